Context: an optimization exercise on an open-source flow, tuned for small area. The choices shown serve that exercise and are no tape-out recipe.
Function was checked by simulation only, so behaviour that the tests miss may differ from the original.
Runs are listed by start time; runs that overlapped did not see each other's results, and the first one shown may already differ from the original design.
Not every run is shown, and edits may drop behaviour that the tests do not exercise.

--- design/flow/design.v ---
module text2matrix (
    input  wire        clk,
    input  wire        rst,
    input  wire        invert,
    input  wire        cmd_valid,
    output wire        cmd_ready,
    input  wire [31:0] cmd,
    output wire [1:0]  status,
    output wire [7:0]  row,
    output wire [7:0]  col
);
    localparam [5:0] BLANK = 6'd3;
    localparam [5:0] TERM  = 6'd63;
    localparam [2:0] S_IDLE  = 3'd0;
    localparam [2:0] S_WTXT  = 3'd1;
    localparam [2:0] S_WFRM  = 3'd2;
    localparam [2:0] S_ENC   = 3'd3;
    localparam [2:0] S_INIT  = 3'd4;
    localparam [2:0] S_FILL  = 3'd5;
    localparam [2:0] S_SYNC  = 3'd6;
    localparam [2:0] S_SHOW  = 3'd7;
    reg  [7:0] font [0:511];
    initial $readmemh("font.hex", font);
    reg  [5:0]   t;           
    reg  [191:0] txr;         
    reg  [191:0] snr;         
    reg  [63:0]  ufr;         
    reg          inv;
    reg          busy;
    reg          pbv;
    reg  [2:0]   st;
    reg          draw;
    reg          render;
    reg          wphase;      
    reg          term;        
    reg  [5:0]   len;
    reg  [15:0]  arg;         
    reg  [7:0]   k;           
    reg  [2:0]   o;           
    reg  [2:0]   rp;          
    reg          pend;        
    reg  [5:0]   w0, w1, w2;  
    reg  [5:0]   pc;          
    reg          pv;
    reg  [5:0]   pidx;        
    reg  [7:0]   sh;          
    reg  [7:0]   cf;          
    reg  [2:0]   s;           
    reg          rv;          
    assign cmd_ready = ~busy;
    assign status    = {pbv, busy};
    assign row       = (rv ? (8'd1 << s) : 8'd0) ^ {8{inv}};
    assign col       = ~(cf ^ {8{inv}});
    wire [3:0]  op  = cmd[31:28];
    wire [3:0]  rsv = cmd[27:24];
    wire [15:0] a16 = cmd[23:8];
    wire [7:0]  a8  = cmd[7:0];
    wire accept = cmd_valid && !busy;
    wire ok_wtxt    = rsv == 4'd0 && op == 4'h1 && a16 < 16'd32;
    wire ok_wfrm    = rsv == 4'd0 && op == 4'h2 && a16 < 16'd8;
    wire ok_encode  = rsv == 4'd0 && op == 4'h3 && a8 == 8'd0 && a16 <= 16'd32 && !pbv;
    wire ok_animate = rsv == 4'd0 && op == 4'h4 && a16 == 16'd0 && a8 != 8'd0 && pbv;
    wire ok_release = rsv == 4'd0 && op == 4'h5 && a16 == 16'd0 && a8 == 8'd0 && pbv;
    wire ok_render  = rsv == 4'd0 && op == 4'h6 && a16 <= 16'd32 && a8 != 8'd0 && !pbv;
    wire ok_draw    = rsv == 4'd0 && op == 4'h7 && a8 == 8'd0;
    function [6:0] hold_of(input [7:0] sp);
        if      (sp > 8'd100) hold_of = 7'd0;
        else if (sp > 8'd50)  hold_of = 7'd1;
        else if (sp > 8'd33)  hold_of = 7'd2;
        else if (sp > 8'd25)  hold_of = 7'd3;
        else if (sp > 8'd20)  hold_of = 7'd4;
        else if (sp > 8'd16)  hold_of = 7'd5;
        else if (sp > 8'd14)  hold_of = 7'd6;
        else if (sp > 8'd12)  hold_of = 7'd7;
        else if (sp > 8'd11)  hold_of = 7'd8;
        else if (sp > 8'd10)  hold_of = 7'd9;
        else if (sp > 8'd9)   hold_of = 7'd10;
        else if (sp > 8'd8)   hold_of = 7'd11;
        else if (sp > 8'd7)   hold_of = 7'd12;
        else if (sp > 8'd6)   hold_of = 7'd14;
        else if (sp > 8'd5)   hold_of = 7'd16;
        else if (sp > 8'd4)   hold_of = 7'd20;
        else if (sp > 8'd3)   hold_of = 7'd25;
        else if (sp > 8'd2)   hold_of = 7'd33;
        else if (sp > 8'd1)   hold_of = 7'd50;
        else                  hold_of = 7'd100;
    endfunction
    function [5:0] code_of(input [7:0] ch);
        if (ch == 8'd0)                 code_of = TERM;
        else if (ch[7:6] != 2'b01)      code_of = BLANK;
        else if (ch[5:0] == 6'd63)      code_of = 6'd1;
        else                            code_of = ch[5:0];
    endfunction
    wire [3:0] pos  = {1'b0, o} + {1'b0, t[2:0]};
    wire [1:0] wsel = (pos >= 4'd12) ? 2'd2 : (pos >= 4'd6) ? 2'd1 : 2'd0;
    wire [3:0] gcol = pos - (wsel == 2'd2 ? 4'd12 : wsel == 2'd1 ? 4'd6 : 4'd0);
    wire [5:0] wch  = wsel == 2'd2 ? w2 : wsel == 2'd1 ? w1 : w0;
    wire [7:0] gdat = font[{wch, rp}];
    wire       gbit = gdat[3'd7 - gcol[2:0]];
    wire [2:0] utap = t[5:3] - rp;
    wire       ubit = ufr[{utap, 3'b000}];
    wire [7:0] sh_n = {sh[6:0], draw ? ubit : gbit};
    wire        bnd    = t[3:0] == 4'd15;
    wire        lo_nz  = arg[7:1] != 7'd0;
    wire        hi_nz  = draw && arg[15:8] != 8'd0;
    wire [14:0] dec    = arg[15:1] - 15'd1;
    wire [15:0] cnt_n  = (lo_nz || hi_nz) ? {dec, arg[0]} : {draw ? 8'd0 : arg[15:8], 8'd0};
    wire        more   = draw ? (cnt_n != 16'd0) : (cnt_n[7:0] != 8'd0);
    wire [7:0]  nb6    = {2'b00, len} * 8'd6 + 8'd7;
    wire        last_k = k[2:0] == 3'd7 && k[7:3] == nb6[7:3];
    wire        fetch  = !pv && t[4:0] == pidx[4:0];
    wire        tx_wr  = st == S_WTXT && t[4:0] == arg[12:8];
    wire [5:0]  tx0    = txr[5:0];
    wire        sn_wr  = st == S_ENC && wphase;
    wire [5:0]  sn_d   = (term || tx0 == TERM || {1'b0, t[4:0]} >= len) ? BLANK : tx0;
    wire        uf_wr  = st == S_WFRM && (wphase || t[5:0] == {arg[10:8], 3'b000});
    always @(posedge clk) begin
        txr <= {txr[185:0], txr[191:186]};
        if (tx_wr)
            txr[11:6] <= code_of(arg[7:0]);
        snr <= {snr[185:0], snr[191:186]};
        if (sn_wr)
            snr[11:6] <= sn_d;
        ufr <= {ufr[62:0], ufr[63]};
        if (uf_wr)
            ufr[1] <= arg[3'd7 - t[2:0]];
        sh <= sh_n;
    end
    always @(posedge clk) begin
        if (rst) begin
            inv    <= invert;
            t      <= 6'd0;
            busy   <= 1'b0;
            pbv    <= 1'b0;
            st     <= S_IDLE;
            rv     <= 1'b0;
            cf     <= 8'h00;
        end else begin
            t <= t + 6'd1;
            if (fetch) begin
                pc <= pidx[5] ? BLANK : snr[5:0];
                pv <= 1'b1;
            end
            case (st)
            S_IDLE: begin
                if (accept) begin
                    draw   <= 1'b0;
                    render <= ok_render;
                    wphase <= 1'b0;
                    if (ok_wtxt || ok_wfrm)
                        arg <= cmd[15:0];
                    if (ok_draw)
                        arg <= a16;
                    if (ok_animate || ok_render)
                        arg <= {1'b0, hold_of(a8), 1'b0, hold_of(a8)};
                    if (ok_encode || ok_render)
                        len <= a16[5:0];
                    if (ok_release)
                        pbv <= 1'b0;
                    if (ok_draw)
                        draw <= 1'b1;
                    if (ok_wtxt || ok_wfrm || ok_encode || ok_animate || ok_render || ok_draw)
                        busy <= 1'b1;
                    if (ok_wtxt)
                        st <= S_WTXT;
                    if (ok_wfrm)
                        st <= S_WFRM;
                    if (ok_encode || ok_render)
                        st <= S_ENC;
                    if (ok_animate || ok_draw)
                        st <= S_INIT;
                end
            end
            S_WTXT: begin
                if (tx_wr) begin
                    busy <= 1'b0;
                    st   <= S_IDLE;
                end
            end
            S_WFRM: begin
                if (uf_wr)
                    wphase <= 1'b1;
                if (wphase && t[2:0] == 3'd7) begin
                    busy <= 1'b0;
                    st   <= S_IDLE;
                end
            end
            S_ENC: begin
                if (sn_wr)
                    term <= term || tx0 == TERM;
                if (t[4:0] == 5'd31) begin
                    term   <= 1'b0;
                    wphase <= 1'b1;
                    if (wphase) begin
                        pbv <= 1'b1;
                        if (render)
                            st <= S_INIT;
                        else begin
                            busy <= 1'b0;
                            st   <= S_IDLE;
                        end
                    end
                end
            end
            S_INIT: begin
                rp   <= 3'd0;
                k    <= 8'd0;
                o    <= 3'd5;
                w0   <= BLANK;
                w1   <= BLANK;
                w2   <= BLANK;
                pv   <= 1'b0;
                pidx <= 6'd0;
                if (draw ? arg == 16'd0 : arg[7:0] == 8'd0) begin
                    busy <= 1'b0;
                    if (render)
                        pbv <= 1'b0;
                    st <= S_IDLE;
                end else
                    st <= draw ? S_SYNC : S_FILL;
            end
            S_FILL: begin
                if (pv) begin
                    if (pidx[0])
                        st <= S_SYNC;
                    else begin
                        w0   <= w1;
                        w1   <= w2;
                        w2   <= pc;
                        pv   <= 1'b0;
                        pidx <= pidx + 6'd1;
                    end
                end
            end
            S_SYNC: begin
                pend <= 1'b1;
                if (t[3:0] == 4'd7)
                    st <= S_SHOW;
            end
            S_SHOW: begin
                if (bnd) begin
                    if (!pend) begin
                        busy <= 1'b0;
                        if (render)
                            pbv <= 1'b0;
                        st <= S_IDLE;
                    end else begin
                        cf <= sh_n;
                        s  <= rp;
                        rv <= 1'b1;
                        if (more || draw) begin
                            arg  <= cnt_n;
                            rp   <= rp + 3'd1;
                            pend <= more;
                        end else if (last_k) begin
                            pend <= 1'b0;
                        end else begin
                            arg[7:0] <= arg[15:8];
                            rp <= 3'd0;
                            k  <= k + 8'd1;
                            if (o == 3'd5) begin
                                o    <= 3'd0;
                                w0   <= w1;
                                w1   <= w2;
                                w2   <= pc;
                                pv   <= 1'b0;
                                pidx <= pidx + 6'd1;
                            end else
                                o <= o + 3'd1;
                        end
                    end
                end
            end
            endcase
        end
    end
endmodule
--- design/flow/font.hex ---
c0
00
00
00
00
00
00
00
ff
ff
ff
ff
ff
ff
ff
ff
aa
55
aa
55
aa
55
aa
55
00
00
00
00
00
00
00
00
40
16
59
9e
8a
9e
2b
ba
42
2f
d9
e1
4d
d8
9d
59
89
e1
43
c9
12
c9
ec
13
e6
00
e1
55
98
97
80
8d
a8
86
d5
23
3d
dc
5e
38
98
2f
a6
52
96
90
ec
15
26
0b
f9
d6
38
2a
01
70
c9
fc
46
72
d2
c7
51
fd
98
6a
26
55
13
42
55
a8
6a
99
61
69
35
5f
0a
40
a4
6f
a9
81
c8
d9
fc
a1
5c
b5
b1
7d
13
26
f6
15
4c
31
b0
21
ee
1c
44
1d
9b
fb
d8
bc
80
09
55
0c
4a
54
a5
37
f8
6c
96
03
4f
17
3d
fa
c9
96
20
92
59
a4
df
9e
24
a2
fe
05
97
f7
3c
fb
33
86
eb
65
f5
96
61
8e
eb
f1
d7
22
07
20
6d
84
32
a6
be
ff
1a
02
f1
a1
39
a5
d4
bb
fe
1a
22
cb
23
67
ca
3f
76
7a
92
4f
e3
5a
0d
b6
2c
e0
5a
5e
79
54
e3
34
c3
e4
2e
5e
f9
e9
53
7c
bd
55
d0
f1
fd
b3
ca
27
b3
b6
7c
3a
04
5a
26
cb
1a
24
44
5f
05
f7
9a
fd
97
39
74
a2
82
4b
ae
cd
a3
61
c0
c8
92
a1
4d
b7
92
c1
8b
3d
20
7d
fb
6d
02
5d
32
4f
aa
b3
c0
c9
19
94
97
58
1f
bc
27
b5
59
a8
f8
d8
68
64
11
90
26
5d
52
bf
a4
ab
74
e1
5c
61
f8
b4
61
32
2d
80
70
48
0b
86
7d
03
57
10
78
69
fd
e7
da
6f
e3
de
09
20
44
30
c4
07
48
81
f1
75
7a
32
09
ab
6e
55
56
4a
b7
6c
a9
94
c9
d7
a6
4c
b3
7d
52
e6
2e
04
06
ef
8a
82
06
d9
65
4e
64
84
72
fe
16
73
30
0a
e9
4a
7d
4e
14
42
72
8a
a9
3e
1a
1e
95
16
2d
e2
d7
42
44
09
0a
62
73
92
56
fe
ff
57
69
e1
f8
5d
7c
19
3c
d5
82
44
2b
1d
04
2d
e0
96
76
b3
7f
44
1f
f8
0d
0b
bd
ff
e4
47
55
12
08
33
4a
7f
c8
1c
f7
e6
e1
b7
6e
84
b8
60
22
78
10
54
91
b6
b4
20
35
bf
86
fd
29
67
4b
34
3f
75
44
77
ba
d4
b3
12
e3
8d
b9
1f
00
12
5e
6d
4c
3d
51
06
cb
9c
12
0e
30
59
d5
2d
10
06
40
45
fc
fc
fc
fc
fc
fc
fc
fc
--- design/flow/config.mk ---
export PLATFORM = sky130hd
export DESIGN_NAME = text2matrix
export DESIGN_NICKNAME = text2matrix
export VERILOG_FILES = /design/flow/design.v
export SDC_FILE = /design/flow/constraint.sdc
export NUM_CORES = 4
export LEC_CHECK = 0
export CAP_MARGIN = 20
export CORE_MARGIN = 2
export CORE_UTILIZATION = 60
export PLACE_DENSITY = 0.7
export SLEW_MARGIN = 20
--- design/flow/run.sh ---
#!/bin/bash
# synth_recipe.tcl (not shown) runs the flow's synth.tcl, then flattens the netlist and writes it again
# the make line also repeats each setting of config.mk as NAME=value (left out here)
make -C /OpenROAD-flow-scripts/flow DESIGN_CONFIG=/design/flow/config.mk WORK_HOME=/design/flow/orfs CLKGATE_MAP_FILE= SYNTH_SCRIPT=/design/flow/synth_recipe.tcl finish
--- design/flow/constraint.sdc ---
create_clock -name core_clock -period 14.0 [get_ports {clk}]
set_input_delay 2.8000 -clock core_clock [delete_from_list [all_inputs] [get_ports {clk}]]
set_output_delay 2.8000 -clock core_clock [all_outputs]
set_load 0.01 [all_outputs]
==> notes.md, run 1 <==
- Outcome: aborted with a tool error
- Fail Step: global routing
- Stop Error: [ERROR GRT-0232] Routing congestion too high. Check the congestion heatmap in the GUI.
- Starting density of the core: 0.605
- IO Pins: 55
- Post-synth cell types: 99
- Die X: 196 µm
- Die Ht: 196 µm
- Yosys reg bits: 551
- Worst slack at placement: 7.30 ns
- DP Area: 22,800 µm²
- Asr flop ratio synth: 0
- Post-synth top area share: 0.432
- Seq/Total Area, Yosys: 0.536
- Clk buf depth: 3
- Synth Net Count: 2,308
- Syn Area/Cell: 9.93 µm²
- Post-detail-place hpwl: 60,900 µm
- Synth Instances: 2,216
- GP Congestion: 1.14
- Yosys warns: 1
- Post-synth top area cell: dfxtp_1
- Top cells by instance count after synthesis: 475 x dfxtp_1, 198 x nor2_1, 191 x nand2_1
- Area contributors post-synth: dfxtp_1 43%, edfxtp_1 10%, nor2_1 3.4%
- Cell Rows: 70
- H-tree depth: 2
- Postcts setup bufs: 0
- Most used DFF post-synth: dfxtp_1
- CTS resizes: 0
- Post-synth EDFFs: 76
- Total Routing Usage GR: 0.630
- Clk sinks: 551
- Clock root buffer: clkbuf_16
- Synthesized area: 22,000 µm²
- GRT overflow: 3
- Largest net degree at the start of global routing: 169
- Antenna violations before repair: 22
- Most common cell in the netlist: dfxtp_1
- Num CTS Buffers: 49
- Buffers on Ports: 54
- Hold Buf Count CTS: 0
==> cells by family after synthesis <==
| family | Yosys count | synth area share |
|---|---|---|
| AND/OR/NAND/NOR | 713 | 0.153 |
| XOR/XNOR | 67 | 0.0270 |
| flip-flops | 551 | 0.536 |
| buffers and inverters | 201 | 0.0437 |
| AO/OA/AOI/OAI | 598 | 0.190 |
| multiplexers | 30 | 0.0171 |
| adder cells (fa/ha/maj) | 56 | 0.0329 |
==> metrics by stage <==
| step | hold slack (ns) | instances |
|---|---|---|
| after global placement | 0.310 | 2630 |
| after detailed placement | 0.312 | 2630 |
| after floorplan | 0.310 | 2216 |
| after CTS | 0.323 | 2722 |
==> how the worst min path moves through the flow <==
stage | to | slack [ns] | depth (start not counted)
detailed placement | snr[58] | 0.31 | 0
global placement | ufr[15] | 0.31 | 0
floorplan | snr[0] | 0.31 | 0
CTS | ufr[56] | 0.32 | 0
==> layer usage <==
metal	overflow	global-route usage
met4	2	0.591
met5	0	0.203
met1	0	0.643
met3	0	0.460
met2	1	0.806
## Run 2: large edit since run 1, in outline
design/flow/design.v: 277 -> 3852 lines; modules unchanged: 0
  text2matrix: edited, 277 -> 307 lines
  t2m_fontrom: new, 3545 lines, shown in part
==> module text2matrix, changes in run 2 <==
@@ -20,6 +20,4 @@
     localparam [2:0] S_SYNC  = 3'd6;
     localparam [2:0] S_SHOW  = 3'd7;
-    reg  [7:0] font [0:511];
-    initial $readmemh("font.hex", font);
     reg  [5:0]   t;           
     reg  [191:0] txr;         
@@ -36,5 +34,4 @@
     reg  [5:0]   len;
     reg  [15:0]  arg;         
-    reg  [7:0]   k;           
     reg  [2:0]   o;           
     reg  [2:0]   rp;          
@@ -86,4 +83,40 @@
         else                  hold_of = 7'd100;
     endfunction
+    function [8:0] endpos(input [5:0] L);
+        endpos =
+            L == 6'd0 ? {6'd3, 3'd0} :
+            L == 6'd1 ? {6'd4, 3'd2} :
+            L == 6'd2 ? {6'd5, 3'd4} :
+            L == 6'd3 ? {6'd7, 3'd0} :
+            L == 6'd4 ? {6'd7, 3'd0} :
+            L == 6'd5 ? {6'd8, 3'd2} :
+            L == 6'd6 ? {6'd9, 3'd4} :
+            L == 6'd7 ? {6'd11, 3'd0} :
+            L == 6'd8 ? {6'd11, 3'd0} :
+            L == 6'd9 ? {6'd12, 3'd2} :
+            L == 6'd10 ? {6'd13, 3'd4} :
+            L == 6'd11 ? {6'd15, 3'd0} :
+            L == 6'd12 ? {6'd15, 3'd0} :
+            L == 6'd13 ? {6'd16, 3'd2} :
+            L == 6'd14 ? {6'd17, 3'd4} :
+            L == 6'd15 ? {6'd19, 3'd0} :
+            L == 6'd16 ? {6'd19, 3'd0} :
+            L == 6'd17 ? {6'd20, 3'd2} :
+            L == 6'd18 ? {6'd21, 3'd4} :
+            L == 6'd19 ? {6'd23, 3'd0} :
+            L == 6'd20 ? {6'd23, 3'd0} :
+            L == 6'd21 ? {6'd24, 3'd2} :
+            L == 6'd22 ? {6'd25, 3'd4} :
+            L == 6'd23 ? {6'd27, 3'd0} :
+            L == 6'd24 ? {6'd27, 3'd0} :
+            L == 6'd25 ? {6'd28, 3'd2} :
+            L == 6'd26 ? {6'd29, 3'd4} :
+            L == 6'd27 ? {6'd31, 3'd0} :
+            L == 6'd28 ? {6'd31, 3'd0} :
+            L == 6'd29 ? {6'd32, 3'd2} :
+            L == 6'd30 ? {6'd33, 3'd4} :
+            L == 6'd31 ? {6'd35, 3'd0} :
+                          {6'd35, 3'd0};
+    endfunction
     function [5:0] code_of(input [7:0] ch);
         if (ch == 8'd0)                 code_of = TERM;
@@ -96,6 +129,6 @@
     wire [3:0] gcol = pos - (wsel == 2'd2 ? 4'd12 : wsel == 2'd1 ? 4'd6 : 4'd0);
     wire [5:0] wch  = wsel == 2'd2 ? w2 : wsel == 2'd1 ? w1 : w0;
-    wire [7:0] gdat = font[{wch, rp}];
-    wire       gbit = gdat[3'd7 - gcol[2:0]];
+    wire       gbit;
+    t2m_fontrom u_rom (.ch(wch), .r(rp), .c(gcol[2:0]), .o(gbit));
     wire [2:0] utap = t[5:3] - rp;
     wire       ubit = ufr[{utap, 3'b000}];
@@ -107,6 +140,5 @@
     wire [15:0] cnt_n  = (lo_nz || hi_nz) ? {dec, arg[0]} : {draw ? 8'd0 : arg[15:8], 8'd0};
     wire        more   = draw ? (cnt_n != 16'd0) : (cnt_n[7:0] != 8'd0);
-    wire [7:0]  nb6    = {2'b00, len} * 8'd6 + 8'd7;
-    wire        last_k = k[2:0] == 3'd7 && k[7:3] == nb6[7:3];
+    wire        last_k = {pidx, o} == endpos(len);
     wire        fetch  = !pv && t[4:0] == pidx[4:0];
     wire        tx_wr  = st == S_WTXT && t[4:0] == arg[12:8];
@@ -205,5 +237,4 @@
             S_INIT: begin
                 rp   <= 3'd0;
-                k    <= 8'd0;
                 o    <= 3'd5;
                 w0   <= BLANK;
@@ -258,5 +289,4 @@
                             arg[7:0] <= arg[15:8];
                             rp <= 3'd0;
-                            k  <= k + 8'd1;
                             if (o == 3'd5) begin
                                 o    <= 3'd0;
==> module t2m_fontrom as of run 2, first 118 of 3545 lines <==
module t2m_fontrom(ch, r, c, o);
  input [5:0] ch;
  wire [5:0] ch;
  input [2:0] r;
  wire [2:0] r;
  input [2:0] c;
  wire [2:0] c;
  output o;
  wire o;
  wire _0000_;
  wire _0001_;
  wire _0002_;
  wire _0003_;
  wire _0004_;
  wire _0005_;
  wire _0006_;
  wire _0007_;
  wire _0008_;
  wire _0009_;
  wire _0010_;
  wire _0011_;
  wire _0012_;
  wire _0013_;
  wire _0014_;
  wire _0015_;
  wire _0016_;
  wire _0017_;
  wire _0018_;
  wire _0019_;
  wire _0020_;
  wire _0021_;
  wire _0022_;
  wire _0023_;
  wire _0024_;
  wire _0025_;
  wire _0026_;
  wire _0027_;
  wire _0028_;
  wire _0029_;
  wire _0030_;
  wire _0031_;
  wire _0032_;
  wire _0033_;
  wire _0034_;
  wire _0035_;
  wire _0036_;
  wire _0037_;
  wire _0038_;
  wire _0039_;
  wire _0040_;
  wire _0041_;
  wire _0042_;
  wire _0043_;
  wire _0044_;
  wire _0045_;
  wire _0046_;
  wire _0047_;
  wire _0048_;
  wire _0049_;
  wire _0050_;
  wire _0051_;
  wire _0052_;
  wire _0053_;
  wire _0054_;
  wire _0055_;
  wire _0056_;
  wire _0057_;
  wire _0058_;
  wire _0059_;
  wire _0060_;
  wire _0061_;
  wire _0062_;
  wire _0063_;
  wire _0064_;
  wire _0065_;
  wire _0066_;
  wire _0067_;
  wire _0068_;
  wire _0069_;
  wire _0070_;
  wire _0071_;
  wire _0072_;
  wire _0073_;
  wire _0074_;
  wire _0075_;
  wire _0076_;
  wire _0077_;
  wire _0078_;
  wire _0079_;
  wire _0080_;
  wire _0081_;
  wire _0082_;
  wire _0083_;
  wire _0084_;
  wire _0085_;
  wire _0086_;
  wire _0087_;
  wire _0088_;
  wire _0089_;
  wire _0090_;
  wire _0091_;
  wire _0092_;
  wire _0093_;
  wire _0094_;
  wire _0095_;
  wire _0096_;
  wire _0097_;
  wire _0098_;
  wire _0099_;
  wire _0100_;
  wire _0101_;
  wire _0102_;
  wire _0103_;
  wire _0104_;
  wire _0105_;
  wire _0106_;
  wire _0107_;
  wire _0108_;
removed: design/flow/font.hex
--- a/design/flow/config.mk
+++ b/design/flow/config.mk
@@ -8,5 +8,5 @@
 export CAP_MARGIN = 20
 export CORE_MARGIN = 2
-export CORE_UTILIZATION = 60
-export PLACE_DENSITY = 0.7
+export CORE_UTILIZATION = 50
+export PLACE_DENSITY = 0.6
 export SLEW_MARGIN = 20
==> run 2 against run 1 <==
  * Now clean on timing, DRC and antenna
  * Synthesized cell count is 11% lower
  * Area after synthesis shrank 8.2%
==> notes.md, run 2 <==
- Outcome: timing/DRC/antenna clean
- Ratio of cells with drive above 1 in the final layout: 0.0890
- Post-synthesis compound-gate area fraction: 0.178 (-0.0118)
- Global-route wire length before repair: 98,900 µm
- Critical-path top delay cell: buf_4
- Hold Path Class: flip-flop to flip-flop
- Routed vias/inst: 6.29
- XOR/XNOR Fraction of Synth Area: 0.0234 (-0.00365)
- Worst stage delay on the critical path: 0.70 ns
- Drt first pass iters: 8
- Synth Net Count: 2,041 (-12%)
- Num CTS Buffers: 49 (unchanged)
- Setup slack, reg-to-reg: 7.46 ns
- Most common cell in the netlist: dfxtp_1
- Setup TNS: 0 ns
- Clock root buffer: clkbuf_16
- Crit path max fanout: 68
- Starting density of the core: 0.507 (-0.0982)
- Total Routing Usage GR: 0.315
- Post-detail-place hpwl: 43,300 µm (-29%)
- GP Congestion: 1.05 (-7.7%)
- Maxcap violations: 0
- Area contributors post-synth: dfxtp_1 47%, edfxtp_1 10%, nand2_1 2.9%
- Hold Buf Count CTS: 0 (unchanged)
- Final Hold Vio Count: 0
- Cell count of the worst reg-to-reg path: 16
- Clock transition at path regs: 0.06 ns
- Total number of vias: 16,000
- Die X: 205 µm (+4.8%)
- Post-synth top area share: 0.471 (+0.0387)
- Fin nets: 2,042
- Most common cell after layout, fill and taps aside: dfxtp_1
- CP startpoint kind: flip-flop
- Vias in the first global route: 15,600
- IO Pins: 55 (unchanged)
- Count of pins over their slew limit: 0
- Worst setup path startpoint: t[0]
- Largest family of logic cells by synthesized area: compound AO/OA/AOI/OAI gates
- Post-synth EDFFs: 68 (-11%)
- Post-synth top area cell: dfxtp_1
- CTS resizes: 0 (unchanged)
- Post-layout min period: 6.54 ns
- Cell Rows: 73 (+4.3%)
- Post-route ant nets: 0
- Max Freq: 153 MHz
- Mux contribution to synthesized area: 0.0195 (+0.00234)
- Syn Area/Cell: 10.2 µm² (+3.1%)
- Worst R2R End: cf[0]
- Post-synth cell types: 91 (-8.1%)
- Buffers on Ports: 54 (unchanged)
- Top cells by instance count after synthesis: 475 x dfxtp_1, 158 x nand2_1, 151 x nor2_1
- Cell Chain, Critical Path: ha_1 -> inv_1 -> fa_1 -> xnor2_2 -> mux2_4 -> o22ai_4 -> buf_4 -> inv_2 -> buf_4 -> mux2i_1 -> a2111oi_2 -> nor4b_1 -> or4b_1 -> a2111oi_0 -> o211ai_1 -> a31oi_1
- Final Cycle Share: 0.467
- Clk sinks: 543 (-1.5%)
- GRT overflow: 0
- Antenna violations before repair: 3
- Slew Limit Headroom: 0.149
- Simple-gate share of the synthesized area: 0.147 (-0.00658)
- Clk buf depth: 3 (unchanged)
- Commonest cells after routing, fill and taps aside: 475 x dfxtp_1, 158 x nand2_1, 150 x nor2_1
- Synthesized area: 20,200 µm² (-8.2%)
- TritonCTS clock tree: built
- Yosys reg bits: 543 (-1.5%)
- Worst r2r src: t[0]
- RSZ-0062 raised after global routing: no
- Worst EP required: 14.51 ns
- Seq/Total Area, Yosys: 0.572 (+0.0361)
- Setup crit end: cf[0]
- Layout fillers: 3,397
- H-tree depth: 2 (unchanged)
- Register Area: 11,600 µm²
- Fin Clk Skew: 0.0448 ns
- DRC viols: 0
- CP arrival: 7.05 ns
- Worst slew pin tran: 1.28 ns
- Critical path class: flip-flop to flip-flop
- Multi-input gate area: 7880 µm²
- Yosys warns: 1 (unchanged)
- Adder and majority cell fraction of the synthesized area: 0.0206 (-0.0123)
- Iteration-0 DRC count of the detailed router: 1,864
- Largest registers: snr x192, txr x192, ufr x64
- Die Ht: 205 µm (+4.8%)
- Asr flop ratio synth: 0 (unchanged)
- Postcts setup bufs: 0 (unchanged)
- Routed len/inst: 25.9 µm
- Top cell by count, worst path: buf_4
- Setup violations, final: 0
- Die ar.: 42,000 µm²
- Clk Latency, worst-skew pair: 0.60 ns
- Most used DFF post-synth: dfxtp_1
- Largest net degree at the start of global routing: 69
- Synth Instances: 1,973 (-11%)
- Crit end category: flip-flop
- Core Footprint: 39,800 µm²
- Synthesis-to-layout area growth: 13.4%
- Final WL: 65,800 µm
## run 2: cell count changes after synthesis, sizes merged, moves of 31 or more
| cell | change |
|---|---|
| buf | -33 |
| nor2 | -49 |
| clkbuf | +31 |
| nand2 | -32 |
| o21ai | -31 |
## run 2: worst min path at each step
stage             start  endpoint  slack [ns]  cells past startpoint
2_1_floorplan  snr[186]    snr[0]        0.31                      0
3_3_place_gp    txr[96]  txr[102]        0.31                      0
3_5_place_dp   txr[165]  txr[171]        0.31                      0
4_1_cts        txr[138]  txr[144]        0.29                      0
5_1_grt         ufr[54]   ufr[55]        0.30                      0
6_report       txr[138]  txr[144]        0.30                      0
## run 2: area by class of cell
class | instances | area share
Sequential cell | 543 | 0.505
Multi-Input combinational cell | 1234 | 0.344
Clock buffer | 63 | 0.0586
Timing Repair Buffer | 102 | 0.0393
Tap cell | 525 | 0.0287
Clock inverter | 25 | 0.0171
Inverter | 44 | 0.00721
Antenna cell | 2 | 0.000219
## run 2: worst max-delay path, delay by kind of cell (launching register included)
family,cells,cell delay (ns)
buffers and inverters,4,1.59
adders and majority gates,2,0.76
DFF,1,0.56
muxes,2,0.59
and+or+nand+nor,2,0.64
AOI/OAI and AO/OA,5,1.53
xor gates and xnor gates,1,0.67
## run 2: logic make-up (layout without fill, tap and decap cells)
kind of cell,after synthesis,after routing
other,0,2
AOI/OAI and AO/OA,506,506
muxes,33,33
and+or+nand+nor,610,610
adders and majority gates,32,32
DFF,543,543
buffers and inverters,196,234
xor gates and xnor gates,53,53
## run 2: routing by layer
layer | vias up | track usage | routed length [µm]
met4 | 4 | 0.180 | 4000
met5 | - | 0 | 27
met1 | 7580 | 0.403 | 25900
met2 | 946 | 0.492 | 29500
li1 | 7209 | - | -
met3 | 230 | 0.0703 | 6340
## run 2: metrics by stage
stage                util  instance area, µm²  worst slack [ns]  hold WS [ns]  std cells
CTS                 0.575               22900              7.65         0.295       2536
global route        0.575               22900              7.09         0.301       2536
finish              0.575               22900              7.46         0.298       2538
detailed placement  0.531               21100              7.69         0.312       2448
floorplan               -               20200              8.54         0.310       1973
global placement    0.531               21100              7.77         0.310       2448
Power of run 2 is not shown: the default activity estimate is doubtful for this run.
==> run 3, diff against run 2 <==
--- a/design/flow/design.v
+++ b/design/flow/design.v
@@ -38,6 +38,5 @@
     reg          pend;        
     reg  [5:0]   w0, w1, w2;  
-    reg  [5:0]   pc;          
-    reg          pv;
+    reg          pv;          
     reg  [5:0]   pidx;        
     reg  [7:0]   sh;          
@@ -85,37 +84,37 @@
     function [8:0] endpos(input [5:0] L);
         endpos =
-            L == 6'd0 ? {6'd3, 3'd0} :
-            L == 6'd1 ? {6'd4, 3'd2} :
-            L == 6'd2 ? {6'd5, 3'd4} :
-            L == 6'd3 ? {6'd7, 3'd0} :
-            L == 6'd4 ? {6'd7, 3'd0} :
-            L == 6'd5 ? {6'd8, 3'd2} :
-            L == 6'd6 ? {6'd9, 3'd4} :
-            L == 6'd7 ? {6'd11, 3'd0} :
-            L == 6'd8 ? {6'd11, 3'd0} :
-            L == 6'd9 ? {6'd12, 3'd2} :
-            L == 6'd10 ? {6'd13, 3'd4} :
-            L == 6'd11 ? {6'd15, 3'd0} :
-            L == 6'd12 ? {6'd15, 3'd0} :
-            L == 6'd13 ? {6'd16, 3'd2} :
-            L == 6'd14 ? {6'd17, 3'd4} :
-            L == 6'd15 ? {6'd19, 3'd0} :
-            L == 6'd16 ? {6'd19, 3'd0} :
-            L == 6'd17 ? {6'd20, 3'd2} :
-            L == 6'd18 ? {6'd21, 3'd4} :
-            L == 6'd19 ? {6'd23, 3'd0} :
-            L == 6'd20 ? {6'd23, 3'd0} :
-            L == 6'd21 ? {6'd24, 3'd2} :
-            L == 6'd22 ? {6'd25, 3'd4} :
-            L == 6'd23 ? {6'd27, 3'd0} :
-            L == 6'd24 ? {6'd27, 3'd0} :
-            L == 6'd25 ? {6'd28, 3'd2} :
-            L == 6'd26 ? {6'd29, 3'd4} :
-            L == 6'd27 ? {6'd31, 3'd0} :
-            L == 6'd28 ? {6'd31, 3'd0} :
-            L == 6'd29 ? {6'd32, 3'd2} :
-            L == 6'd30 ? {6'd33, 3'd4} :
-            L == 6'd31 ? {6'd35, 3'd0} :
-                          {6'd35, 3'd0};
+            L == 6'd0 ? {6'd2, 3'd0} :
+            L == 6'd1 ? {6'd3, 3'd2} :
+            L == 6'd2 ? {6'd4, 3'd4} :
+            L == 6'd3 ? {6'd6, 3'd0} :
+            L == 6'd4 ? {6'd6, 3'd0} :
+            L == 6'd5 ? {6'd7, 3'd2} :
+            L == 6'd6 ? {6'd8, 3'd4} :
+            L == 6'd7 ? {6'd10, 3'd0} :
+            L == 6'd8 ? {6'd10, 3'd0} :
+            L == 6'd9 ? {6'd11, 3'd2} :
+            L == 6'd10 ? {6'd12, 3'd4} :
+            L == 6'd11 ? {6'd14, 3'd0} :
+            L == 6'd12 ? {6'd14, 3'd0} :
+            L == 6'd13 ? {6'd15, 3'd2} :
+            L == 6'd14 ? {6'd16, 3'd4} :
+            L == 6'd15 ? {6'd18, 3'd0} :
+            L == 6'd16 ? {6'd18, 3'd0} :
+            L == 6'd17 ? {6'd19, 3'd2} :
+            L == 6'd18 ? {6'd20, 3'd4} :
+            L == 6'd19 ? {6'd22, 3'd0} :
+            L == 6'd20 ? {6'd22, 3'd0} :
+            L == 6'd21 ? {6'd23, 3'd2} :
+            L == 6'd22 ? {6'd24, 3'd4} :
+            L == 6'd23 ? {6'd26, 3'd0} :
+            L == 6'd24 ? {6'd26, 3'd0} :
+            L == 6'd25 ? {6'd27, 3'd2} :
+            L == 6'd26 ? {6'd28, 3'd4} :
+            L == 6'd27 ? {6'd30, 3'd0} :
+            L == 6'd28 ? {6'd30, 3'd0} :
+            L == 6'd29 ? {6'd31, 3'd2} :
+            L == 6'd30 ? {6'd32, 3'd4} :
+            L == 6'd31 ? {6'd34, 3'd0} :
+                          {6'd34, 3'd0};
     endfunction
     function [5:0] code_of(input [7:0] ch);
@@ -171,5 +170,5 @@
             t <= t + 6'd1;
             if (fetch) begin
-                pc <= pidx[5] ? BLANK : snr[5:0];
+                w2 <= pidx[5] ? BLANK : snr[5:0];
                 pv <= 1'b1;
             end
@@ -240,5 +239,4 @@
                 w0   <= BLANK;
                 w1   <= BLANK;
-                w2   <= BLANK;
                 pv   <= 1'b0;
                 pidx <= 6'd0;
@@ -252,15 +250,6 @@
             end
             S_FILL: begin
-                if (pv) begin
-                    if (pidx[0])
-                        st <= S_SYNC;
-                    else begin
-                        w0   <= w1;
-                        w1   <= w2;
-                        w2   <= pc;
-                        pv   <= 1'b0;
-                        pidx <= pidx + 6'd1;
-                    end
-                end
+                if (pv)
+                    st <= S_SYNC;
             end
             S_SYNC: begin
@@ -293,5 +282,4 @@
                                 w0   <= w1;
                                 w1   <= w2;
-                                w2   <= pc;
                                 pv   <= 1'b0;
                                 pidx <= pidx + 6'd1;
==> design/flow/flow/run.sh (new file) <==
#!/bin/bash
# Layout flow: the standard flow (standard.sh) with two changes:
#  - synthesis maps the logic with an area-oriented ABC script (flow/synth_wrap.tcl);
#  - clock tree synthesis inserts no dummy loads and builds larger sink clusters
#    from clkbuf_8 buffers;
#  - the buffer that placement puts on every input and output port is buf_1.
# Each make run's full output goes to its own log here; ORFS keeps each step's
# log under orfs/logs/.
set -euo pipefail
cd "$(dirname "$0")/.."
W=$(pwd)
export FLOW_SYNTH_TCL="$W/synth_recipe.tcl"
CTS="-sink_clustering_enable -repair_clock_nets -dont_use_dummy_load -buf_list {sky130_fd_sc_hd__clkbuf_8} -sink_clustering_size 24 -sink_clustering_max_diameter 80"
PORTS="-buffer_cell sky130_fd_sc_hd__buf_1"
bash standard.sh "SYNTH_SCRIPT=$W/flow/synth_wrap.tcl" synth > "$W/run_synth.log" 2>&1
bash standard.sh "SYNTH_SCRIPT=$W/flow/synth_wrap.tcl" "CTS_ARGS=$CTS" "BUFFER_PORTS_ARGS=$PORTS" finish > "$W/run_layout.log" 2>&1
==> design/flow/flow/abc_small.script (new file) <==
strash
dc2
dc2
dc2
&get -n
&dch -f
&nf -R 1000
&put
==> design/flow/flow/synth_wrap.tcl (new file) <==
# The standard synthesis (synth_recipe.tcl, named by FLOW_SYNTH_TCL), with
# flow/abc_small.script, an area-oriented script, as the ABC script of its
# technology mapping. Nothing else changes: the same passes, the same registers.
set abc_small [file join [file dirname [file normalize [info script]]] abc_small.script]
proc abc {args} {
    global abc_small
    set i [lsearch -exact $args -script]
    if {$i >= 0} {
        lset args [expr {$i + 1}] $abc_small
    }
    yosys abc {*}$args
}
source $::env(FLOW_SYNTH_TCL)
==> design/flow/standard.sh (new file) <==
#!/bin/bash
# synth_recipe.tcl (not shown) runs the flow's synth.tcl, then flattens the netlist and writes it again
# the make line also repeats each setting of config.mk as NAME=value (left out here)
make -C /OpenROAD-flow-scripts/flow DESIGN_CONFIG=/design/flow/config.mk WORK_HOME=/design/flow/orfs CLKGATE_MAP_FILE= SYNTH_SCRIPT=/design/flow/synth_recipe.tcl "${@:-finish}"
removed: design/flow/run.sh
==> run 3 against run 2 <==
  * Still clean on timing, DRC and antenna
  * Die area down 10%
  * Count of clock-buffer cells in the layout shrank 35
  * Wire length is 22% lower
  * Via count decreased by 13%
  * Hold slack worse by 0.029 ns
  * Critical path type unchanged
  * Critical endpoint unchanged
==> notes.md, run 3 <==
- Layout fillers: 3,125 (-8.0%)
- Worst r2r src: t[1]
- Post-detail-place hpwl: 36,100 µm (-17%)
- Worst setup path startpoint: t[1]
- Clk buf depth: 3 (unchanged)
- Multi-input gate area: 6560 µm² (-17%)
- CTS resizes: 0 (unchanged)
- Critical-path top delay cell: dfxtp_1
- H-tree depth: 1 (-1)
- Most common cell in the netlist: dfxtp_1
- Num CTS Buffers: 28 (-43%)
- Yosys reg bits: 537 (-1.1%)
- Clock transition at path regs: 0.12 ns (+0.06 ns)
- Total number of vias: 13,900 (-13%)
- Post-layout min period: 6.57 ns (+0.0310 ns)
- Asr flop ratio synth: 0 (unchanged)
- Setup TNS: 0 ns (unchanged)
- Crit path max fanout: 53 (-22%)
- Commonest cells after routing, fill and taps aside: 475 x dfxtp_1, 169 x nor2_1, 149 x nand2_1
- Largest net degree at the start of global routing: 59 (-14%)
- CP arrival: 7.11 ns (+0.06 ns)
- Setup crit end: cf[0]
- Total Routing Usage GR: 0.269 (-0.0454)
- Yosys warns: 1 (unchanged)
- Ratio of cells with drive above 1 in the final layout: 0.0353 (-0.0537)
- Worst EP required: 14.54 ns (+0.03 ns)
- Starting density of the core: 0.507 (about the same)
- Maxcap violations: 0 (unchanged)
- Global-route wire length before repair: 79,100 µm (-20%)
- Placed insts: 2,244 (-8.3%)
- RSZ-0062 raised after global routing: no
- Slew Limit Headroom: 0.318 (+0.169)
- Top cells by instance count after synthesis: 475 x dfxtp_1, 169 x nor2_1, 150 x nand2_1
- Synthesized area: 18,000 µm² (-11%)
- Post-route ant nets: 0 (unchanged)
- IO Pins: 55 (unchanged)
- GP Congestion: 1.03 (-1.9%)
- Post-synth EDFFs: 62 (-8.8%)
- Die ar.: 37,600 µm² (-10%)
- Top cell by count, worst path: o21ai_0
- Die Ht: 194 µm (-5.4%)
- Register Area: 11,400 µm² (-1.6%)
- Iteration-0 DRC count of the detailed router: 1,483 (-20%)
- Worst slew pin tran: 1.02 ns (-0.257 ns)
- Syn Area/Cell: 10.6 µm² (+3.5%)
- Max Freq: 152 MHz (-0.47%)
- Worst R2R End: cf[0]
- Post-Layout Cell Count: 2,273 (-10%)
- Buffers on Ports: 54 (unchanged)
- Final WL: 51,500 µm (-22%)
- Setup slack, reg-to-reg: 7.43 ns (-0.03 ns)
- Crit end category: flip-flop
- Count of pins over their slew limit: 0 (unchanged)
- TritonCTS clock tree: built
- Fin nets: 1,885 (-7.7%)
- Post-synth top area cell: dfxtp_1
- Area contributors post-synth: dfxtp_1 53%, edfxtp_1 10%, o21ai_0 3.9%
- Most common cell after layout, fill and taps aside: dfxtp_1
- Cell count of the worst reg-to-reg path: 23 (+7)
- GR Util met2: 0.406 (-0.0861)
- Post-synth top area share: 0.527 (+0.0561)
- Global route hottest layer: met2
- Hold Buf Count CTS: 0 (unchanged)
- DRC viols: 0 (unchanged)
- GR met1 Demand/Resource: 0.375 (-0.0282)
- Fin Clk Skew: 0.110 ns (+0.0649 ns)
- Cell Rows: 69 (-5.5%)
- M3 GR Usage: 0.0548 (-0.0155)
- Final Hold Vio Count: 0 (unchanged)
- Routed vias/inst: 6.11 (-2.9%)
- DP Area: 19,100 µm² (-9.9%)
- Cell Chain, Critical Path: clkinv_1 -> fa_1 -> xor2_1 -> o21ai_0 -> nand2_1 -> clkinv_1 -> a221oi_4 -> buf_4 -> inv_2 -> buf_4 -> nor2_1 -> a21oi_1 -> o21ai_0 -> o21ai_0 -> nand3_1 -> a31oi_1 -> o21ai_0 -> a32oi_1 -> o22ai_1 -> a211o_1 -> o21ai_0 -> nor2_1 -> nor2_1
- Seq/Total Area, Yosys: 0.630 (+0.0581)
- Synth Net Count: 1,776 (-13%)
- Clock root buffer: clkbuf_8
- Drt first pass iters: 5 (-3)
- Final Cycle Share: 0.469 (+0.00221)
- Hold Path Class: flip-flop to flip-flop
- Core Footprint: 35,600 µm² (-11%)
- Setup violations, final: 0 (unchanged)
- Post-route design area: 19,400 µm² (-15%)
- Clk sinks: 537 (-1.1%)
- Largest registers: snr x192, txr x192, ufr x64
- Worst stage delay on the critical path: 0.58 ns (-0.12 ns)
- Routed len/inst: 22.7 µm (-13%)
- Antenna violations before repair: 0 (-3)
- Critical path class: flip-flop to flip-flop
- Postcts setup bufs: 0 (unchanged)
- Die X: 194 µm (-5.4%)
- Outcome: timing/DRC/antenna clean
- Clk Latency, worst-skew pair: 0.66 ns (+0.06 ns)
- Vias in the first global route: 13,400 (-14%)
- Post-synth cell types: 61 (-33%)
- GRT overflow: 0 (unchanged)
- Synthesis-to-layout area growth: 7.72%
- CP startpoint kind: flip-flop
- Synth Instances: 1,704 (-14%)
- Most used DFF post-synth: dfxtp_1
-- run 3: cell count changes after synthesis, sizes merged, moves of 29 or more --
cell and change:
a21oi +29, buf -48, clkbuf -102, clkinv +36
inv -42, o21ai +49
-- run 3: how the worst min path moves through the flow --
stage / startpoint / endpoint / slack, ns / depth (start not counted)
2_1_floorplan: snr[186] / snr[0] / 0.31 / 0
3_3_place_gp: snr[14] / snr[20] / 0.31 / 0
3_5_place_dp: snr[95] / snr[101] / 0.31 / 0
4_1_cts: txr[175] / txr[181] / 0.27 / 0
5_1_grt: txr[175] / txr[181] / 0.28 / 0
6_report: txr[175] / txr[181] / 0.27 / 0
-- run 3: routing by layer --
layer  wire length (µm)  share of wire
met1              21900           0.43
met2              21900           0.43
met3               4920          0.095
met5                  0              0
met4               2750          0.053
-- run 3: cells by family (layout without fill, tap and decap cells) --
group           Yosys count  count (layout)  synth area share
fa+ha+maj                36              36            0.0258
simple gates            580             580             0.151
flops                   537             537             0.630
other cells               0               1                 0
compound gates          463             463             0.158
buf+inv                  40             147           0.00874
xor+xnor                 39              39            0.0189
mux                       9               9           0.00777
-- run 3: cell type report --
| cell class | instances | share of cell area |
|---|---|---|
| tap | 461 | 0.0297 |
| inverter | 38 | 0.00734 |
| clock buffer | 28 | 0.0198 |
| antenna | 1 | 0.000129 |
| timing repair buffer | 81 | 0.0207 |
| sequential | 537 | 0.585 |
| multi-input combinational | 1127 | 0.337 |
-- run 3: stage by stage --
stage | hold WS, ns | setup WS, ns | util
2_1_floorplan | 0.310 | 3.95 | -
6_report | 0.269 | 7.43 | 0.547
3_5_place_dp | 0.312 | 7.47 | 0.536
3_3_place_gp | 0.311 | 7.62 | 0.535
5_1_grt | 0.282 | 7.11 | 0.546
4_1_cts | 0.273 | 7.74 | 0.546
-- run 3: worst max-delay path: cells and delay by family (launching register included) --
kind	cells	cell delay, ns
compound gates	11	3.01
xor+xnor	1	0.22
fa+ha+maj	1	0.44
buf+inv	5	1.39
flops	1	0.58
simple gates	5	0.81
Power of run 3 is not shown: the default activity estimate is doubtful for this run.
==> run 4, diff against run 3 <==
==> design/flow/design.v: back to that of run 2 <==
==> design/flow/flow/run.sh (replaced) <==
#!/bin/bash
# Layout flow: the standard flow (standard.sh) with two changes:
#  - synthesis maps the logic with an area-oriented ABC script (flow/synth_wrap.tcl);
#  - clock tree synthesis inserts no dummy loads and uses smaller clock buffers.
# Each make run's full output goes to its own log here; ORFS keeps each step's
# log under orfs/logs/.
set -euo pipefail
cd "$(dirname "$0")/.."
W=$(pwd)
export FLOW_SYNTH_TCL="$W/synth_recipe.tcl"
CTS="-sink_clustering_enable -repair_clock_nets -dont_use_dummy_load -buf_list {sky130_fd_sc_hd__clkbuf_4 sky130_fd_sc_hd__clkbuf_8}"
bash standard.sh "SYNTH_SCRIPT=$W/flow/synth_wrap.tcl" synth > "$W/run_synth.log" 2>&1
bash standard.sh "SYNTH_SCRIPT=$W/flow/synth_wrap.tcl" "CTS_ARGS=$CTS" finish > "$W/run_layout.log" 2>&1
==> run 4 against run 3 <==
  * Setup slack got worse by 0.39 ns
  * Clock skew is 0.034 ns lower
  * Wire length is 12% higher
  * Sequential share of layout area decreased by 3.1 points
  * Flip-flop and latch count is 6 higher
  * Maximum frequency down 5.7%
  * Area after synthesis increased by 2.1%
  * Die area increased by 2.1%
  * Register-to-register slack got worse by 0.39 ns
  * Synthesized cell count up 3.8%
  * Critical path depth up 1
  * Critical path type unchanged
  * Largest cell class unchanged
  * Highest routed layer unchanged
==> notes.md, run 4 <==
- Outcome: timing/DRC/antenna clean
- Num CTS Buffers: 77 (+180%)
- Cell Rows: 70 (+1.4%)
- Clock root buffer: clkbuf_8
- Yosys reg bits: 543 (+1.1%)
- Global-route wire length before repair: 88,400 µm (+12%)
- Total number of vias: 14,900 (+7.2%)
- Largest net degree at the start of global routing: 51 (-14%)
- Slew Limit Headroom: 0.192 (-0.126)
- Clock transition at path regs: 0.06 ns (-0.06 ns)
- Yosys warns: 1 (unchanged)
- Routed len/inst: 24.2 µm (+6.9%)
- Crit end category: flip-flop
- Final WL: 58,000 µm (+12%)
- Crit path max fanout: 50 (-5.7%)
- Max Freq: 144 MHz (-5.7%)
- Die Ht: 196 µm (+1.0%)
- Core Footprint: 36,400 µm² (+2.4%)
- Clk buf depth: 3 (unchanged)
- Synth Net Count: 1,836 (+3.4%)
- Synthesized area: 18,400 µm² (+2.1%)
- Final Cycle Share: 0.497 (+0.0282)
- Hold WS: 0.258 ns (-0.0110 ns)
- Worst slack at placement: 6.97 ns (-0.503 ns)
- Postcts setup bufs: 0 (unchanged)
- RSZ-0062 raised after global routing: no
- Top cell by count, worst path: clkinv_1
- Post-detail-place hpwl: 40,600 µm (+13%)
- GRT overflow: 0 (unchanged)
- N_diodes: 0 (-1)
- DRC viols: 0 (unchanged)
- Setup TNS: 0 ns (unchanged)
- Worst R2R End: cf[0]
- Hold Path Class: flip-flop to flip-flop
- GP Congestion: 1.02 (-1.4%)
- Hold path depth: 0 (unchanged)
- Clk sinks: 543 (+1.1%)
- Die X: 196 µm (+1.0%)
- Top cells by instance count after synthesis: 475 x dfxtp_1, 210 x nor2_1, 178 x nand2_1
- CTS resizes: 0 (unchanged)
- CP arrival: 7.46 ns (+0.35 ns)
- Largest registers: snr x192, txr x192, ufr x64
- Final Hold Vio Count: 0 (unchanged)
- Iteration-0 DRC count of the detailed router: 1,615 (+8.9%)
- Antenna violations before repair: 0 (unchanged)
- Post-synth top area share: 0.516 (-0.0110)
- Starting density of the core: 0.506 (-0.00148)
- Commonest cells after routing, fill and taps aside: 475 x dfxtp_1, 208 x nor2_1, 178 x nand2_1
- Worst Hold End: txr[100]
- Crit path buffers/inverters: 5 (unchanged)
- Fin Clk Skew: 0.0760 ns (-0.0337 ns)
- Worst r2r src: t[1]
- Syn Area/Cell: 10.4 µm² (-1.6%)
- Die ar.: 38,400 µm² (+2.1%)
- Final worst slack: 7.04 ns (-0.394 ns)
- Worst hold start: txr[94]
- Routed vias/inst: 6.23 (+1.9%)
- Critical path class: flip-flop to flip-flop
- Maxcap violations: 0 (unchanged)
- Synth Instances: 1,768 (+3.8%)
- Setup violations, final: 0 (unchanged)
- CP startpoint kind: flip-flop
- Synthesis-to-layout area growth: 13.0%
- Drt first pass iters: 8 (+3)
- Cell count of the worst reg-to-reg path: 24 (+4.3%)
- Ratio of cells with drive above 1 in the final layout: 0.0593 (+0.0239)
- TritonCTS clock tree: built
- Hold Buf Count CTS: 0 (unchanged)
- Asr flop ratio synth: 0 (unchanged)
- Clk Latency, worst-skew pair: 0.63 ns (-0.03 ns)
- Post-synth top area cell: dfxtp_1
- Most common cell after layout, fill and taps aside: dfxtp_1
- IO Pins: 55 (unchanged)
- Worst slew pin tran: 1.20 ns (+0.180 ns)
- Post-route ant nets: 0 (unchanged)
- Post-synth cell types: 62 (+1.6%)
- CP top delay family: buffers and inverters
- Buffers on Ports: 54 (unchanged)
- Total Routing Usage GR: 0.306 (+0.0365)
- Cell Chain, Critical Path: clkinv_1 -> fa_1 -> xor2_1 -> o21ai_0 -> nand2_1 -> clkinv_1 -> a221oi_4 -> buf_4 -> clkinv_1 -> buf_4 -> nand2_1 -> nor3_1 -> nor2_1 -> a21oi_1 -> a311o_1 -> nand3_1 -> a21oi_1 -> o31ai_1 -> nand4_1 -> a32oi_1 -> mux2i_1 -> o21ai_0 -> nor2_1 -> nor3_1
- Post-route design area: 20,800 µm² (+7.2%)
- Post-layout min period: 6.96 ns (+0.394 ns)
- Setup slack, reg-to-reg: 7.04 ns (-0.39 ns)
- Most common cell in the netlist: dfxtp_1
- H-tree depth: 3 (+2)
- Worst stage delay on the critical path: 0.65 ns (+0.07 ns)
- Post-synth EDFFs: 68 (+9.7%)
- Count of pins over their slew limit: 0 (unchanged)
- Seq/Total Area, Yosys: 0.627 (-0.00340)
- Most used DFF post-synth: dfxtp_1
- Worst EP required: 14.50 ns (-0.04 ns)
- Fin nets: 1,993 (+5.7%)
- Vias in the first global route: 14,400 (+7.0%)
- Critical-path top delay cell: clkinv_1
- Worst setup path startpoint: t[1]
- DP Area: 19,800 µm² (+3.8%)
- Area contributors post-synth: dfxtp_1 52%, edfxtp_1 11%, nor2_1 4.3%
[run 4: layout make-up]
class                   count  area [µm²]
inverters                  34         128
repair buffers             80         739
multi-input cells        1189        6770
flip-flops and latches    543       11600
well taps                 468         586
clock buffers              77        1060
fillers                  3044       15600
[run 4: cells by family (layout without fill, tap and decap cells)]
| family | Yosys count | count (layout) | synth area share |
|---|---|---|---|
| adder cells (fa/ha/maj) | 32 | 32 | 0.0225 |
| AND/OR/NAND/NOR | 653 | 653 | 0.164 |
| buffers and inverters | 36 | 191 | 0.00774 |
| multiplexers | 10 | 10 | 0.00821 |
| XOR/XNOR | 34 | 34 | 0.0162 |
| flip-flops | 543 | 543 | 0.627 |
| AO/OA/AOI/OAI | 460 | 460 | 0.155 |
[run 4: through the flow]
stage                     utilization  cells
final                           0.572   2391
after global routing            0.572   2391
after CTS                       0.572   2391
after detailed placement        0.543   2314
after global placement          0.542   2313
after floorplan                     -   1768
[run 4: how the worst max path moves through the flow]
stage            end  cells after the start  slack, ns
6_report       cf[0]                     24       7.04
5_1_grt        cf[0]                     22       6.44
4_1_cts        cf[0]                     22       7.31
3_5_place_dp   st[0]                     11       6.97
3_3_place_gp   st[0]                     11       7.02
2_1_floorplan  cf[0]                     22       4.84
[run 4: per-layer routing]
| metal | global-route usage | vias to the layer above | share of wire |
|---|---|---|---|
| li1 | - | 6710 | - |
| met2 | 0.426 | 990 | 0.41 |
| met3 | 0.100 | 205 | 0.11 |
| met4 | 0.144 | 0 | 0.047 |
| met5 | 0 | - | 0 |
| met1 | 0.430 | 6982 | 0.43 |
Power of run 4 is not shown: the default activity estimate is doubtful for this run.
==> run 5, diff against run 4 <==
==> design/flow/design.v: back to that of run 3 <==
==> design/flow/flow/run.sh (replaced) <==
#!/bin/bash
# Layout flow: the standard flow (standard.sh) with these changes:
#  - synthesis maps the logic with an area-oriented ABC script (flow/synth_wrap.tcl);
#  - clock tree synthesis inserts no dummy loads and builds larger sink clusters
#    from clkbuf_8 buffers;
#  - the buffer that placement puts on every input and output port is buf_1.
# Each make run's full output goes to its own log here; ORFS keeps each step's
# log under orfs/logs/.
set -euo pipefail
cd "$(dirname "$0")/.."
W=$(pwd)
export FLOW_SYNTH_TCL="$W/synth_recipe.tcl"
CTS="-sink_clustering_enable -repair_clock_nets -dont_use_dummy_load -buf_list {sky130_fd_sc_hd__clkbuf_8} -sink_clustering_size 18 -sink_clustering_max_diameter 50"
PORTS="-buffer_cell sky130_fd_sc_hd__buf_1"
bash standard.sh "SYNTH_SCRIPT=$W/flow/synth_wrap.tcl" synth > "$W/run_synth.log" 2>&1
bash standard.sh "SYNTH_SCRIPT=$W/flow/synth_wrap.tcl" "CTS_ARGS=$CTS" "BUFFER_PORTS_ARGS=$PORTS" finish > "$W/run_layout.log" 2>&1
==> run 5 against run 4 <==
  * Critical endpoint unchanged
  * Wire length shrank 10%
  * Setup slack gained 0.44 ns
  * Via count shrank 5.9%
  * Hold slack gained 0.0011 ns
  * Critical path type unchanged
  * Final cell count shrank 4.4%
  * Utilization shrank 2.0 points
  * Register-to-register slack gained 0.44 ns
  * Highest routed layer unchanged
  * First-iteration DRC count grew 12%
==> notes.md, run 5 <==
- Top routing layer in use: met4
- Routed vias/inst: 6.13 (-1.5%)
- IO Pins: 55 (unchanged)
- Total Routing Usage GR: 0.275 (-0.0313)
- Fin Clk Skew: 0.0806 ns (+0.00461 ns)
- Seq/Total Area, Yosys: 0.630 (+0.00340)
- Largest family of logic cells by synthesized area: compound AO/OA/AOI/OAI gates
- GP Congestion: 1.03 (+1.4%)
- DRC viols: 0 (unchanged)
- Crit end category: flip-flop
- Post-layout min period: 6.52 ns (-0.438 ns)
- Fin nets: 1,898 (-4.8%)
- Maxcap violations: 0 (unchanged)
- Hold Path Class: flip-flop to flip-flop
- Post-synth EDFFs: 62 (-8.8%)
- Max Freq: 153 MHz (+6.7%)
- N_diodes: 0 (unchanged)
- Clk buf depth: 3 (unchanged)
- Starting density of the core: 0.507 (+0.00148)
- Syn Area/Cell: 10.6 µm² (+1.6%)
- Post-Layout Cell Count: 2,285 (-4.4%)
- Outcome: timing/DRC/antenna clean
- Setup TNS: 0 ns (unchanged)
- Cell Chain, Critical Path: clkinv_1 -> fa_1 -> xor2_1 -> o21ai_0 -> nand2_1 -> clkinv_1 -> a221oi_4 -> buf_4 -> inv_2 -> buf_4 -> nor2_1 -> a21oi_1 -> o21ai_0 -> o21ai_0 -> nand3_1 -> a31oi_1 -> o21ai_0 -> a32oi_1 -> o22ai_1 -> a211o_1 -> o21ai_0 -> nor2_1 -> nor2_1
- DR WL met2: 22,500 µm (-5.0%)
- Post-synth top area share: 0.527 (+0.0110)
- Crit path max fanout: 53 (+6.0%)
- Ratio of cells with drive above 1 in the final layout: 0.0422 (-0.0171)
- Final WL: 52,200 µm (-10%)
- Clock root buffer: clkbuf_8
- Slew Limit Headroom: 0.321 (+0.129)
- Top cells by instance count after synthesis: 475 x dfxtp_1, 169 x nor2_1, 150 x nand2_1
- Yosys warns: 1 (unchanged)
- Most common cell after layout, fill and taps aside: dfxtp_1
- Yosys reg bits: 537 (-1.1%)
- Post-synth cell types: 61 (-1.6%)
- Die Ht: 194 µm (-1.0%)
- Final Hold Vio Count: 0 (unchanged)
- XOR/XNOR Fraction of Synth Area: 0.0189 (+0.00277)
- Setup violations, final: 0 (unchanged)
- Post-synth top area cell: dfxtp_1
- Antenna violations before repair: 0 (unchanged)
- Synth Instances: 1,704 (-3.6%)
- Drt first pass iters: 6 (-2)
- Final Cycle Share: 0.466 (-0.0313)
- Synth Net Count: 1,776 (-3.3%)
- RSZ-0062 raised after global routing: no
- Hold WS: 0.260 ns (+0.00113 ns)
- Commonest cells after routing, fill and taps aside: 475 x dfxtp_1, 169 x nor2_1, 149 x nand2_1
- Top cell by count, worst path: o21ai_0
- TritonCTS clock tree: built
- Iteration-0 DRC count of the detailed router: 1,805 (+12%)
- Simple-gate share of the synthesized area: 0.151 (-0.0131)
- Core Footprint: 35,600 µm² (-2.4%)
- Wl on met1: 22,000 µm (-12%)
- Post-route ant nets: 0 (unchanged)
- CP startpoint kind: flip-flop
- Vias in the first global route: 13,500 (-5.8%)
- Worst slew pin tran: 1.01 ns (-0.185 ns)
- Clk Latency, worst-skew pair: 0.60 ns (-0.03 ns)
- Routed len/inst: 22.8 µm (-5.8%)
- Largest net degree at the start of global routing: 59 (+16%)
- Hold Buf Count CTS: 0 (unchanged)
- Asr flop ratio synth: 0 (unchanged)
- Adder and majority cell fraction of the synthesized area: 0.0258 (+0.00325)
- Die X: 194 µm (-1.0%)
- Post-detail-place hpwl: 36,100 µm (-11%)
- Worst EP required: 14.47 ns (-0.03 ns)
- Largest registers: snr x192, txr x192, ufr x64
- Synthesized area: 18,000 µm² (-2.1%)
- Placed insts: 2,244 (-3.0%)
- Count of pins over their slew limit: 0 (unchanged)
- Clock transition at path regs: 0.10 ns (+0.04 ns)
- Clk sinks: 537 (-1.1%)
- Critical path class: flip-flop to flip-flop
- CTS resizes: 0 (unchanged)
- GRT overflow: 0 (unchanged)
- Global-route wire length before repair: 80,000 µm (-9.5%)
- Synthesis-to-layout area growth: 8.70%
- Area contributors post-synth: dfxtp_1 53%, edfxtp_1 10%, o21ai_0 3.9%
- Most common cell in the netlist: dfxtp_1
- Buffers on Ports: 54 (unchanged)
- Cell Rows: 69 (-1.4%)
- Critical-path top delay cell: dfxtp_1
- Most used DFF post-synth: dfxtp_1
- CP arrival: 7.00 ns (-0.46 ns)
- Mux contribution to synthesized area: 0.00777 (-0.000449)
- Met3 routed WL: 4990 µm (-25%)
- Post-synthesis compound-gate area fraction: 0.158 (+0.00309)
- Total number of vias: 14,000 (-5.9%)
- Die ar.: 37,600 µm² (-2.0%)
- Postcts setup bufs: 0 (unchanged)
- Worst stage delay on the critical path: 0.57 ns (-0.08 ns)
- Num CTS Buffers: 41 (-47%)
- H-tree depth: 2 (-1)
==> run 5: changes by cell type after synthesis, sizes merged, moves of 7 or more <==
cell | before | now
nor2 | 210 | 169
nand2 | 178 | 150
or2 | 19 | 7
o22ai | 13 | 23
a31oi | 39 | 31
nand2b | 20 | 28
a211oi | 14 | 21
o21ai | 134 | 141
o221ai | 6 | 13
==> run 5: per-layer routing <==
metal	GRT usage	vias up
met5	0	-
met4	0.134	0
met3	0.0609	200
met2	0.416	844
met1	0.374	6559
li1	-	6407
==> run 5: path summary, 6_finish.rpt <==
kind         slack (ns)     end  startpoint  cells after the start
max                7.48   cf[0]        t[1]                     23
min                0.26  ufr[2]      ufr[1]                      0
max reg2reg        7.48   cf[0]        t[1]                     23
min reg2reg        0.26  ufr[2]      ufr[1]                      0
==> run 5: per-stage QoR <==
stage                util  worst slack (ns)  instance area, µm²
floorplan               -              3.95               18000
global placement    0.535              7.62               19000
detailed placement  0.536              7.47               19100
CTS                 0.551              7.77               19600
global route        0.551              7.13               19600
finish              0.551              7.48               19600
==> run 5: worst max-delay path: cells and delay by family, from the launching register on <==
kind	cells	cell delay, ns
flops	1	0.57
simple gates	5	0.81
buf+inv	5	1.38
xor+xnor	1	0.22
fa+ha+maj	1	0.44
compound gates	11	2.99
==> run 5: logic make-up (layout without fill, tap and decap cells) <==
family / Yosys count / count (layout)
and+or+nand+nor: 580 / 580
DFF: 537 / 537
AOI/OAI and AO/OA: 463 / 463
buffers and inverters: 40 / 160
xor gates and xnor gates: 39 / 39
adders and majority gates: 36 / 36
muxes: 9 / 9
==> run 5: cell type report <==
type                    count  area [µm²]
multi-input cells        1127        6560
clock buffers              41         564
fillers                  3118       16000
repair buffers             81         403
well taps                 461         577
flip-flops and latches    537       11400
inverters                  38         143
Power of run 5 is not shown: the default activity estimate is doubtful for this run.
==> run 6, diff against run 5 <==
==> design/flow/flow/run.sh (replaced) <==
#!/bin/bash
# Layout flow: the standard flow (standard.sh) with these changes:
#  - synthesis maps the logic with an area-oriented ABC script (flow/synth_wrap.tcl)
#    and leaves adders to ABC instead of mapping them to ha/fa cells first;
#  - clock tree synthesis inserts no dummy loads and builds larger sink clusters
#    from clkbuf_8 buffers;
#  - the buffer that placement puts on every input and output port is buf_1.
# Each make run's full output goes to its own log here; ORFS keeps each step's
# log under orfs/logs/.
set -euo pipefail
cd "$(dirname "$0")/.."
W=$(pwd)
export FLOW_SYNTH_TCL="$W/synth_recipe.tcl"
CTS="-sink_clustering_enable -repair_clock_nets -dont_use_dummy_load -buf_list {sky130_fd_sc_hd__clkbuf_8} -sink_clustering_size 18 -sink_clustering_max_diameter 50"
PORTS="-buffer_cell sky130_fd_sc_hd__buf_1"
SYN=("SYNTH_SCRIPT=$W/flow/synth_wrap.tcl" "ADDER_MAP_FILE=")
bash standard.sh "${SYN[@]}" synth > "$W/run_synth.log" 2>&1
bash standard.sh "${SYN[@]}" "CTS_ARGS=$CTS" "BUFFER_PORTS_ARGS=$PORTS" finish > "$W/run_layout.log" 2>&1
==> run 6 against run 5 <==
  * Setup slack better by 0.45 ns
  * Still clean on timing, DRC and antenna
  * Critical path type is now primary input to flip-flop
  * Via count about the same
  * Final area down 2.1%
==> notes.md, run 6 <==
- Num CTS Buffers: 40 (-2.4%)
- Post-layout min period: 6.08 ns (-0.449 ns)
- Syn Area/Cell: 10.4 µm² (-1.6%)
- Core Footprint: 34,600 µm² (-2.6%)
- Worst slack at placement: 7.51 ns (+0.0372 ns)
- Most used DFF post-synth: dfxtp_1
- Synthesized area: 17,600 µm² (-2.3%)
- Hold Path Class: flip-flop to flip-flop
- Clk sinks: 537 (unchanged)
- Final design utilization: 0.555 (+0.00321)
- Area contributors post-synth: dfxtp_1 54%, edfxtp_1 11%, o21ai_0 4.3%
- Asr flop ratio synth: 0 (unchanged)
- Most common cell after layout, fill and taps aside: dfxtp_1
- Setup crit end: st[1]
- Setup violations, final: 0 (unchanged)
- Global-route wire length before repair: 80,500 µm (+0.72%)
- Iteration-0 DRC count of the detailed router: 1,622 (-10%)
- Final WL: 53,600 µm (+2.7%)
- Final Cycle Share: 0.434 (-0.0321)
- Final Hold Vio Count: 0 (unchanged)
- GRT overflow: 0 (unchanged)
- Synth Net Count: 1,728 (-2.7%)
- Synthesis-to-layout area growth: 8.92%
- Post-synth EDFFs: 62 (unchanged)
- Worst r2r src: t[1]
- Count of pins over their slew limit: 0 (unchanged)
- Commonest cells after routing, fill and taps aside: 475 x dfxtp_1, 197 x nand2_1, 182 x nor2_1
- Vias in the first global route: 13,400 (-0.78%)
- Ratio of cells with drive above 1 in the final layout: 0.0435 (+0.00131)
- CP arrival: 6.60 ns (-0.40 ns)
- Worst slew pin tran: 1.03 ns (+0.0146 ns)
- Worst hold start: snr[134]
- Post-route ant nets: 0 (unchanged)
- Largest net degree at the start of global routing: 74 (+25%)
- Buffers on Ports: 54 (unchanged)
- Largest registers: snr x192, txr x192, ufr x64
- Hold Buf Count CTS: 0 (unchanged)
- Postcts setup bufs: 0 (unchanged)
- Die ar.: 36,800 µm² (-2.2%)
- Final worst slack: 7.92 ns (+0.449 ns)
- Crit end category: flip-flop
- H-tree depth: 2 (unchanged)
- Cell count of the worst reg-to-reg path: 20 (-13%)
- RSZ-0062 raised after global routing: no
- Critical path class: primary input to flip-flop
- Worst EP required: 14.52 ns (+0.05 ns)
- Max Freq: 165 MHz (+7.4%)
- Clock root buffer: clkbuf_8
- Post-synth cell types: 61 (unchanged)
- Setup slack, reg-to-reg: 8.08 ns (+0.60 ns)
- CTS resizes: 0 (unchanged)
- Clk buf depth: 3 (unchanged)
- Routed len/inst: 23.6 µm (+3.4%)
- Total number of vias: 14,000 (+0.036%)
- Layout fillers: 2,999 (-3.8%)
- Crit path max fanout: 17 (-68%)
- Die X: 192 µm (-1.1%)
- Setup TNS: 0 ns (unchanged)
- Seq/Total Area, Yosys: 0.645 (+0.0147)
- Slew Limit Headroom: 0.311 (-0.0105)
- TritonCTS clock tree: built
- Fin Clk Skew: 0.0875 ns (+0.00690 ns)
- Hold WS: 0.259 ns (-0.000835 ns)
- Yosys warns: 1 (unchanged)
- Maxcap violations: 0 (unchanged)
- Starting density of the core: 0.509 (+0.00193)
- IO Pins: 55 (unchanged)
- Total Routing Usage GR: 0.293 (+0.0183)
- Cell Rows: 68 (-1.4%)
- Routed vias/inst: 6.17 (+0.70%)
- Synth Instances: 1,692 (-0.70%)
- Die Ht: 192 µm (-1.1%)
- Post-synth top area share: 0.539 (+0.0123)
- CP startpoint kind: primary input
- Outcome: timing/DRC/antenna clean
- Antenna violations before repair: 0 (unchanged)
- Top cells by instance count after synthesis: 475 x dfxtp_1, 197 x nand2_1, 182 x nor2_1
- Clock transition at path regs: 0.09 ns (about the same)
- Most common cell in the netlist: dfxtp_1
- Post-detail-place hpwl: 37,000 µm (+2.6%)
- Clk Latency, worst-skew pair: 0.61 ns (about the same)
- Fin nets: 1,853 (-2.4%)
- Yosys reg bits: 537 (unchanged)
- N_diodes: 0 (unchanged)
- DRC viols: 0 (unchanged)
- Post-synth top area cell: dfxtp_1
- GP Congestion: 1.05 (+2.0%)
- Worst R2R End: cf[0]
- Drt first pass iters: 6 (unchanged)
- Worst setup path startpoint: cmd[4]
run 6: cell count changes in the layout (fill, tap and decap cells not counted), sizes merged, moves of 6 or more:
cell    before  now
nor2       169  182
nand2      150  197
and2        11   18
a221oi       3   12
ha          34    0
nor3        72   64
o21ai      141  153
and3        17    6
xnor2       24   30
nor2b       23   15
clkinv      37   20
nand2b      28   18
run 6: metrics by stage:
| stage | area [µm²] | instances |
|---|---|---|
| global route | 19200 | 2270 |
| floorplan | 17600 | 1692 |
| detailed placement | 18700 | 2230 |
| finish | 19200 | 2270 |
| global placement | 18600 | 2229 |
| CTS | 19200 | 2270 |
run 6: layout make-up:
cell class / instances / area, µm² / share of cell area
repair buffers: 85 / 435 / 0.0227
well taps: 455 / 569 / 0.0296
clock buffers: 40 / 551 / 0.0287
multi-input cells: 1133 / 6210 / 0.323
flip-flops and latches: 537 / 11400 / 0.592
inverters: 20 / 75.1 / 0.00391
run 6: cells by family after synthesis:
family                   count (synthesis)  synth area share
AND/OR/NAND/NOR                        601             0.154
flip-flops                             537             0.645
AO/OA/AOI/OAI                          485             0.170
XOR/XNOR                                42            0.0209
buffers and inverters                   22           0.00511
multiplexers                             4           0.00440
adder cells (fa/ha/maj)                  1          0.000568
run 6: layer usage:
metal	vias up	wire, µm	global-route usage
li1	6388	-	-
met1	6585	21500	0.368
met2	817	24000	0.469
met3	225	4650	0.0614
met4	0	3400	0.168
met5	-	0	0
run 6: worst max-delay path, cell delays in order:
cell and delay, ns:
buf_1 0.22, nor2_1 0.23, nand2_1 0.13, nor3_1 0.55, nand3_1 0.23, or2_0 0.48
clkinv_1 0.36, nor3_1 0.15, o31ai_1 0.11, nor3_1 0.10, nor4_1 0.56, nand3_1 0.30
a31o_1 0.26, a21oi_1 0.10
run 6: how the worst min path moves through the flow:
stage,to,cells after the start
2_1_floorplan,snr[0],0
3_3_place_gp,snr[102],0
3_5_place_dp,snr[178],0
4_1_cts,snr[140],0
5_1_grt,snr[140],0
6_report,snr[140],0
Power of run 6 is not shown: the default activity estimate is doubtful for this run.
==> run 7, diff against run 6 <==
--- a/design/flow/design.v
+++ b/design/flow/design.v
@@ -25,5 +25,4 @@
     reg  [63:0]  ufr;         
     reg          inv;
-    reg          busy;
     reg          pbv;
     reg  [2:0]   st;
@@ -44,8 +43,9 @@
     reg  [2:0]   s;           
     reg          rv;          
+    wire         busy = st != S_IDLE;
     assign cmd_ready = ~busy;
     assign status    = {pbv, busy};
     assign row       = (rv ? (8'd1 << s) : 8'd0) ^ {8{inv}};
-    assign col       = ~(cf ^ {8{inv}});
+    assign col       = cf;
     wire [3:0]  op  = cmd[31:28];
     wire [3:0]  rsv = cmd[27:24];
@@ -60,25 +60,19 @@
     wire ok_render  = rsv == 4'd0 && op == 4'h6 && a16 <= 16'd32 && a8 != 8'd0 && !pbv;
     wire ok_draw    = rsv == 4'd0 && op == 4'h7 && a8 == 8'd0;
-    function [6:0] hold_of(input [7:0] sp);
-        if      (sp > 8'd100) hold_of = 7'd0;
-        else if (sp > 8'd50)  hold_of = 7'd1;
-        else if (sp > 8'd33)  hold_of = 7'd2;
-        else if (sp > 8'd25)  hold_of = 7'd3;
-        else if (sp > 8'd20)  hold_of = 7'd4;
-        else if (sp > 8'd16)  hold_of = 7'd5;
-        else if (sp > 8'd14)  hold_of = 7'd6;
-        else if (sp > 8'd12)  hold_of = 7'd7;
-        else if (sp > 8'd11)  hold_of = 7'd8;
-        else if (sp > 8'd10)  hold_of = 7'd9;
-        else if (sp > 8'd9)   hold_of = 7'd10;
-        else if (sp > 8'd8)   hold_of = 7'd11;
-        else if (sp > 8'd7)   hold_of = 7'd12;
-        else if (sp > 8'd6)   hold_of = 7'd14;
-        else if (sp > 8'd5)   hold_of = 7'd16;
-        else if (sp > 8'd4)   hold_of = 7'd20;
-        else if (sp > 8'd3)   hold_of = 7'd25;
-        else if (sp > 8'd2)   hold_of = 7'd33;
-        else if (sp > 8'd1)   hold_of = 7'd50;
-        else                  hold_of = 7'd100;
+    function [5:0] nsl_of(input [7:0] sp);
+        if      (sp > 8'd100) nsl_of = 6'd0;
+        else if (sp > 8'd33)  nsl_of = 6'd1;
+        else if (sp > 8'd20)  nsl_of = 6'd2;
+        else if (sp > 8'd14)  nsl_of = 6'd3;
+        else if (sp > 8'd11)  nsl_of = 6'd4;
+        else if (sp > 8'd9)   nsl_of = 6'd5;
+        else if (sp > 8'd7)   nsl_of = 6'd6;
+        else if (sp > 8'd6)   nsl_of = 6'd7;
+        else if (sp > 8'd5)   nsl_of = 6'd8;
+        else if (sp > 8'd4)   nsl_of = 6'd10;
+        else if (sp > 8'd3)   nsl_of = 6'd13;
+        else if (sp > 8'd2)   nsl_of = 6'd17;
+        else if (sp > 8'd1)   nsl_of = 6'd25;
+        else                  nsl_of = 6'd50;
     endfunction
     function [8:0] endpos(input [5:0] L);
@@ -132,22 +126,20 @@
     wire [2:0] utap = t[5:3] - rp;
     wire       ubit = ufr[{utap, 3'b000}];
-    wire [7:0] sh_n = {sh[6:0], draw ? ubit : gbit};
+    wire [7:0] sh_n = {sh[6:0], ~((draw ? ubit : gbit) ^ inv)};
     wire        bnd    = t[3:0] == 4'd15;
-    wire        lo_nz  = arg[7:1] != 7'd0;
-    wire        hi_nz  = draw && arg[15:8] != 8'd0;
     wire [14:0] dec    = arg[15:1] - 15'd1;
-    wire [15:0] cnt_n  = (lo_nz || hi_nz) ? {dec, arg[0]} : {draw ? 8'd0 : arg[15:8], 8'd0};
-    wire        more   = draw ? (cnt_n != 16'd0) : (cnt_n[7:0] != 8'd0);
+    wire        more   = draw ? (arg > 16'd2) : (arg[7:0] > 8'd2);
+    wire [5:0]  nsl    = nsl_of(arg[15:8]);
     wire        last_k = {pidx, o} == endpos(len);
     wire        fetch  = !pv && t[4:0] == pidx[4:0];
-    wire        tx_wr  = st == S_WTXT && t[4:0] == arg[12:8];
+    wire        tx_wr  = st == S_WTXT && t[4:0] == arg[4:0];
     wire [5:0]  tx0    = txr[5:0];
     wire        sn_wr  = st == S_ENC && wphase;
     wire [5:0]  sn_d   = (term || tx0 == TERM || {1'b0, t[4:0]} >= len) ? BLANK : tx0;
-    wire        uf_wr  = st == S_WFRM && (wphase || t[5:0] == {arg[10:8], 3'b000});
+    wire        uf_wr  = st == S_WFRM && (wphase || t[5:0] == {arg[2:0], 3'b000});
     always @(posedge clk) begin
         txr <= {txr[185:0], txr[191:186]};
         if (tx_wr)
-            txr[11:6] <= code_of(arg[7:0]);
+            txr[11:6] <= code_of(arg[15:8]);
         snr <= {snr[185:0], snr[191:186]};
         if (sn_wr)
@@ -155,5 +147,5 @@
         ufr <= {ufr[62:0], ufr[63]};
         if (uf_wr)
-            ufr[1] <= arg[3'd7 - t[2:0]];
+            ufr[1] <= arg[4'd15 - {1'b0, t[2:0]}];
         sh <= sh_n;
     end
@@ -162,9 +154,8 @@
             inv    <= invert;
             t      <= 6'd0;
-            busy   <= 1'b0;
             pbv    <= 1'b0;
             st     <= S_IDLE;
             rv     <= 1'b0;
-            cf     <= 8'h00;
+            cf     <= {8{~invert}};
         end else begin
             t <= t + 6'd1;
@@ -179,10 +170,5 @@
                     render <= ok_render;
                     wphase <= 1'b0;
-                    if (ok_wtxt || ok_wfrm)
-                        arg <= cmd[15:0];
-                    if (ok_draw)
-                        arg <= a16;
-                    if (ok_animate || ok_render)
-                        arg <= {1'b0, hold_of(a8), 1'b0, hold_of(a8)};
+                    arg    <= {ok_draw ? a16[15:8] : a8, a16[7:0]};
                     if (ok_encode || ok_render)
                         len <= a16[5:0];
@@ -191,6 +177,4 @@
                     if (ok_draw)
                         draw <= 1'b1;
-                    if (ok_wtxt || ok_wfrm || ok_encode || ok_animate || ok_render || ok_draw)
-                        busy <= 1'b1;
                     if (ok_wtxt)
                         st <= S_WTXT;
@@ -205,5 +189,4 @@
             S_WTXT: begin
                 if (tx_wr) begin
-                    busy <= 1'b0;
                     st   <= S_IDLE;
                 end
@@ -213,5 +196,4 @@
                     wphase <= 1'b1;
                 if (wphase && t[2:0] == 3'd7) begin
-                    busy <= 1'b0;
                     st   <= S_IDLE;
                 end
@@ -228,5 +210,4 @@
                             st <= S_INIT;
                         else begin
-                            busy <= 1'b0;
                             st   <= S_IDLE;
                         end
@@ -241,6 +222,7 @@
                 pv   <= 1'b0;
                 pidx <= 6'd0;
-                if (draw ? arg == 16'd0 : arg[7:0] == 8'd0) begin
-                    busy <= 1'b0;
+                if (!draw)
+                    arg[7:0] <= {1'b0, nsl, 1'b0};
+                if (draw ? arg == 16'd0 : nsl == 6'd0) begin
                     if (render)
                         pbv <= 1'b0;
@@ -261,5 +243,4 @@
                 if (bnd) begin
                     if (!pend) begin
-                        busy <= 1'b0;
                         if (render)
                             pbv <= 1'b0;
@@ -269,12 +250,13 @@
                         s  <= rp;
                         rv <= 1'b1;
-                        if (more || draw) begin
-                            arg  <= cnt_n;
+                        if (more) begin
+                            arg[7:0] <= {dec[6:0], arg[0]};
+                            if (draw)
+                                arg[15:8] <= dec[14:7];
                             rp   <= rp + 3'd1;
-                            pend <= more;
-                        end else if (last_k) begin
+                        end else if (draw || last_k) begin
                             pend <= 1'b0;
                         end else begin
-                            arg[7:0] <= arg[15:8];
+                            arg[7:0] <= {1'b0, nsl, 1'b0};
                             rp <= 3'd0;
                             if (o == 3'd5) begin
--- a/design/flow/config.mk
+++ b/design/flow/config.mk
@@ -9,4 +9,5 @@
 export CORE_MARGIN = 2
 export CORE_UTILIZATION = 50
+export GPL_TIMING_DRIVEN = 0
 export PLACE_DENSITY = 0.6
 export SLEW_MARGIN = 20
==> run 7 against run 6 <==
  * Still clean on timing, DRC and antenna
  * Clock skew shrank 0.035 ns
  * Hold slack better by 0.020 ns
  * Wire length is 11% lower
  * Maximum frequency down 7.7%
  * Area after synthesis shrank 2.6%
  * Flip-flop and latch count fell by 1
  * Critical endpoint is now cf[0]
  * Highest routed layer is now met5
==> notes.md, run 7 <==
- Top cell by count, worst path: a21oi_1
- Synth Net Count: 1,614 (-6.6%)
- Die Ht: 189 µm (-1.3%)
- Most used DFF post-synth: dfxtp_1
- Post-synth cell types: 61 (unchanged)
- Maxcap violations: 0 (unchanged)
- Post-route ant nets: 0 (unchanged)
- Slew Limit Headroom: 0.153 (-0.158)
- Syn Area/Cell: 10.9 µm² (+4.4%)
- Final Hold Vio Count: 0 (unchanged)
- Crit end category: flip-flop
- Post-route design area: 18,700 µm² (-2.5%)
- CP top delay family: compound AO/OA/AOI/OAI gates
- Die X: 189 µm (-1.3%)
- Register Area: 11,400 µm² (+0.53%)
- Most common cell after layout, fill and taps aside: dfxtp_1
- Post-detail-place hpwl: 32,200 µm (-13%)
- CP arrival: 6.93 ns (+0.33 ns)
- Antenna violations before repair: 2 (+2)
- Total number of vias: 13,100 (-6.7%)
- Clk buf depth: 3 (unchanged)
- Crit path buffers/inverters: 1 (-1)
- Total Routing Usage GR: 0.266 (-0.0271)
- Post-synth top area share: 0.543 (+0.00408)
- Global-route wire length before repair: 72,500 µm (-10%)
- Post-Layout Cell Count: 2,133 (-6.0%)
- Clock transition at path regs: 0.09 ns (about the same)
- Routed len/inst: 22.3 µm (-5.4%)
- Post-layout min period: 6.59 ns (+0.509 ns)
- Fin nets: 1,722 (-7.1%)
- Multi-input gate area: 5690 µm² (-8.3%)
- Hold Buf Count CTS: 0 (unchanged)
- Buffers on Ports: 54 (unchanged)
- Most common cell in the netlist: dfxtp_1
- Layout fillers: 2,952 (-1.6%)
- DRC viols: 0 (unchanged)
- RSZ-0062 raised after global routing: no
- Post-synth EDFFs: 70 (+13%)
- Asr flop ratio synth: 0 (unchanged)
- Hold Path Class: flip-flop to flip-flop
- Ratio of cells with drive above 1 in the final layout: 0.0416 (-0.00196)
- Yosys reg bits: 536 (-0.19%)
- GRT overflow: 0 (unchanged)
- Worst stage delay on the critical path: 0.82 ns (+0.26 ns)
- Fin Clk Skew: 0.0530 ns (-0.0345 ns)
- Cell Rows: 67 (-1.5%)
- Postcts setup bufs: 0 (unchanged)
- Hold WS: 0.279 ns (+0.0200 ns)
- CTS resizes: 0 (unchanged)
- Crit path max fanout: 19 (+2)
- Final WL: 47,600 µm (-11%)
- Seq/Total Area, Yosys: 0.666 (+0.0209)
- Vias in the first global route: 12,300 (-8.1%)
- GP Congestion: 0.951 (-9.5%)
- Placed insts: 2,092 (-6.2%)
- CP startpoint kind: flip-flop
- Largest registers: snr x192, txr x192, ufr x64
- Critical-path top delay cell: a21boi_0
- Final Cycle Share: 0.470 (+0.0364)
- Clk sinks: 536 (-0.19%)
- Critical path class: flip-flop to flip-flop
- Synthesized area: 17,200 µm² (-2.6%)
- Count of pins over their slew limit: 0 (unchanged)
- Synth Instances: 1,578 (-6.7%)
- Core Footprint: 33,700 µm² (-2.7%)
- Synthesis-to-layout area growth: 9.11%
- Worst slew pin tran: 1.27 ns (+0.237 ns)
- TritonCTS clock tree: built
- Starting density of the core: 0.510 (about the same)
- Yosys warns: 1 (unchanged)
- H-tree depth: 2 (unchanged)
- Num CTS Buffers: 40 (unchanged)
- Setup TNS: 0 ns (unchanged)
- Clock root buffer: clkbuf_8
- Iteration-0 DRC count of the detailed router: 1,568 (-3.3%)
- Setup violations, final: 0 (unchanged)
- Commonest cells after routing, fill and taps aside: 466 x dfxtp_1, 152 x nand2_1, 149 x o21ai_0
- Cell Chain, Critical Path: nand2_1 -> a21oi_1 -> a21oi_1 -> a21boi_0 -> nor2_1 -> a221oi_4 -> buf_6 -> nor2_1 -> nor2_1 -> o21ai_0 -> a31oi_1 -> a311oi_1 -> a311oi_1 -> a21oi_1 -> a21oi_1 -> o21ai_0 -> nand3_1 -> o21ai_0 -> a21oi_1 -> a32oi_1 -> xnor2_1 -> nand2_1 -> nand2_1
- Worst EP required: 14.35 ns (-0.17 ns)
- Max Freq: 152 MHz (-7.7%)
- Largest net degree at the start of global routing: 65 (-12%)
- Outcome: timing/DRC/antenna clean
- Routed vias/inst: 6.13 (-0.74%)
- IO Pins: 55 (unchanged)
- Area contributors post-synth: dfxtp_1 54%, edfxtp_1 12%, o21ai_0 4.4%
- Top cells by instance count after synthesis: 466 x dfxtp_1, 154 x nand2_1, 152 x o21ai_0
- Post-synth top area cell: dfxtp_1
- Clk Latency, worst-skew pair: 0.56 ns (-0.05 ns)
- DP Area: 18,200 µm² (-2.6%)
- Drt first pass iters: 7 (+1)
- Die ar.: 35,800 µm² (-2.6%)
## run 7: changes by cell type after synthesis, sizes merged, moves of 8 or more
cell	change
nand2	-43
nor3	-15
nand3	-9
dfxtp	-9
clkinv	+8
nor2	-40
xnor2	-11
edfxtp	+8
## run 7: final timing paths
path	from	endpoint	slack [ns]	depth (start not counted)
setup / recovery	t[0]	cf[0]	7.42	23
setup reg to reg	t[0]	cf[0]	7.42	23
hold / removal	txr[96]	txr[102]	0.28	0
hold reg to reg	txr[96]	txr[102]	0.28	0
## run 7: through the flow
stage	setup WS (ns)	utilization
6_report	7.42	0.556
5_1_grt	7.22	0.556
4_1_cts	7.70	0.556
3_5_place_dp	7.73	0.539
3_3_place_gp	2.48	0.532
2_1_floorplan	7.39	-
## run 7: cell families after synthesis
group	count (synthesis)	share of synthesized area
mux	4	0.00386
compound gates	472	0.169
fa+ha+maj	5	0.00291
buf+inv	30	0.00699
flops	536	0.666
simple gates	497	0.134
xor+xnor	34	0.0173
## run 7: per-layer routing
metal | vias up | GRT usage | routed length, µm
li1 | 5956 | - | -
met1 | 6151 | 0.362 | 20200
met2 | 778 | 0.393 | 20000
met3 | 185 | 0.0728 | 5030
met4 | 2 | 0.129 | 2350
met5 | - | 0 | 18
## run 7: area by class of cell
type / instances / area share
buffer: 2 / 0.000801
clock buffer: 40 / 0.0294
inverter: 28 / 0.00561
antenna: 1 / 0.000134
sequential: 536 / 0.610
multi-input combinational: 1012 / 0.304
timing repair buffer: 66 / 0.0202
tap: 448 / 0.0299
## run 7: worst reg2reg max path: cells and delay by family (launching register included)
kind	cells	cell delay (ns)
xor gates and xnor gates	1	0.19
AOI/OAI and AO/OA	14	3.56
buffers and inverters	1	0.29
and+or+nand+nor	7	1.79
DFF	1	0.54
Power of run 7 is not shown: the default activity estimate is doubtful for this run.
==> run 8, diff against run 7 <==
--- a/design/flow/flow/run.sh
+++ b/design/flow/flow/run.sh
@@ -1,5 +1,6 @@
 #!/bin/bash
 # Layout flow: the standard flow (standard.sh) with these changes:
-#  - synthesis maps the logic with an area-oriented ABC script (flow/synth_wrap.tcl)
+#  - synthesis maps the logic with an area-oriented ABC script that maps it
+#    five times over (flow/synth_wrap.tcl, flow/abc_small.script)
 #    and leaves adders to ABC instead of mapping them to ha/fa cells first;
 #  - clock tree synthesis inserts no dummy loads and builds larger sink clusters
==> design/flow/flow/abc_small.script (replaced) <==
strash
dc2
dc2
dc2
&get -n
&dch -f
&nf -R 1000
&put
strash
dc2
&get -n
&dch -f
&nf -R 1000
&put
strash
dc2
&get -n
&dch -f
&nf -R 1000
&put
strash
dc2
&get -n
&dch -f
&nf -R 1000
&put
strash
dc2
&get -n
&dch -f
&nf -R 1000
&put
==> run 8 against run 7 <==
  * Critical endpoint unchanged
  * Utilization about the same
  * Non-clock buffer count grew 3
  * Sequential share of layout area is 0.43 points higher
  * Critical path type unchanged
  * Maximum frequency grew 2.6%
  * Setup slack better by 0.17 ns
  * Via count decreased by 2.2%
  * First-iteration DRC count increased by 11%
  * Still clean
  * Highest routed layer is now met4
  * Final area fell by 0.69%
==> notes.md, run 8 <==
- Outcome: timing/DRC/antenna clean
- Buffers on Ports: 54 (unchanged)
- GP Congestion: 0.947 (-0.48%)
- Total Routing Usage GR: 0.277 (+0.0110)
- Asr flop ratio synth: 0 (unchanged)
- Final Cycle Share: 0.458 (-0.0121)
- Worst stage delay on the critical path: 0.68 ns (-0.14 ns)
- Post-detail-place hpwl: 34,800 µm (+7.9%)
- TritonCTS clock tree: built
- Die X: 188 µm (-0.65%)
- Commonest cells after routing, fill and taps aside: 466 x dfxtp_1, 139 x o21ai_0, 136 x nand2_1
- Crit path max fanout: 23 (+4)
- GR Util met2: 0.415 (+0.0222)
- Post-synth EDFFs: 70 (unchanged)
- CP top delay family: compound AO/OA/AOI/OAI gates
- Top cell by count, worst path: nand2_1
- M3 GR Usage: 0.0593 (-0.0135)
- Post-synth top area cell: dfxtp_1
- Setup TNS: 0 ns (unchanged)
- N_diodes: 0 (-1)
- Clock transition at path regs: 0.10 ns (about the same)
- Post-synth top area share: 0.551 (+0.00730)
- Layout fillers: 2,844 (-3.7%)
- Crit path buffers/inverters: 1 (unchanged)
- Yosys warns: 1 (unchanged)
- GR met1 Demand/Resource: 0.393 (+0.0309)
- Total number of vias: 12,800 (-2.2%)
- Clk sinks: 536 (unchanged)
- Post-layout min period: 6.42 ns (-0.170 ns)
- Global route hottest layer: met2
- Syn Area/Cell: 11.1 µm² (+2.1%)
- Most common cell after layout, fill and taps aside: dfxtp_1
- RSZ-0062 raised after global routing: no
- Clk buf depth: 3 (unchanged)
- GRT overflow: 0 (unchanged)
- Simple-gate share of the synthesized area: 0.124 (-0.0100)
- DRC viols: 0 (unchanged)
- Yosys reg bits: 536 (unchanged)
- Core Footprint: 33,400 µm² (-0.75%)
- Adder and majority cell fraction of the synthesized area: 0.00118 (-0.00173)
- Iteration-0 DRC count of the detailed router: 1,746 (+11%)
- Post-route design area: 18,600 µm² (-0.69%)
- Count of pins over their slew limit: 0 (unchanged)
- Worst slew pin tran: 1.19 ns (-0.0806 ns)
- Cell Chain, Critical Path: clkinv_1 -> nor2_1 -> nand2_1 -> and3_1 -> a221o_2 -> nor2_1 -> nand2_1 -> o21ai_0 -> a31oi_1 -> o311ai_0 -> a21oi_1 -> o311a_1 -> o32a_1 -> o21ai_0 -> o21ai_0 -> xor2_1 -> nand2_1 -> nand2_1
- Num CTS Buffers: 40 (unchanged)
- Final WL: 49,300 µm (+3.7%)
- Die ar.: 35,400 µm² (-1.3%)
- Crit end category: flip-flop
- Most used DFF post-synth: dfxtp_1
- CP startpoint kind: flip-flop
- Postcts setup bufs: 0 (unchanged)
- Vias in the first global route: 12,000 (-2.4%)
- Worst EP required: 14.31 ns (-0.04 ns)
- Post-route ant nets: 0 (unchanged)
- Fin nets: 1,672 (-2.9%)
- Multi-input gate area: 5480 µm² (-3.8%)
- Largest family of logic cells by synthesized area: compound AO/OA/AOI/OAI gates
- Synthesized area: 16,900 µm² (-1.3%)
- Hold Path Class: flip-flop to flip-flop
- Post-synthesis compound-gate area fraction: 0.176 (+0.00670)
- Clock root buffer: clkbuf_8
- Most common cell in the netlist: dfxtp_1
- Register Area: 11,400 µm² (unchanged)
- Slew Limit Headroom: 0.210 (+0.0568)
- CTS resizes: 0 (unchanged)
- Maxcap violations: 0 (unchanged)
- Hold Buf Count CTS: 0 (unchanged)
- Routed vias/inst: 6.14 (+0.20%)
- Antenna violations before repair: 0 (-2)
- Cell Rows: 67 (unchanged)
- Starting density of the core: 0.507 (-0.00298)
- Mux contribution to synthesized area: 0.00318 (-0.000687)
- XOR/XNOR Fraction of Synth Area: 0.0145 (-0.00287)
- Critical path class: flip-flop to flip-flop
- Worst r2r src: t[0]
- Synth Instances: 1,525 (-3.4%)
- H-tree depth: 2 (unchanged)
- Worst hold start: txr[76]
- Fin Clk Skew: 0.0703 ns (+0.0173 ns)
- Top cells by instance count after synthesis: 466 x dfxtp_1, 142 x o21ai_0, 138 x nand2_1
- Area contributors post-synth: dfxtp_1 55%, edfxtp_1 12%, o21ai_0 4.2%
- Drt first pass iters: 7 (unchanged)
- Largest registers: snr x192, txr x192, ufr x64
- Synthesis-to-layout area growth: 9.81%
- Ratio of cells with drive above 1 in the final layout: 0.0459 (+0.00433)
- Seq/Total Area, Yosys: 0.675 (+0.00895)
- Worst setup path startpoint: t[0]
- IO Pins: 55 (unchanged)
- Synth Net Count: 1,561 (-3.3%)
- Post-synth cell types: 64 (+4.9%)
- Setup violations, final: 0 (unchanged)
- Critical-path top delay cell: o311ai_0
- Final Hold Vio Count: 0 (unchanged)
- Routed len/inst: 23.7 µm (+6.2%)
- Die Ht: 188 µm (-0.65%)
- Clk Latency, worst-skew pair: 0.59 ns (+0.03 ns)
- DP Area: 18,000 µm² (-0.80%)
- Global-route wire length before repair: 74,500 µm (+2.7%)
- CP arrival: 6.73 ns (-0.20 ns)
- Largest net degree at the start of global routing: 62 (-4.6%)
- Max Freq: 156 MHz (+2.6%)
-- run 8: metrics by stage --
step	worst slack (ns)	util	hold slack [ns]	instances
after detailed placement	7.96	0.539	0.312	2042
after global placement	2.03	0.529	0.310	2027
after floorplan	7.43	-	0.310	1525
final	7.58	0.556	0.268	2082
after global routing	7.33	0.556	0.269	2082
after CTS	7.96	0.556	0.269	2082
-- run 8: worst reg2reg max path, cell delays in order, from the launching register on --
cell and delay [ns]:
dfxtp_1 0.59, clkinv_1 0.40, nor2_1 0.42, nand2_1 0.16
and3_1 0.28, a221o_2 0.67, nor2_1 0.49, nand2_1 0.44
o21ai_0 0.59, a31oi_1 0.07, o311ai_0 0.68, a21oi_1 0.15
o311a_1 0.38, o32a_1 0.18, o21ai_0 0.15, o21ai_0 0.19
xor2_1 0.20, nand2_1 0.09, nand2_1 0.06
-- run 8: path summary, 6_finish.rpt --
kind | slack [ns] | end | cells past startpoint
worst max-delay path | 7.58 | cf[0] | 18
worst min-delay path | 0.27 | txr[82] | 0
worst max register to register | 7.58 | cf[0] | 18
worst min register to register | 0.27 | txr[82] | 0
-- run 8: kinds of logic after synthesis --
kind of cell | after synthesis
compound gates | 479
xor+xnor | 28
fa+ha+maj | 2
buf+inv | 28
flops | 536
mux | 4
simple gates | 448
-- run 8: final cells by class --
class	count	share of cell area
plain buffers	2	0.000807
clock buffers	40	0.0296
flip-flops and latches	536	0.614
repair buffers	69	0.0255
well taps	448	0.0301
multi-input cells	961	0.294
inverters	26	0.00525
-- run 8: per-layer routing --
layer,vias up,wire length [µm]
met2,709,21200
met4,0,2190
met1,6143,21100
met3,146,4950
met5,-,0
li1,5787,-
Power of run 8 is not shown: the default activity estimate is doubtful for this run.
==> run 9, diff against run 8 <==
--- a/design/flow/flow/run.sh
+++ b/design/flow/flow/run.sh
@@ -5,5 +5,5 @@
 #    and leaves adders to ABC instead of mapping them to ha/fa cells first;
 #  - clock tree synthesis inserts no dummy loads and builds larger sink clusters
-#    from clkbuf_8 buffers;
+#    from clkbuf_16 buffers;
 #  - the buffer that placement puts on every input and output port is buf_1.
 # Each make run's full output goes to its own log here; ORFS keeps each step's
@@ -13,5 +13,5 @@
 W=$(pwd)
 export FLOW_SYNTH_TCL="$W/synth_recipe.tcl"
-CTS="-sink_clustering_enable -repair_clock_nets -dont_use_dummy_load -buf_list {sky130_fd_sc_hd__clkbuf_8} -sink_clustering_size 18 -sink_clustering_max_diameter 50"
+CTS="-sink_clustering_enable -repair_clock_nets -dont_use_dummy_load -buf_list {sky130_fd_sc_hd__clkbuf_16} -sink_clustering_size 32 -sink_clustering_max_diameter 60"
 PORTS="-buffer_cell sky130_fd_sc_hd__buf_1"
 SYN=("SYNTH_SCRIPT=$W/flow/synth_wrap.tcl" "ADDER_MAP_FILE=")
==> run 9 against run 8 <==
  * Still clean on timing, DRC and antenna
  * Setup slack worse by 0.044 ns
  * Flip-flop and latch count stayed put
  * Register-to-register slack worse by 0.04 ns
  * Critical endpoint unchanged
==> notes.md, run 9 <==
- Die ar.: 35,400 µm² (unchanged)
- Starting density of the core: 0.507 (unchanged)
- Fin Clk Skew: 0.0885 ns (+0.0182 ns)
- Worst slew pin tran: 1.14 ns (-0.0454 ns)
- Crit end category: flip-flop
- Antenna violations before repair: 1 (+1)
- Ratio of cells with drive above 1 in the final layout: 0.0377 (-0.00825)
- Final Cycle Share: 0.461 (+0.00314)
- Post-synth top area share: 0.551 (unchanged)
- Final WL: 50,900 µm (+3.2%)
- Commonest cells after routing, fill and taps aside: 466 x dfxtp_1, 139 x o21ai_0, 136 x nand2_1
- Cell Rows: 67 (unchanged)
- Routed len/inst: 24.6 µm (+3.9%)
- H-tree depth: 1 (-1)
- Total number of vias: 12,800 (+0.38%)
- Hold Buf Count CTS: 0 (unchanged)
- Top cell by count, worst path: nand2_1
- Outcome: timing/DRC/antenna clean
- Syn Area/Cell: 11.1 µm² (unchanged)
- Synth Net Count: 1,561 (unchanged)
- Yosys reg bits: 536 (unchanged)
- Maxcap violations: 0 (unchanged)
- DR WL met2: 22,400 µm (+5.9%)
- Largest net degree at the start of global routing: 62 (unchanged)
- Top routing layer in use: met5
- CTS resizes: 0 (unchanged)
- Setup TNS: 0 ns (unchanged)
- Top cells by instance count after synthesis: 466 x dfxtp_1, 142 x o21ai_0, 138 x nand2_1
- Synth Instances: 1,525 (unchanged)
- Hold Path Class: flip-flop to flip-flop
- Wl on met1: 22,100 µm (+4.9%)
- Final design utilization: 0.559 (+0.00299)
- Met3 routed WL: 4360 µm (-12%)
- Buffers on Ports: 54 (unchanged)
- Worst hold start: txr[181]
- Worst r2r src: t[0]
- Post-synth EDFFs: 70 (unchanged)
- Seq/Total Area, Yosys: 0.675 (unchanged)
- Asr flop ratio synth: 0 (unchanged)
- Max Freq: 155 MHz (-0.68%)
- Num CTS Buffers: 26 (-35%)
- Setup violations, final: 0 (unchanged)
- DRC viols: 0 (unchanged)
- Crit path max fanout: 23 (unchanged)
- Routed vias/inst: 6.21 (+1.1%)
- Synthesized area: 16,900 µm² (unchanged)
- Total Routing Usage GR: 0.285 (+0.00814)
- Vias in the first global route: 12,100 (+0.43%)
- Post-layout min period: 6.46 ns (+0.0440 ns)
- Cell Chain, Critical Path: clkinv_1 -> nor2_1 -> nand2_1 -> and3_1 -> a221o_2 -> nor2_1 -> nand2_1 -> o21ai_0 -> a31oi_1 -> o311ai_0 -> a21oi_1 -> o311a_1 -> o32a_1 -> o21ai_0 -> o21ai_0 -> xor2_1 -> nand2_1 -> nand2_1
- CP startpoint kind: flip-flop
- Yosys warns: 1 (unchanged)
- Die X: 188 µm (unchanged)
- Post-synth cell types: 64 (unchanged)
- IO Pins: 55 (unchanged)
- Die Ht: 188 µm (unchanged)
- Core Footprint: 33,400 µm² (unchanged)
- Largest registers: snr x192, txr x192, ufr x64
- Clock root buffer: clkbuf_16
- Clock transition at path regs: 0.11 ns (about the same)
- Critical path class: flip-flop to flip-flop
- N_diodes: 0 (unchanged)
- Post-detail-place hpwl: 34,800 µm (unchanged)
- GP Congestion: 0.947 (unchanged)
- Clk buf depth: 3 (unchanged)
- Worst stage delay on the critical path: 0.67 ns (about the same)
- Final Hold Vio Count: 0 (unchanged)
- Iteration-0 DRC count of the detailed router: 1,603 (-8.2%)
- Post-route ant nets: 0 (unchanged)
- RSZ-0062 raised after global routing: no
- Critical-path top delay cell: o311ai_0
- Worst EP required: 14.31 ns (about the same)
- Clk sinks: 536 (unchanged)
- Fin nets: 1,658 (-0.84%)
- Worst setup path startpoint: t[0]
- Global-route wire length before repair: 76,600 µm (+2.9%)
- CP arrival: 6.77 ns (+0.04 ns)
- GRT overflow: 0 (unchanged)
- Clk Latency, worst-skew pair: 0.60 ns (about the same)
- Synthesis-to-layout area growth: 10.4%
- Most common cell after layout, fill and taps aside: dfxtp_1
- Layout fillers: 2,800 (-1.5%)
- Count of pins over their slew limit: 0 (unchanged)
- Drt first pass iters: 7 (unchanged)
- Slew Limit Headroom: 0.240 (+0.0303)
- TritonCTS clock tree: built
- Most common cell in the netlist: dfxtp_1
- Post-synth top area cell: dfxtp_1
- Postcts setup bufs: 0 (unchanged)
- Most used DFF post-synth: dfxtp_1
- Area contributors post-synth: dfxtp_1 55%, edfxtp_1 12%, o21ai_0 4.2%
==> run 9: final timing paths <==
kind	endpoint	slack, ns	cells past startpoint
setup / recovery	cf[0]	7.54	18
hold reg to reg	txr[187]	0.25	0
hold / removal	txr[187]	0.25	0
setup reg to reg	cf[0]	7.54	18
==> run 9: routing by layer <==
metal,vias to the layer above,GRT usage
met5,-,0
met4,2,0.102
met3,138,0.0526
met2,699,0.435
met1,6226,0.406
li1,5768,-
==> run 9: critical path, delay by kind of cell, from the launching register on <==
kind / cells / cell delay [ns]
compound gates: 9 / 3.03
xor+xnor: 1 / 0.20
buf+inv: 1 / 0.41
flops: 1 / 0.60
simple gates: 7 / 1.94
==> run 9: cell type report <==
cell class,count,area [µm²],share of cell area
Timing Repair Buffer,69,474,0.0254
Clock buffer,26,651,0.0348
Buffer,2,15.0,0.000803
Sequential cell,536,11400,0.611
Multi-Input combinational cell,961,5480,0.293
Tap cell,448,561,0.0300
Inverter,26,97.6,0.00522
==> run 9: metrics by stage <==
step	cells	worst slack [ns]	area [µm²]	hold slack, ns
3_3_place_gp	2027	2.03	17700	0.310
3_5_place_dp	2042	7.96	18000	0.312
4_1_cts	2068	7.93	18700	0.249
5_1_grt	2068	7.30	18700	0.266
2_1_floorplan	1525	7.43	16900	0.310
6_report	2068	7.54	18700	0.253
==> run 9: cells by family (layout without fill, tap and decap cells) <==
| kind of cell | Yosys count | in the layout | synth area share |
|---|---|---|---|
| AO/OA/AOI/OAI | 479 | 479 | 0.176 |
| XOR/XNOR | 28 | 28 | 0.0145 |
| adder cells (fa/ha/maj) | 2 | 2 | 0.00118 |
| buffers and inverters | 28 | 123 | 0.00665 |
| flip-flops | 536 | 536 | 0.675 |
| multiplexers | 4 | 4 | 0.00318 |
| AND/OR/NAND/NOR | 448 | 448 | 0.124 |
Power of run 9 is not shown: the default activity estimate is doubtful for this run.
==> run 10, diff against run 9 <==
--- a/design/flow/flow/run.sh
+++ b/design/flow/flow/run.sh
@@ -5,5 +5,5 @@
 #    and leaves adders to ABC instead of mapping them to ha/fa cells first;
 #  - clock tree synthesis inserts no dummy loads and builds larger sink clusters
-#    from clkbuf_16 buffers;
+#    from clkbuf_8 buffers;
 #  - the buffer that placement puts on every input and output port is buf_1.
 # Each make run's full output goes to its own log here; ORFS keeps each step's
@@ -13,5 +13,5 @@
 W=$(pwd)
 export FLOW_SYNTH_TCL="$W/synth_recipe.tcl"
-CTS="-sink_clustering_enable -repair_clock_nets -dont_use_dummy_load -buf_list {sky130_fd_sc_hd__clkbuf_16} -sink_clustering_size 32 -sink_clustering_max_diameter 60"
+CTS="-sink_clustering_enable -repair_clock_nets -dont_use_dummy_load -buf_list {sky130_fd_sc_hd__clkbuf_8} -sink_clustering_size 18 -sink_clustering_max_diameter 50"
 PORTS="-buffer_cell sky130_fd_sc_hd__buf_1"
 SYN=("SYNTH_SCRIPT=$W/flow/synth_wrap.tcl" "ADDER_MAP_FILE=")
--- a/design/flow/config.mk
+++ b/design/flow/config.mk
@@ -6,8 +6,8 @@
 export NUM_CORES = 4
 export LEC_CHECK = 0
-export CAP_MARGIN = 20
+export CAP_MARGIN = 5
 export CORE_MARGIN = 2
 export CORE_UTILIZATION = 50
 export GPL_TIMING_DRIVEN = 0
 export PLACE_DENSITY = 0.6
-export SLEW_MARGIN = 20
+export SLEW_MARGIN = 5
==> run 10 against run 9 <==
  * Critical endpoint unchanged
  * Still clean on timing, DRC and antenna
  * Final cell count grew 0.34%
  * Highest routed layer unchanged
  * Largest cell class unchanged
  * Via count shrank 0.58%
  * Die area is the same
  * Count of clock-buffer cells in the layout grew 13
  * Sequential share of layout area grew 0.90 points
  * Area after synthesis is the same
==> notes.md, run 10 <==
- Outcome: timing/DRC/antenna clean
- Most common cell after layout, fill and taps aside: dfxtp_1
- Worst EP required: 14.31 ns (about the same)
- Drt first pass iters: 6 (-1)
- Synth Instances: 1,525 (unchanged)
- Count of pins over their slew limit: 0 (unchanged)
- Iteration-0 DRC count of the detailed router: 1,775 (+11%)
- Most used DFF post-synth: dfxtp_1
- CP top delay family: simple AND/OR/NAND/NOR gates
- Final Hold Vio Count: 0 (unchanged)
- Area contributors post-synth: dfxtp_1 55%, edfxtp_1 12%, o21ai_0 4.2%
- Setup slack, reg-to-reg: 7.57 ns (+0.03 ns)
- Wl on met1: 21,600 µm (-2.4%)
- Cell count of the worst reg-to-reg path: 19 (+1)
- Clock transition at path regs: 0.09 ns (-0.02 ns)
- Synthesized area: 16,900 µm² (unchanged)
- Largest net degree at the start of global routing: 76 (+23%)
- Total Routing Usage GR: 0.279 (-0.00644)
- Worst stage delay on the critical path: 0.72 ns (+0.05 ns)
- Top routing layer in use: met5
- Max Freq: 155 MHz (+0.39%)
- H-tree depth: 2 (+1)
- Post-detail-place hpwl: 34,200 µm (-1.6%)
- GRT overflow: 0 (unchanged)
- Routed len/inst: 23.9 µm (-2.8%)
- Worst hold start: txr[188]
- Seq/Total Area, Yosys: 0.675 (unchanged)
- Die Ht: 188 µm (unchanged)
- Commonest cells after routing, fill and taps aside: 466 x dfxtp_1, 142 x o21ai_0, 136 x nand2_1
- Post-synth cell types: 64 (unchanged)
- Global-route wire length before repair: 74,800 µm (-2.3%)
- Largest registers: snr x192, txr x192, ufr x64
- Routed vias/inst: 6.15 (-0.91%)
- Post-route ant nets: 0 (unchanged)
- Die X: 188 µm (unchanged)
- Cell Chain, Critical Path: clkinv_1 -> nor2_1 -> nand2_1 -> and3_1 -> nor2_1 -> a22oi_1 -> nand2_4 -> nand2_1 -> o21ai_0 -> o21ai_0 -> a31oi_1 -> o32ai_1 -> o31ai_1 -> o32a_1 -> o21ai_0 -> o21ai_0 -> xor2_1 -> nand2_1 -> nand2_1
- N_diodes: 0 (unchanged)
- Vias in the first global route: 12,200 (+0.69%)
- Yosys warns: 1 (unchanged)
- Postcts setup bufs: 0 (unchanged)
- Post-synth top area share: 0.551 (unchanged)
- Layout fillers: 2,823 (+0.82%)
- CP startpoint kind: flip-flop
- Fin Clk Skew: 0.0774 ns (-0.0111 ns)
- GP Congestion: 0.947 (unchanged)
- Post-synth top area cell: dfxtp_1
- Fin nets: 1,665 (+0.42%)
- Final WL: 49,600 µm (-2.5%)
- Crit end category: flip-flop
- Post-synth EDFFs: 70 (unchanged)
- Cell Rows: 67 (unchanged)
- Syn Area/Cell: 11.1 µm² (unchanged)
- Crit path max fanout: 75 (+230%)
- Synth Net Count: 1,561 (unchanged)
- CP arrival: 6.74 ns (-0.03 ns)
- Clock root buffer: clkbuf_8
- Ratio of cells with drive above 1 in the final layout: 0.0369 (-0.000777)
- Hold Path Class: flip-flop to flip-flop
- Num CTS Buffers: 39 (+50%)
- Antenna violations before repair: 1 (unchanged)
- Total number of vias: 12,800 (-0.58%)
- Setup TNS: 0 ns (unchanged)
- Critical-path top delay cell: nand2_4
- Maxcap violations: 0 (unchanged)
- TritonCTS clock tree: built
- Post-route design area: 18,400 µm² (-1.5%)
- Clk buf depth: 3 (unchanged)
- Asr flop ratio synth: 0 (unchanged)
- Clk Latency, worst-skew pair: 0.56 ns (-0.04 ns)
- Core Footprint: 33,400 µm² (unchanged)
- Worst r2r src: t[0]
- Yosys reg bits: 536 (unchanged)
- Critical path class: flip-flop to flip-flop
- Starting density of the core: 0.507 (unchanged)
- RSZ-0062 raised after global routing: no
- Post-layout min period: 6.43 ns (-0.0253 ns)
- Die ar.: 35,400 µm² (unchanged)
- Buffers on Ports: 54 (unchanged)
- IO Pins: 55 (unchanged)
- Worst slew pin tran: 1.38 ns (+0.242 ns)
- Hold Buf Count CTS: 0 (unchanged)
- Worst Hold End: txr[2]
- Slew Limit Headroom: 0.0687 (-0.171)
- Synthesis-to-layout area growth: 8.79%
- Clk sinks: 536 (unchanged)
- CTS resizes: 0 (unchanged)
- DR WL met2: 21,500 µm (-4.2%)
- DRC viols: 0 (unchanged)
- DP Area: 17,900 µm² (-0.75%)
- Most common cell in the netlist: dfxtp_1
- Crit path buffers/inverters: 1 (unchanged)
- Setup violations, final: 0 (unchanged)
- Hold path depth: 0 (unchanged)
- Final Cycle Share: 0.460 (-0.00181)
- Top cells by instance count after synthesis: 466 x dfxtp_1, 142 x o21ai_0, 138 x nand2_1
- Met3 routed WL: 4590 µm (+5.3%)
- Worst R2R End: cf[0]
run 10: cell types whose count changed in the layout (fill, tap and decap cells not counted), moves of 3 or more:
cell	before	now
buf_16	5	1
clkbuf_16	26	0
clkbuf_8	0	39
o21ai_0	139	142
o21ai_1	3	0
run 10: area by class of cell:
| class | count | area [µm²] | share of cell area |
|---|---|---|---|
| timing repair buffer | 63 | 348 | 0.0189 |
| clock buffer | 39 | 537 | 0.0291 |
| sequential | 536 | 11400 | 0.620 |
| tap | 448 | 561 | 0.0304 |
| inverter | 26 | 97.6 | 0.00529 |
| multi-input combinational | 961 | 5450 | 0.295 |
| buffer | 2 | 15.0 | 0.000814 |
run 10: cell families (layout without fill, tap and decap cells):
| kind of cell | Yosys count | count (layout) | share of synthesized area |
|---|---|---|---|
| flops | 536 | 536 | 0.675 |
| compound gates | 479 | 479 | 0.176 |
| simple gates | 448 | 448 | 0.124 |
| xor+xnor | 28 | 28 | 0.0145 |
| buf+inv | 28 | 130 | 0.00665 |
| mux | 4 | 4 | 0.00318 |
| fa+ha+maj | 2 | 2 | 0.00118 |
run 10: through the flow:
stage | std cells | utilization | hold slack, ns | setup slack (ns)
2_1_floorplan | 1525 | - | 0.310 | 7.43
3_3_place_gp | 2027 | 0.529 | 0.310 | 2.03
3_5_place_dp | 2036 | 0.535 | 0.312 | 7.92
4_1_cts | 2075 | 0.551 | 0.280 | 7.92
5_1_grt | 2075 | 0.551 | 0.288 | 7.23
6_report | 2075 | 0.551 | 0.294 | 7.57
run 10: worst max path at each step:
| stage | startpoint | to | slack (ns) | cells after the start |
|---|---|---|---|---|
| floorplan | t[0] | cf[0] | 7.43 | 17 |
| global placement | t[0] | cf[0] | 2.03 | 19 |
| detailed placement | t[0] | cf[0] | 7.92 | 19 |
| CTS | t[0] | cf[0] | 7.92 | 19 |
| global route | t[0] | cf[0] | 7.23 | 19 |
| finish | t[0] | cf[0] | 7.57 | 19 |
run 10: layer usage:
layer / vias up / global-route usage
met1: 6153 / 0.391
li1: 5770 / -
met3: 142 / 0.0601
met2: 692 / 0.422
met4: 2 / 0.112
met5: - / 0
Power of run 10 is not shown: the default activity estimate is doubtful for this run.
==> run 11, diff against run 10 <==
--- a/design/flow/config.mk
+++ b/design/flow/config.mk
@@ -10,4 +10,4 @@
 export CORE_UTILIZATION = 50
 export GPL_TIMING_DRIVEN = 0
-export PLACE_DENSITY = 0.6
+export PLACE_DENSITY = 0.75
 export SLEW_MARGIN = 5
==> run 11 against run 10 <==
  * Final area increased by 0.37%
  * Sequential share of layout area fell by 0.23 points
  * Critical path depth is 3 higher
  * Setup slack lost 0.37 ns
==> notes.md, run 11 <==
- Outcome: timing/DRC/antenna clean
- Post-synth top area cell: dfxtp_1
- Final WL: 50,700 µm (+2.1%)
- Clock transition at path regs: 0.10 ns (about the same)
- GRT overflow: 0 (unchanged)
- Core Footprint: 33,400 µm² (unchanged)
- H-tree depth: 2 (unchanged)
- Clk Latency, worst-skew pair: 0.60 ns (+0.04 ns)
- Worst R2R End: cf[0]
- Final Cycle Share: 0.486 (+0.0265)
- Setup slack, reg-to-reg: 7.20 ns (-0.37 ns)
- Post-layout min period: 6.80 ns (+0.371 ns)
- Num CTS Buffers: 40 (+2.6%)
- Most common cell in the netlist: dfxtp_1
- Post-Layout Cell Count: 2,078 (+0.14%)
- Fin Clk Skew: 0.0792 ns (+0.00183 ns)
- Seq/Total Area, Yosys: 0.675 (unchanged)
- Die Ht: 188 µm (unchanged)
- Crit end category: flip-flop
- Post-route ant nets: 0 (unchanged)
- Cell Rows: 67 (unchanged)
- RSZ-0062 raised after global routing: no
- Cell count of the worst reg-to-reg path: 22 (+3)
- Iteration-0 DRC count of the detailed router: 1,307 (-26%)
- Vias in the first global route: 12,400 (+1.8%)
- GP Congestion: 0.961 (+1.6%)
- Post-detail-place hpwl: 35,400 µm (+3.4%)
- Yosys warns: 1 (unchanged)
- IO Pins: 55 (unchanged)
- Total number of vias: 12,800 (+0.38%)
- Worst Hold End: snr[186]
- Yosys reg bits: 536 (unchanged)
- Post-synth cell types: 64 (unchanged)
- Postcts setup bufs: 0 (unchanged)
- Most used DFF post-synth: dfxtp_1
- Hold Path Class: flip-flop to flip-flop
- Setup TNS: 0 ns (unchanged)
- Critical path class: flip-flop to flip-flop
- Worst EP required: 14.29 ns (-0.02 ns)
- Area contributors post-synth: dfxtp_1 55%, edfxtp_1 12%, o21ai_0 4.2%
- Starting density of the core: 0.507 (unchanged)
- Largest net degree at the start of global routing: 76 (unchanged)
- Final design utilization: 0.553 (+0.00202)
- Fin nets: 1,667 (+0.12%)
- Max Freq: 147 MHz (-5.5%)
- Hold path depth: 0 (unchanged)
- Global-route wire length before repair: 76,400 µm (+2.1%)
- Setup violations, final: 0 (unchanged)
- Clock root buffer: clkbuf_8
- Placed insts: 2,036 (unchanged)
- Antenna violations before repair: 1 (unchanged)
- Die X: 188 µm (unchanged)
- Count of pins over their slew limit: 0 (unchanged)
- DRC viols: 0 (unchanged)
- CTS resizes: 0 (unchanged)
- Post-synth EDFFs: 70 (unchanged)
- Most common cell after layout, fill and taps aside: dfxtp_1
- CP arrival: 7.10 ns (+0.36 ns)
- Hold Buf Count CTS: 0 (unchanged)
- Worst r2r src: t[0]
- Synth Net Count: 1,561 (unchanged)
- Buffers on Ports: 54 (unchanged)
- Syn Area/Cell: 11.1 µm² (unchanged)
- Slew Limit Headroom: 0.134 (+0.0649)
- Layout fillers: 2,802 (-0.74%)
- Synth Instances: 1,525 (unchanged)
- Routed len/inst: 24.4 µm (+2.0%)
- Die ar.: 35,400 µm² (unchanged)
- Final Hold Vio Count: 0 (unchanged)
- Routed vias/inst: 6.16 (+0.24%)
- Ratio of cells with drive above 1 in the final layout: 0.0381 (+0.00118)
- Crit path max fanout: 75 (unchanged)
- Post-synth top area share: 0.551 (unchanged)
- Hold WS: 0.297 ns (+0.00354 ns)
- Asr flop ratio synth: 0 (unchanged)
- Drt first pass iters: 7 (+1)
- Synthesis-to-layout area growth: 9.19%
- Synthesized area: 16,900 µm² (unchanged)
- Top cells by instance count after synthesis: 466 x dfxtp_1, 142 x o21ai_0, 138 x nand2_1
- Clk sinks: 536 (unchanged)
- Total Routing Usage GR: 0.286 (+0.00731)
- Largest registers: snr x192, txr x192, ufr x64
- Worst hold start: snr[180]
- TritonCTS clock tree: built
- Clk buf depth: 3 (unchanged)
- Commonest cells after routing, fill and taps aside: 466 x dfxtp_1, 142 x o21ai_0, 136 x nand2_1
- CP startpoint kind: flip-flop
- Worst slew pin tran: 1.30 ns (-0.0827 ns)
- Maxcap violations: 0 (unchanged)
==> run 11: final cells by class <==
type / instances / area, µm² / share of cell area
antenna: 1 / 2.50 / 0.000135
buffer: 2 / 15.0 / 0.000812
clock buffer: 40 / 551 / 0.0298
inverter: 26 / 97.6 / 0.00527
multi-input combinational: 961 / 5450 / 0.294
sequential: 536 / 11400 / 0.618
tap: 448 / 561 / 0.0303
timing repair buffer: 64 / 399 / 0.0216
==> run 11: worst max-delay path by stage <==
stage / start / to / slack (ns) / depth (start not counted)
CTS: t[0] / cf[0] / 7.50 / 22
detailed placement: t[0] / cf[0] / 7.51 / 22
floorplan: t[0] / cf[0] / 7.43 / 17
global route: t[0] / cf[0] / 6.75 / 22
global placement: t[0] / cf[0] / 1.97 / 19
finish: t[0] / cf[0] / 7.20 / 22
==> run 11: routing by layer <==
metal / track usage / part of all wire / wire, µm / up-vias
met5: 0 / 0 / 0 / -
met4: 0.160 / 0.062 / 3140 / 0
met3: 0.0569 / 0.087 / 4400 / 194
met2: 0.456 / 0.46 / 23100 / 713
met1: 0.365 / 0.40 / 20000 / 6113
li1: - / - / - / 5788
==> run 11: kinds of logic (layout without fill, tap and decap cells) <==
kind of cell	after synthesis	count (layout)	synth area share
AO/OA/AOI/OAI	479	479	0.176
XOR/XNOR	28	28	0.0145
adder cells (fa/ha/maj)	2	2	0.00118
buffers and inverters	28	132	0.00665
flip-flops	536	536	0.675
multiplexers	4	4	0.00318
other	0	1	0
AND/OR/NAND/NOR	448	448	0.124
==> run 11: per-stage QoR <==
stage               area [µm²]  setup WS [ns]
finish                   18500           7.20
global route             18500           6.75
CTS                      18500           7.50
detailed placement       17900           7.51
global placement         17700           1.97
floorplan                16900           7.43
==> run 11: critical path, cell delays in order (launching register included) <==
cell and delay [ns]:
dfxtp_1 0.57, clkinv_1 0.36, nor2_1 0.48, nand2_1 0.18
and3_1 0.29, nor2_1 0.58, a22oi_1 0.26, nand2_4 0.70
nor2_1 0.36, a21oi_1 0.33, o32ai_1 0.14, nand2_1 0.10
a21oi_1 0.08, a21oi_1 0.37, o21ai_0 0.26, a21oi_1 0.22
o31ai_1 0.10, o32a_1 0.22, o21ai_0 0.22, o21ai_0 0.30
xor2_1 0.24, nand2_1 0.10, nand2_1 0.07
Power of run 11 is not shown: the default activity estimate is doubtful for this run.
==> run 12, diff against run 11 <==
--- a/design/flow/design.v
+++ b/design/flow/design.v
@@ -37,5 +37,4 @@
     reg          pend;        
     reg  [5:0]   w0, w1, w2;  
-    reg          pv;          
     reg  [5:0]   pidx;        
     reg  [7:0]   sh;          
@@ -132,5 +131,5 @@
     wire [5:0]  nsl    = nsl_of(arg[15:8]);
     wire        last_k = {pidx, o} == endpos(len);
-    wire        fetch  = !pv && t[4:0] == pidx[4:0];
+    wire        fetch  = t[4:0] == pidx[4:0];
     wire        tx_wr  = st == S_WTXT && t[4:0] == arg[4:0];
     wire [5:0]  tx0    = txr[5:0];
@@ -160,8 +159,6 @@
         end else begin
             t <= t + 6'd1;
-            if (fetch) begin
+            if (fetch)
                 w2 <= pidx[5] ? BLANK : snr[5:0];
-                pv <= 1'b1;
-            end
             case (st)
             S_IDLE: begin
@@ -220,5 +217,4 @@
                 w0   <= BLANK;
                 w1   <= BLANK;
-                pv   <= 1'b0;
                 pidx <= 6'd0;
                 if (!draw)
@@ -232,5 +228,5 @@
             end
             S_FILL: begin
-                if (pv)
+                if (fetch)
                     st <= S_SYNC;
             end
@@ -264,5 +260,4 @@
                                 w0   <= w1;
                                 w1   <= w2;
-                                pv   <= 1'b0;
                                 pidx <= pidx + 6'd1;
                             end else
--- a/design/flow/config.mk
+++ b/design/flow/config.mk
@@ -10,4 +10,4 @@
 export CORE_UTILIZATION = 50
 export GPL_TIMING_DRIVEN = 0
-export PLACE_DENSITY = 0.75
+export PLACE_DENSITY = 0.6
 export SLEW_MARGIN = 5
==> run 12 against run 11 <==
  * Still clean on timing, DRC and antenna
  * Hold slack lost 0.043 ns
  * Final cell count grew 1.1%
  * Clock skew grew 0.011 ns
  * Maximum frequency grew 5.9%
  * Global-route usage shrank 0.16 points
  * Largest cell class unchanged
==> notes.md, run 12 <==
- Crit path max fanout: 32 (-57%)
- RSZ-0062 raised after global routing: no
- Core Footprint: 33,400 µm² (-0.25%)
- Yosys warns: 1 (unchanged)
- Slew Limit Headroom: 0.118 (-0.0158)
- Crit path buffers/inverters: 1 (unchanged)
- Final Hold Vio Count: 0 (unchanged)
- Post-synth top area cell: dfxtp_1
- Total number of vias: 12,700 (-1.2%)
- Drt first pass iters: 6 (-1)
- Clock transition at path regs: 0.10 ns (about the same)
- Outcome: timing/DRC/antenna clean
- Asr flop ratio synth: 0 (unchanged)
- Fin Clk Skew: 0.0900 ns (+0.0108 ns)
- Num CTS Buffers: 39 (-2.5%)
- Synth Instances: 1,544 (+1.2%)
- CP startpoint kind: flip-flop
- Largest registers: snr x192, txr x192, ufr x64
- Critical-path top delay cell: dfxtp_1
- Post-layout min period: 6.42 ns (-0.382 ns)
- Max Freq: 156 MHz (+5.9%)
- IO Pins: 55 (unchanged)
- Die X: 188 µm (-0.14%)
- Routed len/inst: 23.7 µm (-2.9%)
- Area contributors post-synth: dfxtp_1 55%, edfxtp_1 12%, nand2_1 3.6%
- Hold Buf Count CTS: 0 (unchanged)
- Ratio of cells with drive above 1 in the final layout: 0.0400 (+0.00192)
- Most used DFF post-synth: dfxtp_1
- Maxcap violations: 0 (unchanged)
- H-tree depth: 2 (unchanged)
- Clk Latency, worst-skew pair: 0.58 ns (-0.02 ns)
- Synth Net Count: 1,580 (+1.2%)
- CP arrival: 6.69 ns (-0.41 ns)
- Synthesis-to-layout area growth: 9.42%
- CTS resizes: 0 (unchanged)
- Final Cycle Share: 0.459 (-0.0273)
- Top cells by instance count after synthesis: 466 x dfxtp_1, 161 x nand2_1, 156 x nor2_1
- Postcts setup bufs: 0 (unchanged)
- CP top delay family: simple AND/OR/NAND/NOR gates
- Iteration-0 DRC count of the detailed router: 1,528 (+17%)
- Die ar.: 35,300 µm² (-0.28%)
- Global-route wire length before repair: 75,400 µm (-1.3%)
- GP Congestion: 1.03 (+6.8%)
- Die Ht: 188 µm (-0.14%)
- Setup TNS: 0 ns (unchanged)
- Seq/Total Area, Yosys: 0.675 (about the same)
- TritonCTS clock tree: built
- Starting density of the core: 0.506 (about the same)
- Cell Chain, Critical Path: nand2_1 -> o21ai_0 -> nand3_1 -> nand2_1 -> nor2_1 -> a221o_2 -> buf_12 -> nor2_1 -> nand2_1 -> nor2_1 -> a21oi_1 -> a31oi_1 -> a32oi_1 -> nor2_1 -> nor4_1 -> o21ai_0 -> nand3_1 -> o21a_1 -> o21ai_0 -> nand2_1 -> xor2_1 -> nand2b_1 -> nand2_1
- Post-synth top area share: 0.552 (+0.00159)
- Yosys reg bits: 535 (-0.19%)
- Top cell by count, worst path: nand2_1
- Buffers on Ports: 54 (unchanged)
- Most common cell in the netlist: dfxtp_1
- Clk buf depth: 3 (unchanged)
- Synthesized area: 16,900 µm² (-0.29%)
- Worst EP required: 14.27 ns (-0.02 ns)
- Fin nets: 1,689 (+1.3%)
- Worst stage delay on the critical path: 0.65 ns (-0.05 ns)
- Vias in the first global route: 12,300 (-0.47%)
- Total Routing Usage GR: 0.284 (-0.00163)
- Critical path class: flip-flop to flip-flop
- Post-route ant nets: 0 (unchanged)
- Crit end category: flip-flop
- Hold WS: 0.255 ns (-0.0425 ns)
- Routed vias/inst: 6.03 (-2.2%)
- Clk sinks: 535 (-0.19%)
- Commonest cells after routing, fill and taps aside: 466 x dfxtp_1, 161 x nand2_1, 155 x nor2_1
- Setup violations, final: 0 (unchanged)
- GRT overflow: 0 (unchanged)
- Antenna violations before repair: 0 (-1)
- Post-synth EDFFs: 69 (-1.4%)
- Largest net degree at the start of global routing: 34 (-55%)
- Final WL: 49,700 µm (-1.9%)
- Syn Area/Cell: 10.9 µm² (-1.5%)
- Cell Rows: 67 (unchanged)
- Hold Path Class: flip-flop to flip-flop
- DRC viols: 0 (unchanged)
- Worst slew pin tran: 1.32 ns (+0.0236 ns)
- Clock root buffer: clkbuf_8
- Count of pins over their slew limit: 0 (unchanged)
- Post-detail-place hpwl: 35,000 µm (-0.98%)
- Post-synth cell types: 59 (-7.8%)
- Most common cell after layout, fill and taps aside: dfxtp_1
-- run 12: cell count changes in the layout (fill, tap and decap cells not counted), sizes merged, moves of 5 or more --
| cell | previous run | this run |
|---|---|---|
| a21oi | 130 | 120 |
| o21ai | 142 | 116 |
| nor2 | 128 | 156 |
| xnor2 | 17 | 24 |
| buf | 65 | 70 |
| xor2 | 11 | 16 |
| nand2 | 138 | 161 |
| nand4 | 3 | 11 |
| nand2b | 23 | 15 |
| nor3 | 33 | 46 |
| nand3 | 25 | 39 |
| o31ai | 10 | 5 |
| o32ai | 8 | 3 |
-- run 12: per-layer routing --
layer  track usage  up-vias  part of all wire
met2         0.425      690              0.43
met5       0.00549        -                 0
li1              -     5791                 -
met3        0.0605      203             0.087
met4         0.187        0             0.071
met1         0.374     5970              0.41
-- run 12: path summary, 6_finish.rpt --
path | start | to | slack, ns | depth (start not counted)
worst min-delay path | snr[136] | snr[142] | 0.25 | 0
worst max-delay path | t[0] | cf[0] | 7.58 | 23
worst max register to register | t[0] | cf[0] | 7.58 | 23
worst min register to register | snr[136] | snr[142] | 0.25 | 0
-- run 12: cell families after synthesis --
group,synth area share
AO/OA/AOI/OAI,0.156
XOR/XNOR,0.0207
adder cells (fa/ha/maj),0.00118
buffers and inverters,0.00644
flip-flops,0.675
multiplexers,0.00385
AND/OR/NAND/NOR,0.137
-- run 12: final cells by class --
class | count | area [µm²]
Inverter | 25 | 93.8
Fill cell | 2911 | 14900
Multi-Input combinational cell | 982 | 5450
Tap cell | 448 | 561
Buffer | 2 | 15.0
Timing Repair Buffer | 68 | 429
Sequential cell | 535 | 11400
Clock buffer | 39 | 537
Antenna cell | 1 | 2.50
-- run 12: per-stage QoR --
| stage | instances | instance area [µm²] | setup WS (ns) | utilization |
|---|---|---|---|---|
| floorplan | 1544 | 16900 | 7.46 | - |
| global placement | 2046 | 17700 | 2.53 | 0.529 |
| detailed placement | 2060 | 17900 | 7.83 | 0.538 |
| CTS | 2099 | 18500 | 7.80 | 0.554 |
| global route | 2099 | 18500 | 7.25 | 0.554 |
| finish | 2100 | 18500 | 7.58 | 0.554 |
Power of run 12 is not shown: the default activity estimate is doubtful for this run.
==> run 13, diff against run 12 <==
--- a/design/flow/flow/run.sh
+++ b/design/flow/flow/run.sh
@@ -13,5 +13,5 @@
 W=$(pwd)
 export FLOW_SYNTH_TCL="$W/synth_recipe.tcl"
-CTS="-sink_clustering_enable -repair_clock_nets -dont_use_dummy_load -buf_list {sky130_fd_sc_hd__clkbuf_8} -sink_clustering_size 18 -sink_clustering_max_diameter 50"
+CTS="-sink_clustering_enable -repair_clock_nets -dont_use_dummy_load -buf_list {sky130_fd_sc_hd__clkbuf_8} -sink_clustering_size 21 -sink_clustering_max_diameter 45"
 PORTS="-buffer_cell sky130_fd_sc_hd__buf_1"
 SYN=("SYNTH_SCRIPT=$W/flow/synth_wrap.tcl" "ADDER_MAP_FILE=")
==> run 13 against run 12 <==
  * Count of clock-buffer cells in the layout down 3
  * Hold slack better by 0.0031 ns
  * Critical path type unchanged
  * Sequential share of layout area up 0.15 points
  * Die area unchanged
  * Setup slack better by 0.041 ns
==> notes.md, run 13 <==
- Worst hold start: snr[148]
- Cell Rows: 67 (unchanged)
- Starting density of the core: 0.506 (unchanged)
- RSZ-0062 raised after global routing: no
- Layout fillers: 2,928 (+0.58%)
- Post-detail-place hpwl: 35,000 µm (unchanged)
- CP startpoint kind: flip-flop
- Global route hottest layer: met2
- Placed insts: 2,060 (unchanged)
- Drt first pass iters: 6 (unchanged)
- Max Freq: 157 MHz (+0.65%)
- Clk buf depth: 3 (unchanged)
- H-tree depth: 2 (unchanged)
- Count of pins over their slew limit: 0 (unchanged)
- Buffers on Ports: 54 (unchanged)
- Hold path depth: 0 (unchanged)
- Post-synth top area share: 0.552 (unchanged)
- Ratio of cells with drive above 1 in the final layout: 0.0382 (-0.00175)
- Worst Hold End: snr[154]
- Vias in the first global route: 12,200 (-0.83%)
- IO Pins: 55 (unchanged)
- Asr flop ratio synth: 0 (unchanged)
- Post-Layout Cell Count: 2,096 (-0.19%)
- Most common cell after layout, fill and taps aside: dfxtp_1
- Setup violations, final: 0 (unchanged)
- Post-synth top area cell: dfxtp_1
- Worst r2r src: rp[1]
- Worst slew pin tran: 1.32 ns (-0.00122 ns)
- Clk sinks: 535 (unchanged)
- Hold Path Class: flip-flop to flip-flop
- M3 GR Usage: 0.0644 (+0.00393)
- Largest registers: snr x192, txr x192, ufr x64
- Worst R2R End: cf[0]
- Final design utilization: 0.553 (-0.00131)
- Final WL: 49,800 µm (about the same)
- Yosys reg bits: 535 (unchanged)
- GP Congestion: 1.03 (unchanged)
- Total Routing Usage GR: 0.284 (-0.000693)
- Clk Latency, worst-skew pair: 0.58 ns (about the same)
- Global-route wire length before repair: 75,100 µm (-0.42%)
- Synth Instances: 1,544 (unchanged)
- Final Cycle Share: 0.456 (-0.00296)
- Post-route ant nets: 0 (unchanged)
- Seq/Total Area, Yosys: 0.675 (unchanged)
- Cell count of the worst reg-to-reg path: 18 (-22%)
- Syn Area/Cell: 10.9 µm² (unchanged)
- Yosys warns: 1 (unchanged)
- Worst EP required: 14.29 ns (+0.02 ns)
- Crit end category: flip-flop
- Most used DFF post-synth: dfxtp_1
- GR Util met2: 0.425 (unchanged)
- Die Ht: 188 µm (unchanged)
- Iteration-0 DRC count of the detailed router: 1,482 (-3.0%)
- Post-layout min period: 6.38 ns (-0.0414 ns)
- Critical path class: flip-flop to flip-flop
- Most common cell in the netlist: dfxtp_1
- Setup slack, reg-to-reg: 7.62 ns (+0.04 ns)
- Largest net degree at the start of global routing: 34 (unchanged)
- GR met1 Demand/Resource: 0.372 (-0.00258)
- Clock root buffer: clkbuf_8
- Post-synth cell types: 59 (unchanged)
- Outcome: timing/DRC/antenna clean
- Synthesis-to-layout area growth: 9.16%
- Routed len/inst: 23.7 µm (+0.26%)
- DRC viols: 0 (unchanged)
- Clock transition at path regs: 0.11 ns (about the same)
- CTS resizes: 0 (unchanged)
- Commonest cells after routing, fill and taps aside: 466 x dfxtp_1, 161 x nand2_1, 155 x nor2_1
- Post-route design area: 18,400 µm² (-0.24%)
- Fin Clk Skew: 0.0752 ns (-0.0149 ns)
- Die X: 188 µm (unchanged)
- Num CTS Buffers: 36 (-7.7%)
- TritonCTS clock tree: built
- Core Footprint: 33,400 µm² (unchanged)
- Area contributors post-synth: dfxtp_1 55%, edfxtp_1 12%, nand2_1 3.6%
- Post-synth EDFFs: 69 (unchanged)
- Top cells by instance count after synthesis: 466 x dfxtp_1, 161 x nand2_1, 156 x nor2_1
- Setup TNS: 0 ns (unchanged)
- Synth Net Count: 1,580 (unchanged)
- Routed vias/inst: 6.03 (+0.14%)
- Die ar.: 35,300 µm² (unchanged)
- N_diodes: 0 (-1)
- Maxcap violations: 0 (unchanged)
- Fin nets: 1,686 (-0.18%)
- Postcts setup bufs: 0 (unchanged)
- Total number of vias: 12,600 (-0.047%)
- Antenna violations before repair: 0 (unchanged)
- Slew Limit Headroom: 0.119 (+0.000810)
- GRT overflow: 0 (unchanged)
- Synthesized area: 16,900 µm² (unchanged)
- CP arrival: 6.67 ns (-0.02 ns)
- Final Hold Vio Count: 0 (unchanged)
- Crit path max fanout: 29 (-9.4%)
- DP Area: 17,900 µm² (unchanged)
- Hold Buf Count CTS: 0 (unchanged)
run 13: critical path, cell delays in order (launching register included):
cell and delay [ns]:
edfxtp_1 1.22, nor2_1 0.52, nor2_1 0.77, nor2_1 0.39
nor2_1 0.52, nor2_1 0.06, o21ai_0 0.10, a22oi_1 0.13
a31oi_1 0.20, a21oi_1 0.09, o41ai_1 0.99, nand3_1 0.21
nand3_1 0.16, o21a_1 0.13, o21ai_0 0.15, nand2_1 0.18
xor2_1 0.10, nand2b_1 0.09, nand2_1 0.06
run 13: worst max-delay path by stage:
| stage | cells past startpoint | endpoint | from |
|---|---|---|---|
| floorplan | 22 | cf[0] | t[0] |
| global placement | 19 | cf[0] | t[0] |
| detailed placement | 23 | cf[0] | t[0] |
| CTS | 23 | cf[0] | t[0] |
| global route | 23 | cf[0] | t[0] |
| finish | 18 | cf[0] | rp[1] |
run 13: metrics by stage:
step | hold slack, ns | setup WS, ns
final | 0.258 | 7.62
after global routing | 0.245 | 7.27
after CTS | 0.252 | 7.83
after detailed placement | 0.312 | 7.83
after global placement | 0.310 | 2.53
after floorplan | 0.310 | 7.46
run 13: cells by family after synthesis:
family          after synthesis  share of synthesized area
buf+inv                      27                    0.00644
simple gates                511                      0.137
mux                           5                    0.00385
flops                       535                      0.675
compound gates              424                      0.156
fa+ha+maj                     2                    0.00118
xor+xnor                     40                     0.0207
run 13: routing by layer:
layer,part of all wire,wire [µm]
met5,0,0
met4,0.074,3660
met3,0.088,4360
met2,0.43,21200
met1,0.41,20500
run 13: final cells by class:
| class | count | area [µm²] | area share |
|---|---|---|---|
| multi-input cells | 982 | 5450 | 0.295 |
| clock buffers | 36 | 495 | 0.0269 |
| inverters | 25 | 93.8 | 0.00509 |
| plain buffers | 2 | 15.0 | 0.000814 |
| well taps | 448 | 561 | 0.0304 |
| flip-flops and latches | 535 | 11400 | 0.618 |
| repair buffers | 68 | 429 | 0.0233 |
Power of run 13 is not shown: the default activity estimate is doubtful for this run.

-- static timing again, ports no longer ideal --
How much do the figures lean on ideal ports? The routed layouts below were timed once more, with nothing changed but the port constraints.
Step 1 sets driving cells, clkbuf_16 on the clock port and buf_2 on the other inputs (assumed; they add their load-dependent delay and slew).
Step 2 moves the port delays by t, midway between the first and last clock arrival at a register: inputs arrive t later, outputs are due t later. That takes back most of the time a late clock gives input paths.
a / b / c = no drivers / after step 1 / after step 2; a / b = the first two.
run	t (ns)	setup slack, ns	hold slack, ns	worst register clock-pin slew, ns	worst slew at a driven data input, ns
run 2	0.636	7.462 / 7.462 / 7.462	0.298 / 0.298 / 0.298	0.07 / 0.07	0.05
run 3	0.652	7.431 / 7.431 / 7.431	0.269 / 0.269 / 0.269	0.13 / 0.13	0.04
run 4	0.639	7.037 / 7.037 / 6.776	0.258 / 0.258 / 0.258	0.06 / 0.06	0.06
run 5	0.613	7.475 / 7.475 / 7.386	0.260 / 0.260 / 0.260	0.11 / 0.11	0.04
run 6	0.607	7.924 / 7.956 / 7.349	0.259 / 0.259 / 0.259	0.10 / 0.10	0.04
run 7	0.601	7.415 / 7.415 / 7.415	0.279 / 0.279 / 0.279	0.11 / 0.11	0.03
run 8	0.592	7.585 / 7.585 / 7.585	0.268 / 0.268 / 0.268	0.10 / 0.10	0.04
run 9	0.580	7.541 / 7.541 / 7.541	0.253 / 0.253 / 0.253	0.11 / 0.11	0.04
run 10	0.581	7.566 / 7.566 / 7.566	0.294 / 0.294 / 0.294	0.11 / 0.11	0.03
run 11	0.595	7.195 / 7.195 / 7.195	0.297 / 0.297 / 0.297	0.11 / 0.11	0.05
run 12	0.573	7.577 / 7.577 / 7.577	0.255 / 0.255 / 0.255	0.10 / 0.10	0.04
run 13	0.578	7.619 / 7.619 / 7.619	0.258 / 0.258 / 0.258	0.11 / 0.11	0.04
After both steps setup and hold are still met in every run listed. The setup slack of run 6, which loses most, moves by +0.032 ns with the drivers and by -0.575 ns with both steps.
